From an optimization exercise on the open Yosys and OpenROAD flow, aimed at a short achievable clock period and few clock cycles; shortcuts taken in it are not production practice.
Where RTL was checked, it was by simulation tests only, not by an equivalence proof against the original.
Runs are listed by start time; runs that overlapped did not see each other's results, and the first one shown may already differ from the original design.
The series may have gaps, and a smaller design here may also do less where the tests do not look.
The RTL of run 2 was laid out without a check of its function.

## config.mk

```make
export PLATFORM = sky130hd
export DESIGN_NAME = dlt645_rx
export DESIGN_NICKNAME = dlt645_rx
export VERILOG_FILES = /design/flow/design.v
export SDC_FILE = /design/flow/constraint.sdc
export NUM_CORES = 4
export LEC_CHECK = 0
export CAP_MARGIN = 20
export CORE_MARGIN = 2
export CORE_UTILIZATION = 40
export SLEW_MARGIN = 20
```

## constraint.sdc

```tcl
create_clock -name core_clock -period 4.0 [get_ports {clk}]
set_input_delay 0.8000 -clock core_clock [delete_from_list [all_inputs] [get_ports {clk}]]
set_output_delay 0.8000 -clock core_clock [all_outputs]
set_load 0.01 [all_outputs]
```

## design.v

```verilog
module dlt645_rx (
    input  wire        clk,
    input  wire        rst,           
    input  wire        strict,        
    input  wire        in_valid,
    output wire        in_ready,
    input  wire [31:0] in_data,
    input  wire [2:0]  in_nbytes,     
    output reg         out_valid,
    input  wire        out_ready,
    output reg         out_is_result,
    output reg  [31:0] out_data,
    output reg  [2:0]  out_nbytes,
    output reg         out_ok,
    output reg  [2:0]  out_cause,
    output reg  [15:0] out_count,
    output reg  [15:0] out_pre,
    output reg  [47:0] out_addr,
    output reg  [7:0]  out_ctrl,
    output reg  [7:0]  out_len,
    output reg  [7:0]  out_cs,
    output reg  [7:0]  out_end
);
    localparam [7:0] PRE_BYTE   = 8'hFE;
    localparam [7:0] START_BYTE = 8'h68;
    localparam [7:0] END_BYTE   = 8'h16;
    localparam [2:0] C_NONE         = 3'd0;
    localparam [2:0] C_WRONG_START1 = 3'd1;
    localparam [2:0] C_WRONG_START2 = 3'd2;
    localparam [2:0] C_BAD_CHECKSUM = 3'd4;
    localparam [2:0] C_WRONG_END    = 3'd5;
    localparam [2:0] S_PRE  = 3'd0;
    localparam [2:0] S_ADDR = 3'd1;
    localparam [2:0] S_S2   = 3'd2;
    localparam [2:0] S_CTRL = 3'd3;
    localparam [2:0] S_LEN  = 3'd4;
    localparam [2:0] S_DATA = 3'd5;
    localparam [2:0] S_CS   = 3'd6;
    localparam [2:0] S_END  = 3'd7;
    reg        buf_full;
    reg [31:0] buf_data;
    reg [2:0]  buf_cnt;
    reg [1:0]  buf_idx;
    wire out_free = !out_valid || out_ready;
    wire       step     = buf_full && out_free;
    wire [7:0] cur_byte = buf_data[8*buf_idx +: 8];
    wire       buf_last = ({1'b0, buf_idx} + 3'd1 == buf_cnt);
    assign in_ready = !buf_full || (step && buf_last);
    always @(posedge clk) begin
        if (rst) begin
            buf_full <= 1'b0;
            buf_idx  <= 2'd0;
        end else if (in_valid && in_ready) begin
            buf_full <= 1'b1;
            buf_data <= in_data;
            buf_cnt  <= in_nbytes;
            buf_idx  <= 2'd0;
        end else if (step) begin
            if (buf_last)
                buf_full <= 1'b0;
            buf_idx <= buf_idx + 2'd1;
        end
    end
    reg [2:0]  state;
    reg [15:0] pos;        
    reg [15:0] pre_cnt;
    reg [7:0]  sum;
    reg [7:0]  len;
    reg [7:0]  k;          
    reg [47:0] addr;
    reg [7:0]  ctrl;
    reg [7:0]  cs;
    reg [23:0] pack;       
    reg [1:0]  pack_cnt;
    wire [7:0]  sum_next = sum + cur_byte;
    wire [15:0] pos_next = pos + 16'd1;
    task restart;
        begin
            state    <= S_PRE;
            pos      <= 16'd0;
            pre_cnt  <= 16'd0;
            sum      <= 8'd0;
            len      <= 8'd0;
            k        <= 8'd0;
            pack_cnt <= 2'd0;
        end
    endtask
    task emit_result(input ok, input [2:0] cause, input [15:0] count);
        begin
            out_valid     <= 1'b1;
            out_is_result <= 1'b1;
            out_ok        <= ok;
            out_cause     <= cause;
            out_count     <= count;
        end
    endtask
    always @(posedge clk) begin
        if (rst) begin
            out_valid <= 1'b0;
            restart;
        end else begin
            if (out_valid && out_ready)
                out_valid <= 1'b0;
            if (step) begin
                pos <= pos_next;
                case (state)
                    S_PRE: begin
                        if (cur_byte == START_BYTE) begin
                            sum     <= START_BYTE;
                            pre_cnt <= pos;
                            k       <= 8'd0;
                            state   <= S_ADDR;
                        end else if (cur_byte != PRE_BYTE) begin
                            emit_result(1'b0, C_WRONG_START1, pos);
                            restart;
                        end
                    end
                    S_ADDR: begin
                        sum <= sum_next;
                        addr[8*k[2:0] +: 8] <= cur_byte;
                        k <= k + 8'd1;
                        if (k == 8'd5)
                            state <= S_S2;
                    end
                    S_S2: begin
                        if (cur_byte != START_BYTE) begin
                            emit_result(1'b0, C_WRONG_START2, pos);
                            restart;
                        end else begin
                            sum   <= sum_next;
                            state <= S_CTRL;
                        end
                    end
                    S_CTRL: begin
                        sum   <= sum_next;
                        ctrl  <= cur_byte;
                        state <= S_LEN;
                    end
                    S_LEN: begin
                        sum   <= sum_next;
                        len   <= cur_byte;
                        k     <= 8'd0;
                        state <= (cur_byte == 8'd0) ? S_CS : S_DATA;
                    end
                    S_DATA: begin
                        sum <= sum_next;
                        k   <= k + 8'd1;
                        if (pack_cnt == 2'd3 || k + 8'd1 == len) begin
                            out_valid     <= 1'b1;
                            out_is_result <= 1'b0;
                            out_data      <= {8'd0, pack};
                            out_data[8*pack_cnt +: 8] <= cur_byte;
                            out_nbytes    <= {1'b0, pack_cnt} + 3'd1;
                            pack_cnt      <= 2'd0;
                        end else begin
                            pack[8*pack_cnt +: 8] <= cur_byte;
                            pack_cnt <= pack_cnt + 2'd1;
                        end
                        if (k + 8'd1 == len)
                            state <= S_CS;
                    end
                    S_CS: begin
                        if (strict && cur_byte != sum) begin
                            emit_result(1'b0, C_BAD_CHECKSUM, pos);
                            restart;
                        end else begin
                            cs    <= cur_byte;
                            state <= S_END;
                        end
                    end
                    S_END: begin
                        if (strict && cur_byte != END_BYTE) begin
                            emit_result(1'b0, C_WRONG_END, pos);
                        end else begin
                            emit_result(1'b1, C_NONE, pos_next);
                            out_pre  <= pre_cnt;
                            out_addr <= addr;
                            out_ctrl <= ctrl;
                            out_len  <= len;
                            out_cs   <= cs;
                            out_end  <= cur_byte;
                        end
                        restart;
                    end
                    default: restart;
                endcase
            end
        end
    end
endmodule
```

## run.sh

```bash
#!/bin/bash
# synth_recipe.tcl (not shown) runs the flow's synth.tcl, then flattens the netlist and writes it again
# the make line also repeats each setting of config.mk as NAME=value (left out here)
make -C /OpenROAD-flow-scripts/flow DESIGN_CONFIG=/design/flow/config.mk WORK_HOME=/design/flow/orfs CLKGATE_MAP_FILE= SYNTH_SCRIPT=/design/flow/synth_recipe.tcl finish
```

==> results of run 1 <==
-- per-stage QoR --
| step | hold slack, ns | std cells |
|---|---|---|
| 6_report | 0.408 | 1663 |
| 5_1_grt | 0.427 | 1663 |
| 4_1_cts | 0.406 | 1662 |
| 3_5_place_dp | 0.405 | 1595 |
| 3_3_place_gp | 0.401 | 1595 |
| 2_1_floorplan | 0.400 | 979 |
-- area by class of cell --
cell class | instances | area [um^2] | area share [%]
Sequential cell | 340 | 9560 | 55.5
Multi-Input combinational cell | 542 | 3620 | 21.0
Timing Repair Buffer | 222 | 2150 | 12.5
Clock buffer | 41 | 951 | 5.52
Tap cell | 448 | 561 | 3.25
Clock inverter | 26 | 231 | 1.34
Inverter | 44 | 165 | 0.958
-- critical path: stages (launching register included) --
cell and delay, ns:
sky130_fd_sc_hd__dfxtp_2 0.52, sky130_fd_sc_hd__mux4_2 0.57, sky130_fd_sc_hd__ha_1 0.42, sky130_fd_sc_hd__nor4_1 0.10, sky130_fd_sc_hd__nand4b_1 0.10, sky130_fd_sc_hd__o311a_1 0.38, sky130_fd_sc_hd__o2111a_2 0.50, sky130_fd_sc_hd__nor3b_4 0.30
sky130_fd_sc_hd__buf_4 0.30
-- worst paths after layout --
check,from,to,slack (ns),cells after the start
worst min-delay path,cs[6],out_cs[6],0.41,0
worst max-delay path,buf_idx[0],out_count[5],0.47,8
worst min register to register,cs[6],out_cs[6],0.41,0
worst max register to register,buf_idx[0],out_count[5],0.47,8
-- state kept, by name, summed over array words and instances, names as in the netlist, 16 cells and up --
register and flops:
out_addr 48, out_count 16, pre_cnt 16, buf_data 32, pos 16, out_data 32, addr 48, out_pre 16
pack 24
-- layout by cell type (no fill, tap or decap), drive strengths merged, types with 5 or more instances in the layout --
master / count
nand3: 38
a31oi: 5
clkinv: 20
xor2: 9
clkdlybuf4s50: 192
dfxtp: 65
inv: 46
nand3b: 21
xnor2: 25
nor4: 10
nor2: 39
edfxtp: 275
nand2b: 6
clkbuf: 41
nand2: 92
o21ai: 35
ha: 22
and3: 10
mux4: 8
and2: 10
a21oi: 51
o31ai: 7
buf: 30
o22ai: 25
nor3: 15
nand4: 5
or3: 9
a22o: 48
-- per-layer routing --
| metal | global-route usage (%) | vias up | wire [um] |
|---|---|---|---|
| met1 | 24.4 | 4112 | 13900 |
| met2 | 26.6 | 257 | 14000 |
| met5 | 0 | - | 0 |
| li1 | - | 4107 | - |
| met4 | 4.78 | 0 | 623 |
| met3 | 2.95 | 48 | 1580 |
-- logic make-up (layout without fill, tap and decap cells) --
| kind of cell | after synthesis | count (layout) | synth area share [%] |
|---|---|---|---|
| DFF | 340 | 340 | 71.0 |
| and+or+nand+nor | 276 | 276 | 10.4 |
| AOI/OAI and AO/OA | 199 | 199 | 9.87 |
| buffers and inverters | 97 | 333 | 2.79 |
| xor gates and xnor gates | 34 | 34 | 2.21 |
| adders and majority gates | 23 | 23 | 2.19 |
| muxes | 10 | 10 | 1.50 |
==> impl_metrics.ini, run 1 <==
[floorplan]
die_area_um2 = 35100
core.rowCount = 67
y_dimension_of_the_die_um = 187
start_util_pct = 40.4
floorplan.core_area_um2 = 33400
io_pins = 194
die_width_um = 187

[logic_synthesis]
avgSynthCellArea_um2 = 13.8
synth_largest_area_cell = sky130_fd_sc_hd__edfxtp_1
syn-cell-area_um2 = 13500
synth.yosys.warnings = 1
synth_top_cell_area_share_pct = 61.3
area_contributors_post_synth = sky130_fd_sc_hd__edfxtp_1 61%, sky130_fd_sc_hd__dfxtp_1 9.7%, sky130_fd_sc_hd__a22o_1 3.1%
postSynthRegisterBits = 340
synth.yosys.seq_area_share_pct = 71.0
syn-num-nets = 1042
ys_async_rst_share_pct = 0
most_frequently_used_flop_master_after_synthesis = sky130_fd_sc_hd__edfxtp_1
yosys.cell_count.top_type = sky130_fd_sc_hd__edfxtp_1
synthesis.instances = 979
synth_enable_flop_cells = 275
synth_cell_count_leaders = 275 x sky130_fd_sc_hd__edfxtp_1, 92 x sky130_fd_sc_hd__nand2_1, 65 x sky130_fd_sc_hd__dfxtp_1, 51 x sky130_fd_sc_hd__a21oi_1, 48 x sky130_fd_sc_hd__a22o_1
number_of_distinct_standard_cells_referenced_by_the_synthesized_netlist = 60

[cts]
cts.sink_count = 340
cts.root.buffer_cell = sky130_fd_sc_hd__clkbuf_16
cts_tree = built
post_cts.resized_instances = 0
worst_setup_hold_path_clk_slew_ns = 0.06
post_cts_buffers = 0
cts.path.max_buffers = 3
later_pin_clock_latency_in_the_skew_report_ns = 0.53
cts-htree-levels = 2
post_cts_hold_buffer_count = 0
numCtsBuffers = 37

[timing]
timing.setup.tns_ns = 0
final-setup-viol-count = 0
finalCriticalPeriod_ns = 3.53
timing.final.crit_share_pct = 88.2
max_freq_ghz = 0.284
worst_slack_ns = 0.473
tightestPinTransition_ns = 1.07
hold_viol_final = 0
setup_repair_after_global_routing_missed_its_margin = false
fin_skew_ns = 0.0256
slew_violations = 0
slew_headroom_pct = 28.6

[worst_setup_path]
end_kind = flip-flop
cp_data_arrival_time_ns = 3.72
cp.required_ns = 4.20
crit_type = reg -> reg
crit_path_max_fanout = 19
critical_path.startpoint_type = flip-flop

[grt]
wire_length_of_the_first_global_routing_pass_um = 47100
antenna_found_initial = 0
grt_overflow = 0
grt_pass1_vias = 8338
track_usage_pct = 17.0
largest_net_degree_at_the_start_of_global_routing = 97

[finish]
layout.core_utilization_pct = 51.7
num-fill-cells = 2850
synthToLayoutAreaGrowth_pct = 28.0
final_nets = 1250
antennaDiodeCount = 0
fraction_of_layout_cells_with_a_size_suffix_above_1_pct = 8.81
postLayoutCellArea_um2 = 17200

[route]
route.detailed.wl_per_inst_um = 18.1
avgViaCountPerCell = 5.13
drc = 0
detail_route.first_pass.iterations = 5
final_antenna_net_count = 0
detailedRoute.firstIterationViolations = 652
vias = 8524
wirelength_um = 30100

[worst_hold_path]
min-delay-path-class = reg -> reg

[placed_design]
preCtsSetupSlack_ns = 0.465
post_place_cell_area_um2 = 16100
finalWeightedCongestion = 0.829
dp.final_hpwl_um = 20000
buffer_ports.inserted = 193

[job]
max_cap_violations = 0

[run_status]
run_status = complete, no violations
Testbench counts, summed over its fixed seeds: cycles 26,110.
Power of run 1 is not shown: the default activity estimate is doubtful for this run.
==> inputs of run 2 (changes only) <==
==> design.v (replaced) <==
module dlt645_rx (
    input  wire        clk,
    input  wire        rst,           
    input  wire        strict,        
    input  wire        in_valid,
    output wire        in_ready,
    input  wire [31:0] in_data,
    input  wire [2:0]  in_nbytes,     
    output reg         out_valid,
    input  wire        out_ready,
    output reg         out_is_result,
    output wire [31:0] out_data,
    output wire [2:0]  out_nbytes,
    output reg         out_ok,
    output wire [2:0]  out_cause,
    output wire [15:0] out_count,
    output reg  [15:0] out_pre,
    output reg  [47:0] out_addr,
    output reg  [7:0]  out_ctrl,
    output reg  [7:0]  out_len,
    output reg  [7:0]  out_cs,
    output reg  [7:0]  out_end
);
    localparam [7:0] PRE_BYTE   = 8'hFE;
    localparam [7:0] START_BYTE = 8'h68;
    localparam [7:0] END_BYTE   = 8'h16;
    integer i, j;
    localparam QD = 8;
    reg [3:0] q_cnt;
    wire adv = (q_cnt <= QD - 4);
    assign in_ready = adv;
    reg        s0_v;
    reg [31:0] s0_d;
    reg [2:0]  s0_n;
    always @(posedge clk) begin
        if (rst) begin
            s0_v <= 1'b0;
        end else if (adv) begin
            s0_v <= in_valid;
            s0_d <= in_data;
            s0_n <= in_nbytes;
        end
    end
    reg  [7:0] base;           
    reg  [7:0] psum;           
    reg  [7:0] a_b   [0:3];
    reg  [3:0] a_v;
    reg  [7:0] a_ps  [0:3];    
    reg  [7:0] a_tot;
    reg  [7:0] a_q   [0:3];    
    reg  [7:0] a_d   [0:3];    
    always @(*) begin
        for (j = 0; j < 4; j = j + 1) begin
            a_b[j] = s0_d[8*j +: 8];
            a_v[j] = (j < s0_n);
        end
        a_ps[0] = 8'd0;
        a_ps[1] = a_b[0];
        a_ps[2] = a_b[0] + a_b[1];
        a_ps[3] = a_b[0] + a_b[1] + a_b[2];
        a_tot = (a_v[0] ? a_b[0] : 8'd0) + (a_v[1] ? a_b[1] : 8'd0)
              + (a_v[2] ? a_b[2] : 8'd0) + (a_v[3] ? a_b[3] : 8'd0);
        for (j = 0; j < 4; j = j + 1) begin
            a_q[j] = a_ps[j] - a_b[j];
            a_d[j] = a_b[j] - ({5'd0, s0_n} - 8'd1 - j[7:0]);
        end
    end
    reg        s1_v;
    reg [2:0]  s1_n;
    reg [7:0]  s1_b   [0:3];
    reg [3:0]  s1_lv;
    reg [3:0]  s1_fe, s1_s68, s1_e16, s1_z, s1_one, s1_two, s1_thr, s1_eq;
    reg [7:0]  s1_d   [0:3];
    reg [7:0]  s1_p   [0:3];
    always @(posedge clk) begin
        if (rst) begin
            s1_v <= 1'b0;
            psum <= 8'd0;
        end else if (adv) begin
            s1_v <= s0_v;
            if (s0_v)
                psum <= psum + a_tot;
            s1_n  <= s0_n;
            s1_lv <= a_v;
            for (j = 0; j < 4; j = j + 1) begin
                s1_b[j]   <= a_b[j];
                s1_fe[j]  <= (a_b[j] == PRE_BYTE);
                s1_s68[j] <= (a_b[j] == START_BYTE);
                s1_e16[j] <= (a_b[j] == END_BYTE);
                s1_z[j]   <= (a_b[j] == 8'd0);
                s1_one[j] <= (a_b[j] == 8'd1);
                s1_two[j] <= (a_b[j] == 8'd2);
                s1_thr[j] <= (a_b[j] == 8'd3);
                s1_eq[j]  <= ((psum - base + a_q[j]) == 8'd0);
                s1_d[j]   <= a_d[j];
                s1_p[j]   <= psum + a_ps[j];
            end
        end
    end
    reg        mP, mH, mD, mE;
    reg [3:0]  o;
    reg [7:0]  r;
    reg [15:0] pos;
    reg [15:0] pre_r;
    reg [7:0]  addr_r [0:5];
    reg [7:0]  ctrl_r, len_r, cs_r;
    reg [4:0]  hA, hS2, hC, hL, hD, hCS, hE;
    reg [4:0]  rA, rS2, rC, rL, rD, rCS, rE;
    reg [3:0]  off   [0:4];
    reg [3:0]  m;
    reg        Lz, L1, L2, L3;
    reg [1:0]  jl;
    reg [3:0]  fend, alive, pscan, s1c, after_s, s1err, restart, fendm;
    reg [4:0]  alive5;
    reg [15:0] posj  [0:4];
    reg [15:0] posi  [0:4];
    reg        nor_r;
    reg [2:0]  lr;
    reg        has_s;
    reg [1:0]  s_l;
    reg [3:0]  dl, ld, resv, okv;
    reg [2:0]  cause [0:3];
    reg [15:0] cnt   [0:3];
    reg        n_mP, n_mH, n_mD, n_mE;
    reg [3:0]  n_o;
    reg [7:0]  n_r;
    reg [15:0] n_pos;
    reg [4:0]  onb;
    reg        roleE_nb;
    reg [7:0]  f_ctrl, f_len, f_cs, f_end;
    reg        has_ok;
    always @(*) begin
        case (o)
            4'd6: jl = 2'd3;
            4'd7: jl = 2'd2;
            4'd8: jl = 2'd1;
            default: jl = 2'd0;
        endcase
        Lz = s1_z[jl]; L1 = s1_one[jl]; L2 = s1_two[jl]; L3 = s1_thr[jl];
        for (j = 0; j < 5; j = j + 1) begin
            off[j] = o + j[3:0];
            hA[j]  = (off[j] <= 4'd6);
            hS2[j] = (off[j] == 4'd7);
            hC[j]  = (off[j] == 4'd8);
            hL[j]  = (off[j] == 4'd9);
            m      = off[j] - 4'd10;
            hD[j]  = 1'b0; hCS[j] = 1'b0; hE[j] = 1'b0;
            if (off[j] >= 4'd10) begin
                case (m[1:0])
                    2'd0: begin hD[j] = !Lz;                   hCS[j] = Lz;                      end
                    2'd1: begin hD[j] = !(Lz | L1);            hCS[j] = L1; hE[j] = Lz;          end
                    2'd2: begin hD[j] = !(Lz | L1 | L2);       hCS[j] = L2; hE[j] = L1;          end
                    2'd3: begin hD[j] = !(Lz | L1 | L2 | L3);  hCS[j] = L3; hE[j] = L2;          end
                endcase
            end
            rA[j]  = mH & hA[j];
            rS2[j] = mH & hS2[j];
            rC[j]  = mH & hC[j];
            rL[j]  = mH & hL[j];
            rD[j]  = (mH & hD[j])  | (mD & (r > j));
            rCS[j] = (mH & hCS[j]) | (mD & (r == j));
            rE[j]  = (mH & hE[j])  | (mD & (j >= 1) & (r == j - 1)) | (mE & (j == 0));
        end
        for (j = 0; j < 4; j = j + 1)
            fend[j] = s1_lv[j] & ((rS2[j] & !s1_s68[j])
                                | (rCS[j] & strict & !s1_eq[j])
                                | rE[j]);
        alive5[0] = !mP;
        for (j = 0; j < 4; j = j + 1)
            alive5[j+1] = alive5[j] & !fend[j];
        alive = alive5[3:0];
        for (j = 0; j < 4; j = j + 1) begin
            fendm[j] = alive[j] & fend[j];
            pscan[j] = !alive[j];
            s1c[j]   = s1_lv[j] & pscan[j] & s1_s68[j];
        end
        after_s[0] = 1'b0;
        for (j = 1; j < 4; j = j + 1)
            after_s[j] = after_s[j-1] | s1c[j-1];
        has_s = |s1c;
        s_l = s1c[0] ? 2'd0 : s1c[1] ? 2'd1 : s1c[2] ? 2'd2 : 2'd3;
        for (j = 0; j < 4; j = j + 1) begin
            s1err[j]   = s1_lv[j] & pscan[j] & !after_s[j] & !s1_s68[j] & !s1_fe[j];
            restart[j] = fendm[j] | s1err[j];
        end
        for (j = 0; j < 5; j = j + 1) begin
            posi[j] = pos + j[15:0];
            nor_r = 1'b1;
            lr = 3'd0;
            for (i = 0; i < j; i = i + 1)
                if (restart[i]) begin
                    nor_r = 1'b0;
                    lr = i[2:0];
                end
            posj[j] = nor_r ? posi[j] : (j[15:0] - 16'd1 - {13'd0, lr});
        end
        for (j = 0; j < 4; j = j + 1) begin
            resv[j] = restart[j];
            okv[j]  = fendm[j] & rE[j] & (!strict | s1_e16[j]);
            if (s1err[j])               cause[j] = 3'd1;
            else if (rS2[j])            cause[j] = 3'd2;
            else if (rCS[j])            cause[j] = 3'd4;
            else if (okv[j])            cause[j] = 3'd0;
            else                        cause[j] = 3'd5;
            cnt[j] = posj[j] + {15'd0, okv[j]};
            dl[j]  = alive[j] & s1_lv[j] & rD[j];
            ld[j]  = dl[j] & rCS[j+1];
        end
        onb = {1'b0, o} + {2'b0, s1_n};
        roleE_nb = rE[s1_n];
        n_mP = mP; n_mH = mH; n_mD = mD; n_mE = mE; n_o = o; n_r = r;
        if (has_s) begin
            {n_mP, n_mH, n_mD, n_mE} = 4'b0100;
            n_o = {1'b0, s1_n} - {2'b0, s_l};
        end else if (!alive5[4] || mP) begin
            {n_mP, n_mH, n_mD, n_mE} = 4'b1000;
        end else if (mH && onb <= 5'd9) begin
            {n_mP, n_mH, n_mD, n_mE} = 4'b0100;
            n_o = onb[3:0];
        end else if (roleE_nb) begin
            {n_mP, n_mH, n_mD, n_mE} = 4'b0001;
        end else begin
            {n_mP, n_mH, n_mD, n_mE} = 4'b0010;
            n_r = mH ? s1_d[jl] : r - {5'd0, s1_n};
        end
        n_pos = posj[s1_n];
        has_ok = |okv;
        f_ctrl = ctrl_r; f_len = len_r; f_cs = cs_r; f_end = s1_b[0];
        for (j = 0; j < 4; j = j + 1) begin
            if (alive[j] & s1_lv[j] & rC[j])  f_ctrl = s1_b[j];
            if (alive[j] & s1_lv[j] & rL[j])  f_len  = s1_b[j];
            if (alive[j] & s1_lv[j] & rCS[j]) f_cs   = s1_b[j];
            if (okv[j])                       f_end  = s1_b[j];
        end
    end
    reg        s2_v;
    reg [7:0]  s2_b    [0:3];
    reg [3:0]  s2_dl, s2_ld, s2_resv, s2_ok;
    reg [2:0]  s2_cause [0:3];
    reg [15:0] s2_cnt  [0:3];
    reg        s2_hasok;
    reg [95:0] s2_fi;
    always @(posedge clk) begin
        if (rst) begin
            s2_v <= 1'b0;
            {mP, mH, mD, mE} <= 4'b1000;
            pos <= 16'd0;
        end else if (adv) begin
            s2_v <= s1_v;
            if (s1_v) begin
                {mP, mH, mD, mE} <= {n_mP, n_mH, n_mD, n_mE};
                o   <= n_o;
                r   <= n_r;
                pos <= n_pos;
                if (has_s) begin
                    base  <= s1_p[s_l];
                    pre_r <= posj[s_l];
                end
                for (j = 0; j < 4; j = j + 1) begin
                    if (alive[j] & s1_lv[j] & rA[j])  addr_r[off[j] - 4'd1] <= s1_b[j];
                    if (alive[j] & s1_lv[j] & rC[j])  ctrl_r <= s1_b[j];
                    if (alive[j] & s1_lv[j] & rL[j])  len_r  <= s1_b[j];
                    if (alive[j] & s1_lv[j] & rCS[j]) cs_r   <= s1_b[j];
                    if (s1_lv[j] & after_s[j])        addr_r[j - s_l - 1] <= s1_b[j];
                end
            end
            for (j = 0; j < 4; j = j + 1) begin
                s2_b[j]     <= s1_b[j];
                s2_cause[j] <= cause[j];
                s2_cnt[j]   <= cnt[j];
            end
            s2_dl    <= dl;
            s2_ld    <= ld;
            s2_resv  <= resv;
            s2_ok    <= okv;
            s2_hasok <= has_ok;
            s2_fi    <= {pre_r, addr_r[5], addr_r[4], addr_r[3], addr_r[2], addr_r[1], addr_r[0],
                         f_ctrl, f_len, f_cs, f_end};
        end
    end
    reg [1:0]  pc;
    reg [7:0]  pk [0:2];
    reg [2:0]  nd;
    reg [1:0]  ds;
    reg        last;
    reg [1:0]  ll;
    reg [2:0]  total;
    reg [7:0]  W [0:6];
    reg [3:0]  idx;
    reg        recA, recB;
    reg [1:0]  laneA;
    reg [2:0]  nA, nB;
    reg [1:0]  n_pc;
    reg [3:0]  sv;
    reg        sres [0:3];
    reg        sok  [0:3];
    reg [2:0]  sf   [0:3];
    reg [31:0] spl  [0:3];
    always @(*) begin
        nd = 3'd0;
        for (j = 0; j < 4; j = j + 1)
            nd = nd + {2'd0, s2_dl[j]};
        ds = s2_dl[0] ? 2'd0 : s2_dl[1] ? 2'd1 : s2_dl[2] ? 2'd2 : 2'd3;
        last = |s2_ld;
        ll = s2_ld[0] ? 2'd0 : s2_ld[1] ? 2'd1 : s2_ld[2] ? 2'd2 : 2'd3;
        total = {1'b0, pc} + nd;
        for (i = 0; i < 7; i = i + 1) begin
            idx = {2'd0, ds} + i[3:0] - {2'd0, pc};
            if (i < pc)
                W[i] = pk[i];
            else
                W[i] = s2_b[idx[1:0]];
        end
        recA  = (total >= 3'd4) | last;
        laneA = (total >= 3'd4) ? (ds + 2'd3 - pc) : ll;
        nA    = (total >= 3'd4) ? 3'd4 : total;
        recB  = last & (total > 3'd4);
        nB    = total - 3'd4;
        n_pc  = last ? 2'd0 : (total >= 3'd4) ? nB[1:0] : total[1:0];
        for (j = 0; j < 4; j = j + 1) begin
            sres[j] = s2_resv[j];
            sok[j]  = s2_ok[j];
            sv[j]   = s2_v & (s2_resv[j] | (recA & laneA == j) | (recB & ll == j));
            if (s2_resv[j]) begin
                sf[j]  = s2_cause[j];
                spl[j] = {16'd0, s2_cnt[j]};
            end else if (recB & ll == j) begin
                sf[j]  = nB;
                spl[j] = {8'd0, W[6], W[5], W[4]};
            end else begin
                sf[j]  = nA;
                spl[j] = {W[3], W[2], W[1], W[0]};
            end
        end
    end
    reg        s3_v;
    reg [3:0]  s3_sv;
    reg [3:0]  s3_res, s3_ok;
    reg [2:0]  s3_f   [0:3];
    reg [31:0] s3_pl  [0:3];
    reg        s3_hasok;
    reg [95:0] s3_fi;
    always @(posedge clk) begin
        if (rst) begin
            s3_v <= 1'b0;
            pc   <= 2'd0;
        end else if (adv) begin
            s3_v <= s2_v;
            if (s2_v) begin
                pc <= n_pc;
                if (total >= 3'd4) begin
                    pk[0] <= W[4]; pk[1] <= W[5]; pk[2] <= W[6];
                end else begin
                    pk[0] <= W[0]; pk[1] <= W[1]; pk[2] <= W[2];
                end
            end
            s3_sv <= sv;
            for (j = 0; j < 4; j = j + 1) begin
                s3_res[j] <= sres[j];
                s3_ok[j]  <= sok[j];
                s3_f[j]   <= sf[j];
                s3_pl[j]  <= spl[j];
            end
            s3_hasok <= s2_v & s2_hasok;
            s3_fi    <= s2_fi;
        end
    end
    reg [2:0]  q_wp, q_rp;
    reg        q_res [0:QD-1];
    reg        q_ok  [0:QD-1];
    reg [2:0]  q_f   [0:QD-1];
    reg [31:0] q_pl  [0:QD-1];
    reg [2:0]  f_wp, f_rp;
    reg [95:0] f_q   [0:QD-1];
    reg [2:0]  wofs [0:4];
    reg [2:0]  widx [0:3];
    always @(*) begin
        wofs[0] = 3'd0;
        for (j = 0; j < 4; j = j + 1)
            wofs[j+1] = wofs[j] + {2'd0, s3_sv[j]};
        for (j = 0; j < 4; j = j + 1)
            widx[j] = q_wp + wofs[j];
    end
    wire q_wr  = adv & s3_v;
    wire o_ld  = (!out_valid || out_ready) && (q_cnt != 4'd0);
    wire [3:0] q_nw = q_wr ? {1'b0, wofs[4]} : 4'd0;
    reg [31:0] out_pl;
    reg [2:0]  out_f;
    assign out_data   = out_pl;
    assign out_count  = out_pl[15:0];
    assign out_nbytes = out_f;
    assign out_cause  = out_f;
    always @(posedge clk) begin
        if (rst) begin
            q_wp <= 3'd0; q_rp <= 3'd0; q_cnt <= 4'd0;
            f_wp <= 3'd0; f_rp <= 3'd0;
            out_valid <= 1'b0;
        end else begin
            if (q_wr) begin
                for (j = 0; j < 4; j = j + 1)
                    if (s3_sv[j]) begin
                        q_res[widx[j]] <= s3_res[j];
                        q_ok [widx[j]] <= s3_ok[j];
                        q_f  [widx[j]] <= s3_f[j];
                        q_pl [widx[j]] <= s3_pl[j];
                    end
                q_wp <= q_wp + wofs[4];
                if (s3_hasok) begin
                    f_q[f_wp] <= s3_fi;
                    f_wp <= f_wp + 3'd1;
                end
            end
            q_cnt <= q_cnt + q_nw - {3'd0, o_ld};
            if (o_ld) begin
                out_valid     <= 1'b1;
                out_is_result <= q_res[q_rp];
                out_ok        <= q_ok[q_rp];
                out_f         <= q_f[q_rp];
                out_pl        <= q_pl[q_rp];
                q_rp <= q_rp + 3'd1;
                if (q_ok[q_rp]) begin
                    {out_pre, out_addr[47:40], out_addr[39:32], out_addr[31:24], out_addr[23:16],
                     out_addr[15:8], out_addr[7:0], out_ctrl, out_len, out_cs, out_end} <= f_q[f_rp];
                    f_rp <= f_rp + 3'd1;
                end
            end else if (out_valid && out_ready) begin
                out_valid <= 1'b0;
            end
        end
    end
endmodule
==> run 2 against run 1 <==
Now fails the layout checks on setup timing. Synthesized cell count rose to 7.7 times the previous value. Non-clock buffer count up 814. Via count rose to 7.7 times the previous value. Clock-buffer cell count up 211. Die area rose to 7.1 times the previous value. Largest cell class unchanged. Highest routed layer is now met5. Setup slack worse by 1.1 ns. Register-to-register slack worse by 1.1 ns. Global-route usage up 6.4 points.
==> impl_metrics.ini, run 2 <==
[worst_setup_path]
worst-r2r-setup-slack_ns = -0.62
r2r_end = s2_cnt[1][15]
rr_worst_depth = 19
crit_type = reg -> reg
critical_path.cell_chain = buf_4, ha_4, nand2b_1, or3_4, nand4_1, a311oi_4, buf_4, o31a_1, nor2_4, nand2_2, nor2_2, ha_2, and3_4, nand3_2, nor2_1, nand4_1, or3_4, nor4b_4, mux2_4
timing.critical_path.slowest_cell_delay_ns = 0.46
end_kind = flip-flop
critical_path.startpoint_type = flip-flop
worstPathBufferInverterCount = 2
cp_data_arrival_time_ns = 5.19
cp.required_ns = 4.58
cpLargestDelayFamily = simple AND/OR/NAND/NOR gates
crit_path_max_fanout = 9
slowest_stage_cell_cp = sky130_fd_sc_hd__edfxtp_1
timing.rr.start = o[1]

[finish]
leading_cell_type_in_the_layout_fill_and_taps_excluded = sky130_fd_sc_hd__edfxtp_1
fraction_of_layout_cells_with_a_size_suffix_above_1_pct = 24.9
max_flop_register = f_q
number_of_flip_flops_under_the_largest_register_name = 768
synthToLayoutAreaGrowth_pct = 21.1
layout.cells.most_common_list = 1968 x sky130_fd_sc_hd__edfxtp_1, 711 x sky130_fd_sc_hd__nand2_1, 672 x sky130_fd_sc_hd__buf_4, 569 x sky130_fd_sc_hd__a21oi_1, 533 x sky130_fd_sc_hd__nor2_1
final_nets = 8426

[timing]
slew_headroom_pct = 21.8
timing.final.crit_share_pct = 115
slew_violations = 0
max_freq_ghz = 0.217
tightestPinTransition_ns = 1.16
worst_slack_ns = -0.616
hold_viol_final = 0
finalCriticalPeriod_ns = 4.62
fin_skew_ns = 0.120
final-setup-viol-count = 255
setup_repair_after_global_routing_missed_its_margin = true

[floorplan]
io_pins = 194
die_width_um = 500
core.rowCount = 182
die_area_um2 = 250000
start_util_pct = 40.1
floorplan.core_area_um2 = 245000
y_dimension_of_the_die_um = 500

[route]
final_antenna_net_count = 0
avgViaCountPerCell = 5.68
detailedRoute.firstIterationViolations = 7524
detail_route.first_pass.iterations = 9
vias = 65500
drc = 0
route.detailed.wl_per_inst_um = 25.8
wirelength_um = 298000

[cts]
cts.path.max_buffers = 3
later_pin_clock_latency_in_the_skew_report_ns = 0.94
cts.root.buffer_cell = sky130_fd_sc_hd__clkbuf_16
post_cts_hold_buffer_count = 0
cts-htree-levels = 4
numCtsBuffers = 211
cts.sink_count = 2022
cts_tree = built
worst_setup_hold_path_clk_slew_ns = 0.07

[worst_hold_path]
hold_path_depth = 0
critical_hold_path_startpoint = s2_fi[6]
worst_hold_path.endpoint = s3_fi[6]
min-delay-path-class = reg -> reg

[grt]
antenna_found_initial = 6
wire_length_of_the_first_global_routing_pass_um = 436000
largest_net_degree_at_the_start_of_global_routing = 89
track_usage_pct = 23.4
grt_overflow = 0
grt_pass1_vias = 64700

[logic_synthesis]
synth_top_cell_area_share_pct = 60.0
synthesis.instances = 7494
yosys.cell_count.top_type = sky130_fd_sc_hd__edfxtp_1
number_of_distinct_standard_cells_referenced_by_the_synthesized_netlist = 105
avgSynthCellArea_um2 = 13.1
syn-num-nets = 7792
postSynthRegisterBits = 2022
most_frequently_used_flop_master_after_synthesis = sky130_fd_sc_hd__edfxtp_1
synth.yosys.warnings = 26
area_contributors_post_synth = sky130_fd_sc_hd__edfxtp_1 60%, sky130_fd_sc_hd__mux4_2 6.6%, sky130_fd_sc_hd__mux2i_1 4.4%
synth_largest_area_cell = sky130_fd_sc_hd__edfxtp_1
syn-cell-area_um2 = 98500
synth_cell_count_leaders = 1968 x sky130_fd_sc_hd__edfxtp_1, 732 x sky130_fd_sc_hd__nand2_1, 609 x sky130_fd_sc_hd__a21oi_1, 606 x sky130_fd_sc_hd__nor2_1, 496 x sky130_fd_sc_hd__o21ai_0
ys_async_rst_share_pct = 0
synth_enable_flop_cells = 1968
synth.yosys.seq_area_share_pct = 61.1

[placed_design]
preCtsSetupSlack_ns = -1.08
buffer_ports.inserted = 193
finalWeightedCongestion = 0.954
dp.final_hpwl_um = 200000

[job]
max_cap_violations = 0

[run_status]
run_status = finished with violations
failed_checks = setup timing
-- run 2: cell count changes in the layout (fill, tap and decap cells not counted), sizes merged, moves of 144 or more --
cell / delta
nand2: +640
ha: +172
mux2i: +435
clkbuf: +211
mux2: +212
nor2: +572
edfxtp: +1693
inv: +144
mux4: +282
buf: +814
a21oi: +558
o21ai: +468
-- run 2: kinds of logic (layout without fill, tap and decap cells) --
family                   after synthesis  count (layout)  synth area share (%)
AO/OA/AOI/OAI                       1387            1387                  8.05
AND/OR/NAND/NOR                     1837            1837                  8.15
adder cells (fa/ha/maj)              258             258                  3.76
XOR/XNOR                             248             248                  2.22
multiplexers                         939             939                  13.5
flip-flops                          2022            2022                  61.1
buffers and inverters                803            1617                  3.25
other                                  0               2                     0
-- run 2: timing repair --
action	in CTS	in global routing
gates cloned	6	0
pin swaps	160	116
setup endpoints to repair	294	292
setup buffers	115	52
gates resized for setup	449	99
-- run 2: cell type report --
| type | instances | area, um^2 |
|---|---|---|
| fill | 21100 | 126000 |
| sequential | 2022 | 60200 |
| multi-input combinational | 4669 | 37400 |
| timing repair buffer | 1036 | 9780 |
| clock buffer | 252 | 5470 |
| tap | 3220 | 4030 |
| clock inverter | 141 | 1730 |
| inverter | 188 | 708 |
| antenna | 2 | 5.00 |
-- run 2: layer usage --
metal	routed length, um	GRT usage (%)	part of all wire [%]	up-vias
li1	-	-	-	29100
met5	21	0	0.0070	-
met2	140000	37.7	47	2794
met1	127000	32.9	43	33000
met4	8380	6.77	2.8	4
met3	22600	3.66	7.6	493
-- run 2: worst reg2reg max path, stage by stage (launching register included) --
cell and delay (ns):
sky130_fd_sc_hd__edfxtp_1 0.46, sky130_fd_sc_hd__buf_4 0.19, sky130_fd_sc_hd__ha_4 0.21, sky130_fd_sc_hd__nand2b_1 0.18
sky130_fd_sc_hd__or3_4 0.37, sky130_fd_sc_hd__nand4_1 0.21, sky130_fd_sc_hd__a311oi_4 0.15, sky130_fd_sc_hd__buf_4 0.17
sky130_fd_sc_hd__o31a_1 0.33, sky130_fd_sc_hd__nor2_4 0.16, sky130_fd_sc_hd__nand2_2 0.10, sky130_fd_sc_hd__nor2_2 0.12
sky130_fd_sc_hd__ha_2 0.24, sky130_fd_sc_hd__and3_4 0.20, sky130_fd_sc_hd__nand3_2 0.08, sky130_fd_sc_hd__nor2_1 0.11
sky130_fd_sc_hd__nand4_1 0.12, sky130_fd_sc_hd__or3_4 0.38, sky130_fd_sc_hd__nor4b_4 0.24, sky130_fd_sc_hd__mux2_4 0.33
-- run 2: how the worst max path moves through the flow --
stage | slack (ns) | depth (start not counted) | end | start
after floorplan | -7.06 | 4 | s0_d[0] | rst
after global placement | -1.06 | 18 | s2_cnt[1][15] | o[3]
after detailed placement | -1.08 | 18 | s2_cnt[1][15] | o[3]
final | -0.62 | 19 | s2_cnt[1][15] | o[1]
after CTS | -0.61 | 20 | s2_cnt[1][15] | o[1]
after global routing | -0.76 | 20 | s2_cnt[1][15] | o[1]
-- run 2: per-stage QoR --
| stage | TNS [ns] | area [um^2] | hold WS [ns] | utilization, % | std cells |
|---|---|---|---|---|---|
| 3_5_place_dp | -120.20 | 109000 | 0.405 | 44.3 | 11000 |
| 5_1_grt | -109.21 | 119000 | 0.355 | 48.6 | 11500 |
| 2_1_floorplan | -6378.10 | 98600 | 0.400 | - | 7494 |
| 3_3_place_gp | -110.35 | 109000 | 0.404 | 44.3 | 11000 |
| 6_report | -74.88 | 119000 | 0.357 | 48.6 | 11500 |
| 4_1_cts | -69.18 | 119000 | 0.343 | 48.3 | 11500 |
Power of run 2 is not shown: the default activity estimate is doubtful for this run.
==> inputs of run 3 (changes only) <==
==> design.v (replaced) <==
module dlt645_scan (
    input  wire [15:0] cls,
    input  wire [7:0]  r,           
    input  wire        strict,
    input  wire [2:0]  nb,
    input  wire [3:0]  lv,          
    input  wire [3:0]  fe, s68, e16, z, one, two, thr, eq,
    input  wire [15:0] dsm,         
    input  wire [31:0] dv,          
    output reg  [3:0]  s1err,       
    output reg  [3:0]  restart,     
    output reg  [3:0]  okv,         
    output reg  [11:0] cause,
    output reg  [3:0]  dl,          
    output reg  [3:0]  ld,          
    output reg  [3:0]  alive,
    output reg  [3:0]  after_s,
    output reg  [4:0]  rC, rL, rCS,
    output reg         has_s,
    output reg  [1:0]  s_l,
    output reg  [3:0]  nrs,         
    output reg  [7:0]  sm,          
    output reg  [1:0]  pv,          
    output reg         any_rs,
    output reg  [15:0] ncls,
    output reg  [7:0]  nr
);
    integer j, o, k, i;
    reg [4:0] rA, rS2, rD, rE;
    reg [3:0] fend, fendm;
    reg [4:0] alive5;
    reg [3:0] pscan, s1c;
    reg       Lz, L1, L2, L3;
    reg       cont;
    reg [1:0] lr;
    always @(*) begin
        rA = 5'd0; rS2 = 5'd0; rC = 5'd0; rL = 5'd0; rD = 5'd0; rCS = 5'd0; rE = 5'd0;
        for (o = 1; o <= 9; o = o + 1) begin
            for (j = 0; j < 5; j = j + 1) begin
                if (o + j <= 6) rA[j]  = rA[j]  | cls[o];
                if (o + j == 7) rS2[j] = rS2[j] | cls[o];
                if (o + j == 8) rC[j]  = rC[j]  | cls[o];
                if (o + j == 9) rL[j]  = rL[j]  | cls[o];
                if (o + j >= 10) begin
                    Lz = z[(9-o)%4]; L1 = one[(9-o)%4]; L2 = two[(9-o)%4]; L3 = thr[(9-o)%4];
                    case (o + j - 10)
                        0: begin rD[j] = rD[j] | (cls[o] & !Lz);
                                 rCS[j] = rCS[j] | (cls[o] & Lz); end
                        1: begin rD[j] = rD[j] | (cls[o] & !(Lz | L1));
                                 rCS[j] = rCS[j] | (cls[o] & L1);
                                 rE[j]  = rE[j]  | (cls[o] & Lz); end
                        2: begin rD[j] = rD[j] | (cls[o] & !(Lz | L1 | L2));
                                 rCS[j] = rCS[j] | (cls[o] & L2);
                                 rE[j]  = rE[j]  | (cls[o] & L1); end
                        default: begin rD[j] = rD[j] | (cls[o] & !(Lz | L1 | L2 | L3));
                                 rCS[j] = rCS[j] | (cls[o] & L3);
                                 rE[j]  = rE[j]  | (cls[o] & L2); end
                    endcase
                end
            end
        end
        for (k = 0; k < 4; k = k + 1) begin
            for (j = 0; j < 5; j = j + 1) begin
                if (j < k)      rD[j]  = rD[j]  | cls[10+k];
                if (j == k)     rCS[j] = rCS[j] | cls[10+k];
                if (j == k + 1) rE[j]  = rE[j]  | cls[10+k];
            end
        end
        rD[3:0] = rD[3:0] | {4{cls[14]}};
        rD[4]   = rD[4]  | (cls[14] & (r != 8'd4));
        rCS[4]  = rCS[4] | (cls[14] & (r == 8'd4));
        rE[0]   = rE[0]  | cls[15];
        for (j = 0; j < 4; j = j + 1)
            fend[j] = lv[j] & ((rS2[j] & !s68[j]) | (rCS[j] & strict & !eq[j]) | rE[j]);
        alive5[0] = !cls[0];
        for (j = 0; j < 4; j = j + 1)
            alive5[j+1] = alive5[j] & !fend[j];
        alive = alive5[3:0];
        for (j = 0; j < 4; j = j + 1) begin
            fendm[j] = alive[j] & fend[j];
            pscan[j] = !alive[j];
            s1c[j]   = lv[j] & pscan[j] & s68[j];
        end
        after_s[0] = 1'b0;
        for (j = 1; j < 4; j = j + 1)
            after_s[j] = after_s[j-1] | s1c[j-1];
        has_s = |s1c;
        s_l = s1c[0] ? 2'd0 : s1c[1] ? 2'd1 : s1c[2] ? 2'd2 : 2'd3;
        for (j = 0; j < 4; j = j + 1) begin
            s1err[j]   = lv[j] & pscan[j] & !after_s[j] & !s68[j] & !fe[j];
            restart[j] = fendm[j] | s1err[j];
        end
        any_rs = |restart;
        for (j = 0; j < 4; j = j + 1) begin
            nrs[j] = 1'b1;
            lr = 2'd0;
            for (i = 0; i < j; i = i + 1)
                if (restart[i]) begin
                    nrs[j] = 1'b0;
                    lr = i;
                end
            sm[2*j +: 2] = j - 1 - lr;
        end
        lr = restart[3] ? 2'd3 : restart[2] ? 2'd2 : restart[1] ? 2'd1 : 2'd0;
        pv = nb[1:0] - 2'd1 - lr;
        for (j = 0; j < 4; j = j + 1) begin
            okv[j] = fendm[j] & rE[j] & (!strict | e16[j]);
            if (s1err[j])      cause[3*j +: 3] = 3'd1;
            else if (rS2[j])   cause[3*j +: 3] = 3'd2;
            else if (rCS[j])   cause[3*j +: 3] = 3'd4;
            else if (okv[j])   cause[3*j +: 3] = 3'd0;
            else               cause[3*j +: 3] = 3'd5;
            dl[j] = alive[j] & lv[j] & rD[j];
            ld[j] = dl[j] & rCS[j+1];
        end
        cont = alive5[4];
        ncls = 16'd0;
        nr   = 8'd0;
        if (has_s) begin
            for (j = 1; j <= 4; j = j + 1)
                ncls[j] = (nb == j + s_l);
        end else if (!cont) begin
            ncls[0] = 1'b1;
        end else begin
            for (o = 1; o <= 5; o = o + 1)
                for (j = 1; j <= 4; j = j + 1)
                    if (o + j <= 9)
                        ncls[o + j] = ncls[o + j] | (cls[o] & (nb == j));
            for (o = 6; o <= 9; o = o + 1) begin
                if (cls[o]) begin
                    if (o + nb <= 9) begin
                        for (j = 1; j <= 3; j = j + 1)
                            if (o + j <= 9)
                                ncls[o + j] = ncls[o + j] | (nb == j);
                    end else if (rE[nb]) begin
                        ncls[15] = 1'b1;
                    end else begin
                        nr = dv[8*((9-o)%4) +: 8];
                        for (k = 0; k < 4; k = k + 1)
                            ncls[10 + k] = dsm[4*((9-o)%4) + k];
                        ncls[14] = !(|dsm[4*((9-o)%4) +: 4]);
                    end
                end
            end
            for (k = 0; k < 4; k = k + 1) begin
                if (cls[10+k]) begin
                    if (rE[nb]) ncls[15] = 1'b1;
                    else
                        for (j = 0; j <= k; j = j + 1)
                            ncls[10 + k - j] = ncls[10 + k - j] | (nb == j);
                end
            end
            if (cls[15]) ncls[15] = 1'b1;
        end
    end
endmodule
module dlt645_rx (
    input  wire        clk,
    input  wire        rst,           
    input  wire        strict,        
    input  wire        in_valid,
    output wire        in_ready,
    input  wire [31:0] in_data,
    input  wire [2:0]  in_nbytes,     
    output reg         out_valid,
    input  wire        out_ready,
    output reg         out_is_result,
    output wire [31:0] out_data,
    output wire [2:0]  out_nbytes,
    output reg         out_ok,
    output wire [2:0]  out_cause,
    output wire [15:0] out_count,
    output reg  [15:0] out_pre,
    output reg  [47:0] out_addr,
    output reg  [7:0]  out_ctrl,
    output reg  [7:0]  out_len,
    output reg  [7:0]  out_cs,
    output reg  [7:0]  out_end
);
    localparam [7:0] PRE_BYTE   = 8'hFE;
    localparam [7:0] START_BYTE = 8'h68;
    localparam [7:0] END_BYTE   = 8'h16;
    genvar g;
    function [7:0] add8;
        input [7:0] a, b;
        input       ci;
        reg   [7:0] gg, pp, G, P, Gn, Pn;
        integer d, n;
        begin
            gg = a & b;
            pp = a ^ b;
            G = gg; P = pp;
            G[0] = gg[0] | (pp[0] & ci);
            for (d = 1; d < 8; d = d * 2) begin
                Gn = G; Pn = P;
                for (n = d; n < 8; n = n + 1) begin
                    Gn[n] = G[n] | (P[n] & G[n-d]);
                    Pn[n] = P[n] & P[n-d];
                end
                G = Gn; P = Pn;
            end
            add8 = pp ^ {G[6:0], ci};
        end
    endfunction
    function [15:0] inc16;
        input [15:0] a;
        input [2:0]  k;
        reg   [2:0]  lo;
        reg          c;
        integer n;
        begin
            lo = {1'b0, a[1:0]} + {1'b0, k[1:0]};
            c  = lo[2] | k[2];
            inc16[1:0] = lo[1:0];
            for (n = 2; n < 16; n = n + 1)
                inc16[n] = a[n] ^ (c & (&(a | ~(((16'd1 << n) - 16'd1) & 16'hFFFC))));
        end
    endfunction
    function [3:0] enc16;
        input [15:0] a;
        integer n;
        begin
            enc16 = 4'd0;
            for (n = 0; n < 16; n = n + 1)
                enc16 = enc16 | ({4{a[n]}} & n);
        end
    endfunction
    function [7:0] dec8;
        input [7:0] a;
        input [2:0] k;
        reg   [2:0] lo;
        reg         bw;
        integer n;
        begin
            lo = {1'b0, a[1:0]} - {1'b0, k[1:0]};
            bw = lo[2] | k[2];
            dec8[1:0] = lo[1:0];
            for (n = 2; n < 8; n = n + 1)
                dec8[n] = a[n] ^ (bw & !(|(a & (((8'd1 << n) - 8'd1) & 8'hFC))));
        end
    endfunction
    reg adv;
    assign in_ready = adv;
    reg        s0_v;
    reg [31:0] s0_d;
    reg [2:0]  s0_n;
    reg [3:0]  s0_lv;
    reg [4:0]  s0_nbh;
    reg [2:0]  s0_dk [0:3];    
    integer j0;
    always @(posedge clk) begin
        if (rst) begin
            s0_v <= 1'b0;
        end else if (adv) begin
            s0_v <= in_valid;
            s0_d <= in_data;
            s0_n <= in_nbytes;
            for (j0 = 0; j0 < 4; j0 = j0 + 1) begin
                s0_lv[j0] <= (j0 < in_nbytes);
                s0_dk[j0] <= in_nbytes - 3'd1 - j0;
            end
            for (j0 = 0; j0 < 5; j0 = j0 + 1)
                s0_nbh[j0] <= (in_nbytes == j0);
        end
    end
    reg [7:0] b0 [0:3];
    reg [3:0] v0;
    reg [7:0] m0 [0:3];
    integer j1;
    always @(*) begin
        for (j1 = 0; j1 < 4; j1 = j1 + 1) begin
            b0[j1] = s0_d[8*j1 +: 8];
            v0[j1] = s0_lv[j1];
            m0[j1] = v0[j1] ? b0[j1] : 8'd0;
        end
    end
    reg        s1_v;
    reg [2:0]  s1_n;
    reg [4:0]  s1_nbh;
    reg [31:0] s1_d;
    reg [3:0]  s1_lv;
    reg [2:0]  s1_dk [0:3];
    reg [7:0]  s1_s01, s1_t23, s1_q0, s1_q1, s1_u01, s1_u23;
    integer j2;
    always @(posedge clk) begin
        if (rst) begin
            s1_v <= 1'b0;
        end else if (adv) begin
            s1_v  <= s0_v;
            s1_n  <= s0_n;
            s1_nbh <= s0_nbh;
            s1_d  <= s0_d;
            s1_lv <= v0;
            for (j2 = 0; j2 < 4; j2 = j2 + 1) begin
                s1_dk[j2] <= s0_dk[j2];
            end
            s1_s01 <= add8(b0[0], b0[1], 1'b0);
            s1_t23 <= add8(b0[2], ~b0[3], 1'b1);
            s1_q0  <= add8(8'd0, ~b0[0], 1'b1);
            s1_q1  <= add8(b0[0], ~b0[1], 1'b1);
            s1_u01 <= add8(m0[0], m0[1], 1'b0);
            s1_u23 <= add8(m0[2], m0[3], 1'b0);
        end
    end
    reg        s2_v;
    reg [2:0]  s2_n;
    reg [4:0]  s2_nbh;
    reg [31:0] s2_d;
    reg [3:0]  s2_lv;
    reg [2:0]  s2_dk [0:3];
    reg [31:0] s2_q;           
    reg [31:0] s2_ps;          
    reg [7:0]  s2_tot;
    integer j3, k3;
    always @(posedge clk) begin
        if (rst) begin
            s2_v <= 1'b0;
        end else if (adv) begin
            s2_v   <= s1_v;
            s2_n   <= s1_n;
            s2_nbh <= s1_nbh;
            s2_d   <= s1_d;
            s2_lv  <= s1_lv;
            for (j3 = 0; j3 < 4; j3 = j3 + 1)
                s2_dk[j3] <= s1_dk[j3];
            s2_q[7:0]   <= s1_q0;
            s2_q[15:8]  <= s1_q1;
            s2_q[23:16] <= add8(s1_s01, ~s1_d[23:16], 1'b1);
            s2_q[31:24] <= add8(s1_s01, s1_t23, 1'b0);
            s2_ps[7:0]  <= 8'd0;
            s2_ps[15:8] <= s1_d[7:0];
            s2_ps[23:16] <= s1_s01;
            s2_ps[31:24] <= add8(s1_s01, s1_d[23:16], 1'b0);
            s2_tot <= add8(s1_u01, s1_u23, 1'b0);
        end
    end
    reg  [7:0] psum;           
    reg        s3_v;
    reg [2:0]  s3_n;
    reg [4:0]  s3_nbh;
    reg [31:0] s3_d;
    reg [3:0]  s3_lv;
    reg [2:0]  s3_dk [0:3];
    reg [31:0] s3_x;           
    reg [31:0] s3_p;           
    integer j4;
    always @(posedge clk) begin
        if (rst) begin
            s3_v <= 1'b0;
            psum <= 8'd0;
        end else if (adv) begin
            s3_v   <= s2_v;
            if (s2_v)
                psum <= add8(psum, s2_tot, 1'b0);
            s3_n   <= s2_n;
            s3_nbh <= s2_nbh;
            s3_d   <= s2_d;
            s3_lv  <= s2_lv;
            s3_dk[0] <= s2_dk[0]; s3_dk[1] <= s2_dk[1];
            s3_dk[2] <= s2_dk[2]; s3_dk[3] <= s2_dk[3];
            for (j4 = 0; j4 < 4; j4 = j4 + 1) begin
                s3_x[8*j4 +: 8] <= add8(psum, s2_q[8*j4 +: 8], 1'b0);
                s3_p[8*j4 +: 8] <= add8(psum, s2_ps[8*j4 +: 8], 1'b0);
            end
        end
    end
    reg  [7:0] base;           
    wire [7:0] base_new;       
    wire       base_upd;       
    reg  [3:0] a_eq;
    reg  [7:0] a_dv [0:3];
    integer j5;
    always @(*)
        for (j5 = 0; j5 < 4; j5 = j5 + 1) begin
            a_eq[j5] = base_upd ? (s3_x[8*j5 +: 8] == base_new) : (s3_x[8*j5 +: 8] == base);
            a_dv[j5] = dec8(s3_d[8*j5 +: 8], s3_dk[j5]);
        end
    reg        t3_v;
    reg [2:0]  t3_n;
    reg [4:0]  t3_nbh;
    reg [31:0] t3_d;
    reg [3:0]  t3_lv;
    reg [3:0]  t3_fe, t3_s68, t3_e16, t3_z, t3_one, t3_two, t3_thr, b_eq;
    reg [31:0] t3_dv;
    reg [15:0] t3_dsm;
    reg [31:0] t3_p;
    always @(posedge clk) begin
        if (rst) begin
            t3_v <= 1'b0;
        end else if (adv) begin
            t3_v   <= s3_v;
            t3_n   <= s3_n;
            t3_nbh <= s3_nbh;
            t3_d   <= s3_d;
            t3_lv  <= s3_lv;
            for (j5 = 0; j5 < 4; j5 = j5 + 1) begin
                t3_fe[j5]  <= (s3_d[8*j5 +: 8] == PRE_BYTE);
                t3_s68[j5] <= (s3_d[8*j5 +: 8] == START_BYTE);
                t3_e16[j5] <= (s3_d[8*j5 +: 8] == END_BYTE);
                t3_z[j5]   <= (s3_d[8*j5 +: 8] == 8'd0);
                t3_one[j5] <= (s3_d[8*j5 +: 8] == 8'd1);
                t3_two[j5] <= (s3_d[8*j5 +: 8] == 8'd2);
                t3_thr[j5] <= (s3_d[8*j5 +: 8] == 8'd3);
                t3_dv[8*j5 +: 8] <= a_dv[j5];
                t3_dsm[4*j5 +: 4] <= {a_dv[j5] == 8'd3, a_dv[j5] == 8'd2, a_dv[j5] == 8'd1, a_dv[j5] == 8'd0};
            end
            b_eq   <= a_eq;
            t3_p   <= s3_p;
        end
    end
    wire [15:0] c_ncls [0:15];
    wire [7:0]  c_nr   [0:15];
    wire        c_any  [0:15];
    wire [1:0]  c_pv   [0:15];
    wire        c_hs   [0:15];
    wire [1:0]  c_sl   [0:15];
    generate
        for (g = 0; g < 16; g = g + 1) begin : cl
            if (g != 14) begin : sc
                wire [3:0]  u_s1err, u_restart, u_okv, u_dl, u_ld, u_alive, u_after, u_nor;
                wire [11:0] u_cause;
                wire [7:0]  u_sm;
                wire [4:0]  u_rC, u_rL, u_rCS;
                dlt645_scan scan (
                    .cls(16'd1 << g), .r(8'd0), .strict(strict), .nb(t3_n), .lv(t3_lv),
                    .fe(t3_fe), .s68(t3_s68), .e16(t3_e16), .z(t3_z), .one(t3_one),
                    .two(t3_two), .thr(t3_thr), .eq(b_eq), .dsm(t3_dsm), .dv(t3_dv),
                    .s1err(u_s1err), .restart(u_restart), .okv(u_okv),
                    .cause(u_cause), .dl(u_dl), .ld(u_ld), .alive(u_alive), .after_s(u_after),
                    .rC(u_rC), .rL(u_rL), .rCS(u_rCS),
                    .has_s(c_hs[g]), .s_l(c_sl[g]), .nrs(u_nor), .sm(u_sm), .pv(c_pv[g]),
                    .any_rs(c_any[g]), .ncls(c_ncls[g]), .nr(c_nr[g]));
            end else begin : db
                assign c_ncls[g] = 16'd0;
                assign c_nr[g]   = 8'd0;
                assign c_any[g]  = 1'b0;
                assign c_pv[g]   = 2'd0;
                assign c_hs[g]   = 1'b0;
                assign c_sl[g]   = 2'd0;
            end
        end
    endgenerate
    reg        s4_v;
    reg [2:0]  s4_n;
    reg [4:0]  s4_nbh;
    reg [31:0] s4_d;
    reg [3:0]  s4_lv;
    reg [3:0]  s4_fe, s4_s68, s4_e16, s4_z, s4_one, s4_two, s4_thr, s4_eq;
    reg [31:0] s4_dv;
    reg [15:0] s4_dsm;
    reg [31:0] s4_p;
    reg [3:0]  s4_nc   [0:15];
    reg [7:0]  s4_nr   [6:9];
    reg [15:0] s4_add;         
    reg [1:0]  s4_pv   [0:15]; 
    reg [15:0] s4_hs;          
    reg [1:0]  s4_sl   [0:15]; 
    reg [7:0]  s4_bv   [0:15]; 
    integer c6;
    always @(posedge clk) begin
        if (rst) begin
            s4_v <= 1'b0;
        end else if (adv) begin
            s4_v   <= t3_v;
            s4_n   <= t3_n;
            s4_nbh <= t3_nbh;
            s4_d   <= t3_d;
            s4_lv  <= t3_lv;
            s4_fe  <= t3_fe;  s4_s68 <= t3_s68; s4_e16 <= t3_e16;
            s4_z   <= t3_z;   s4_one <= t3_one; s4_two <= t3_two; s4_thr <= t3_thr;
            s4_eq  <= b_eq;
            s4_dv  <= t3_dv;
            s4_dsm <= t3_dsm;
            s4_p   <= t3_p;
            for (c6 = 0; c6 < 16; c6 = c6 + 1) begin
                s4_nc[c6]   <= enc16(c_ncls[c6]);
                s4_add[c6]  <= !c_any[c6];
                s4_pv[c6]   <= c_pv[c6];
                s4_hs[c6]   <= c_hs[c6];
                s4_sl[c6]   <= c_sl[c6];
                s4_bv[c6]   <= t3_p[8*c_sl[c6] +: 8] & {8{c_hs[c6]}};
            end
            for (c6 = 6; c6 <= 9; c6 = c6 + 1)
                s4_nr[c6] <= c_nr[c6];
        end
    end
    reg [15:0] cls;
    reg [7:0]  r;
    reg [15:0] pos;
    reg [15:0] m_ncls, db_ncls;
    reg [3:0]  m_nc;
    reg [7:0]  m_nr;
    reg        m_add, m_hs;
    reg [1:0]  m_pv, m_sl;
    reg [7:0]  m_bv;
    reg [7:0]  req;            
    integer c7, j7;
    always @(*) begin
        m_nc = 4'd0; m_nr = 8'd0; m_add = 1'b0; m_pv = 2'd0; m_hs = 1'b0; m_sl = 2'd0; m_bv = 8'd0;
        for (c7 = 0; c7 < 16; c7 = c7 + 1) begin
            m_nc   = m_nc   | ({4{cls[c7]}}  & s4_nc[c7]);
            m_add  = m_add  | (cls[c7] & s4_add[c7]);
            m_pv   = m_pv   | ({2{cls[c7]}}  & s4_pv[c7]);
            m_hs   = m_hs   | (cls[c7] & s4_hs[c7]);
            m_sl   = m_sl   | ({2{cls[c7]}}  & s4_sl[c7]);
            m_bv   = m_bv   | ({8{cls[c7]}}  & s4_bv[c7]);
        end
        for (c7 = 6; c7 <= 9; c7 = c7 + 1)
            m_nr = m_nr | ({8{cls[c7]}} & s4_nr[c7]);
        for (c7 = 0; c7 < 16; c7 = c7 + 1)
            m_ncls[c7] = (m_nc == c7);
        for (j7 = 0; j7 < 8; j7 = j7 + 1)
            req[j7] = (r == j7);
        db_ncls = 16'd0;
        for (j7 = 0; j7 < 4; j7 = j7 + 1)
            db_ncls[10+j7] = (s4_nbh[1] & req[j7+1]) | (s4_nbh[2] & req[j7+2])
                           | (s4_nbh[3] & req[j7+3]) | (s4_nbh[4] & req[j7+4]);
        db_ncls[14] = !(|db_ncls[13:10]);
    end
    assign base_new = m_bv;
    assign base_upd = s4_v & !cls[14] & m_hs;
    reg        s5_v;
    reg [15:0] s5_cls;
    reg [7:0]  s5_r;
    reg [15:0] s5_pos;
    reg [2:0]  s5_n;
    reg [31:0] s5_d;
    reg [3:0]  s5_lv;
    reg [3:0]  s5_fe, s5_s68, s5_e16, s5_z, s5_one, s5_two, s5_thr, s5_eq;
    reg [31:0] s5_dv;
    reg [15:0] s5_dsm;
    always @(posedge clk) begin
        if (rst) begin
            s5_v <= 1'b0;
            cls  <= 16'd1;
            pos  <= 16'd0;
        end else if (adv) begin
            s5_v <= s4_v;
            if (s4_v) begin
                if (cls[14]) begin
                    cls <= db_ncls;
                    r   <= dec8(r, s4_n);
                    pos <= inc16(pos, s4_n);
                end else begin
                    cls <= m_ncls;
                    r   <= m_nr;
                    pos <= m_add ? inc16(pos, s4_n) : {14'd0, m_pv};
                    if (m_hs)
                        base <= m_bv;
                end
            end
            s5_cls <= cls;
            s5_r   <= r;
            s5_pos <= pos;
            s5_n   <= s4_n;
            s5_d   <= s4_d;
            s5_lv  <= s4_lv;
            s5_fe  <= s4_fe;  s5_s68 <= s4_s68; s5_e16 <= s4_e16;
            s5_z   <= s4_z;   s5_one <= s4_one; s5_two <= s4_two; s5_thr <= s4_thr;
            s5_eq  <= s4_eq;
            s5_dv  <= s4_dv;
            s5_dsm <= s4_dsm;
        end
    end
    wire [3:0]  x_s1err, x_restart, x_okv, x_dl, x_ld, x_alive, x_after, x_nor;
    wire [11:0] x_cause;
    wire [7:0]  x_sm;
    wire [4:0]  x_rC, x_rL, x_rCS;
    wire        x_hs, x_any;
    wire [1:0]  x_sl, x_pv;
    wire [15:0] x_ncls;
    wire [7:0]  x_nr;
    dlt645_scan scan6 (
        .cls(s5_cls), .r(s5_r), .strict(strict), .nb(s5_n), .lv(s5_lv),
        .fe(s5_fe), .s68(s5_s68), .e16(s5_e16), .z(s5_z), .one(s5_one),
        .two(s5_two), .thr(s5_thr), .eq(s5_eq), .dsm(s5_dsm), .dv(s5_dv),
        .s1err(x_s1err), .restart(x_restart), .okv(x_okv),
        .cause(x_cause), .dl(x_dl), .ld(x_ld), .alive(x_alive), .after_s(x_after),
        .rC(x_rC), .rL(x_rL), .rCS(x_rCS),
        .has_s(x_hs), .s_l(x_sl), .nrs(x_nor), .sm(x_sm), .pv(x_pv),
        .any_rs(x_any), .ncls(x_ncls), .nr(x_nr));
    reg        s6_v;
    reg [15:0] s6_cls;
    reg [15:0] s6_pos;
    reg [31:0] s6_d;
    reg [3:0]  s6_lv;
    reg [3:0]  s6_restart, s6_okv, s6_dl, s6_ld, s6_nor, s6_after;
    reg [3:0]  s6_wc, s6_wl, s6_wcs;    
    reg [11:0] s6_cause;
    reg [7:0]  s6_sm;
    reg        s6_hs;
    reg [1:0]  s6_sl;
    reg [4:0]  s6_ndh;                  
    reg [1:0]  s6_ds, s6_ll;            
    reg        s6_last;
    reg [15:0] s6_posk [0:4];           
    reg        s6_pnor;                 
    reg [1:0]  s6_psm;
    integer j8;
    always @(posedge clk) begin
        if (rst) begin
            s6_v <= 1'b0;
        end else if (adv) begin
            s6_v       <= s5_v;
            s6_cls     <= s5_cls;
            s6_pos     <= s5_pos;
            s6_d       <= s5_d;
            s6_lv      <= s5_lv;
            s6_restart <= x_restart;
            s6_okv     <= x_okv;
            s6_dl      <= x_dl;
            s6_ld      <= x_ld;
            s6_nor     <= x_nor;
            s6_after   <= x_after;
            s6_wc      <= x_alive & s5_lv & x_rC[3:0];
            s6_wl      <= x_alive & s5_lv & x_rL[3:0];
            s6_wcs     <= x_alive & s5_lv & x_rCS[3:0];
            s6_cause   <= x_cause;
            s6_sm      <= x_sm;
            s6_hs      <= x_hs;
            s6_sl      <= x_sl;
            for (j8 = 0; j8 < 5; j8 = j8 + 1)
                s6_posk[j8] <= inc16(s5_pos, j8);
            s6_ndh  <= 5'd0;
            s6_ds   <= 2'd0;
            for (j8 = 0; j8 < 16; j8 = j8 + 1)
                if (x_dl == j8) begin
                    s6_ndh  <= 5'd1 << (((j8 >> 0) & 1) + ((j8 >> 1) & 1) + ((j8 >> 2) & 1) + ((j8 >> 3) & 1));
                    s6_ds   <= (j8 & 1) ? 0 : (j8 & 2) ? 1 : (j8 & 4) ? 2 : 3;
                end
            s6_last <= |x_ld;
            s6_ll   <= x_ld[0] ? 2'd0 : x_ld[1] ? 2'd1 : x_ld[2] ? 2'd2 : 2'd3;
            s6_pnor    <= x_nor[x_sl];
            s6_psm     <= x_sm[2*x_sl +: 2];
        end
    end
    reg [15:0] pre_r;
    reg [7:0]  addr_r [0:5];
    reg [7:0]  ctrl_r, len_r, cs_r;
    reg [7:0]  b7 [0:3];
    reg [15:0] cnt [0:3];
    reg [15:0] posk [0:4];
    reg [15:0] pre_n;
    reg [7:0]  f_ctrl, f_len, f_cs, f_end;
    reg [5:0]  a_we [0:3];
    integer i9, j9;
    always @(*) begin
        for (j9 = 0; j9 < 4; j9 = j9 + 1)
            b7[j9] = s6_d[8*j9 +: 8];
        for (j9 = 0; j9 < 5; j9 = j9 + 1)
            posk[j9] = s6_posk[j9];
        for (j9 = 0; j9 < 4; j9 = j9 + 1)
            cnt[j9] = s6_nor[j9] ? (s6_okv[j9] ? posk[j9+1] : posk[j9]) : {14'd0, s6_sm[2*j9 +: 2]};
        pre_n = s6_pnor ? posk[s6_sl] : {14'd0, s6_psm};
        f_ctrl = ctrl_r; f_len = len_r; f_cs = cs_r; f_end = b7[0];
        for (j9 = 0; j9 < 4; j9 = j9 + 1) begin
            if (s6_wc[j9])  f_ctrl = b7[j9];
            if (s6_wl[j9])  f_len  = b7[j9];
            if (s6_wcs[j9]) f_cs   = b7[j9];
            if (s6_okv[j9]) f_end  = b7[j9];
        end
        for (j9 = 0; j9 < 4; j9 = j9 + 1)
            for (i9 = 0; i9 < 6; i9 = i9 + 1) begin
                a_we[j9][i9] = s6_after[j9] & ({1'b0, s6_sl} + i9 + 1 == j9);
                if (i9 + 1 - j9 >= 1)
                    a_we[j9][i9] = a_we[j9][i9] | s6_cls[i9 + 1 - j9];
                a_we[j9][i9] = a_we[j9][i9] & s6_lv[j9];
            end
    end
    reg [1:0]  pc;
    reg [7:0]  pk [0:2];
    reg [1:0]  ds, ll;
    reg        last;
    reg [2:0]  total;
    reg [7:0]  W [0:6];
    reg        recA, recB, big;
    reg [1:0]  laneA;
    reg [2:0]  nA, nB;
    reg [1:0]  n_pc;
    reg [3:0]  sv;
    reg [2:0]  sf   [0:3];
    reg [31:0] spl  [0:3];
    integer i10, j10, v10;
    always @(*) begin
        ds = s6_ds;
        last = s6_last;
        ll = s6_ll;
        total = 3'd0;
        for (v10 = 0; v10 < 4; v10 = v10 + 1)
            for (i10 = 0; i10 < 5; i10 = i10 + 1)
                if (pc == v10 && s6_ndh[i10])
                    total = v10 + i10;
        for (i10 = 0; i10 < 7; i10 = i10 + 1) begin
            W[i10] = 8'd0;
            for (v10 = 0; v10 < 16; v10 = v10 + 1)
                if ({pc, ds} == v10) begin
                    if (i10 < (v10 >> 2))
                        W[i10] = pk[i10 % 3];
                    else if ((v10 & 3) + i10 - (v10 >> 2) < 4)
                        W[i10] = b7[((v10 & 3) + i10 - (v10 >> 2)) % 4];
                end
        end
        big   = total[2];
        recA  = big | last;
        laneA = ll;
        for (v10 = 0; v10 < 16; v10 = v10 + 1)
            if (big && {pc, ds} == v10)
                laneA = ((v10 & 3) + 3 - (v10 >> 2)) % 4;
        nA    = big ? 3'd4 : total;
        recB  = last & big & (total != 3'd4);
        nB    = {1'b0, total[1:0]};
        n_pc  = last ? 2'd0 : total[1:0];
        for (j10 = 0; j10 < 4; j10 = j10 + 1) begin
            sv[j10] = s6_v & (s6_restart[j10] | (recA & laneA == j10) | (recB & ll == j10));
            if (s6_restart[j10]) begin
                sf[j10]  = s6_cause[3*j10 +: 3];
                spl[j10] = {16'd0, cnt[j10]};
            end else if (recB & ll == j10) begin
                sf[j10]  = nB;
                spl[j10] = {8'd0, W[6], W[5], W[4]};
            end else begin
                sf[j10]  = nA;
                spl[j10] = {W[3], W[2], W[1], W[0]};
            end
        end
    end
    reg        s7_v;
    reg [3:0]  s7_sv;
    reg [3:0]  s7_res, s7_ok;
    reg [2:0]  s7_f   [0:3];
    reg [31:0] s7_pl  [0:3];
    wire       fq_wr = s6_v & (|s6_okv);
    reg        f_wp, f_rp;     
    reg [1:0]  f_cnt;
    reg [95:0] f_q   [0:1];
    integer j11, i11;
    always @(posedge clk) begin
        if (rst) begin
            s7_v <= 1'b0;
            pc   <= 2'd0;
            f_wp <= 1'b0;
        end else if (adv) begin
            s7_v <= s6_v;
            if (s6_v) begin
                pc <= n_pc;
                if (big) begin
                    pk[0] <= W[4]; pk[1] <= W[5]; pk[2] <= W[6];
                end else begin
                    pk[0] <= W[0]; pk[1] <= W[1]; pk[2] <= W[2];
                end
                if (s6_hs)
                    pre_r <= pre_n;
                for (j11 = 0; j11 < 4; j11 = j11 + 1) begin
                    for (i11 = 0; i11 < 6; i11 = i11 + 1)
                        if (a_we[j11][i11]) addr_r[i11] <= b7[j11];
                    if (s6_wc[j11])  ctrl_r <= b7[j11];
                    if (s6_wl[j11])  len_r  <= b7[j11];
                    if (s6_wcs[j11]) cs_r   <= b7[j11];
                end
            end
            s7_sv <= sv;
            for (j11 = 0; j11 < 4; j11 = j11 + 1) begin
                s7_res[j11] <= s6_restart[j11];
                s7_ok[j11]  <= s6_okv[j11];
                s7_f[j11]   <= sf[j11];
                s7_pl[j11]  <= spl[j11];
            end
            if (fq_wr) begin
                f_q[f_wp] <= {pre_r, addr_r[5], addr_r[4], addr_r[3], addr_r[2], addr_r[1], addr_r[0],
                              f_ctrl, f_len, f_cs, f_end};
                f_wp <= !f_wp;
            end
        end
    end
    reg [1:0]  csrc [0:3];
    reg [3:0]  ccv;
    reg [2:0]  cnw;
    integer k13, v13, j13, n13;
    always @(*) begin
        for (k13 = 0; k13 < 4; k13 = k13 + 1) begin
            csrc[k13] = 2'd0;
            ccv[k13]  = 1'b0;
        end
        cnw = 3'd0;
        for (v13 = 0; v13 < 16; v13 = v13 + 1)
            if (s7_sv == v13) begin
                n13 = 0;
                for (j13 = 0; j13 < 4; j13 = j13 + 1)
                    if ((v13 >> j13) & 1) begin
                        csrc[n13 % 4] = j13;
                        ccv[n13 % 4]  = 1'b1;
                        n13 = n13 + 1;
                    end
                cnw = n13;
            end
    end
    reg        s8_v;
    reg [3:0]  s8_cv;
    reg [2:0]  s8_nw;
    reg [3:0]  s8_res, s8_ok;
    reg [2:0]  s8_f   [0:3];
    reg [31:0] s8_pl  [0:3];
    always @(posedge clk) begin
        if (rst) begin
            s8_v <= 1'b0;
        end else if (adv) begin
            s8_v  <= s7_v;
            s8_cv <= s7_v ? ccv : 4'd0;
            s8_nw <= s7_v ? cnw : 3'd0;
            for (k13 = 0; k13 < 4; k13 = k13 + 1) begin
                s8_res[k13] <= s7_res[csrc[k13]];
                s8_ok[k13]  <= s7_ok[csrc[k13]];
                s8_f[k13]   <= s7_f[csrc[k13]];
                s8_pl[k13]  <= s7_pl[csrc[k13]];
            end
        end
    end
    localparam QD = 8;
    reg [7:0]  q_wp, q_rp;     
    reg [3:0]  q_cnt;
    reg        q_res [0:QD-1];
    reg        q_ok  [0:QD-1];
    reg [2:0]  q_f   [0:QD-1];
    reg [31:0] q_pl  [0:QD-1];
    reg [7:0]  wp_n;
    reg        q_wr, o_ld, hd_res, hd_ok;
    reg [2:0]  hd_f;
    reg [31:0] hd_pl;
    reg [3:0]  q_cnt_n;
    reg [1:0]  f_cnt_n;
    integer j12, e12;
    always @(*) begin
        case (s8_nw)
            3'd0: wp_n = q_wp;
            3'd1: wp_n = {q_wp[6:0], q_wp[7]};
            3'd2: wp_n = {q_wp[5:0], q_wp[7:6]};
            3'd3: wp_n = {q_wp[4:0], q_wp[7:5]};
            default: wp_n = {q_wp[3:0], q_wp[7:4]};
        endcase
        q_wr = adv & s8_v;
        o_ld = (!out_valid || out_ready) && (q_cnt != 4'd0);
        hd_res = 1'b0; hd_ok = 1'b0; hd_f = 3'd0; hd_pl = 32'd0;
        for (e12 = 0; e12 < QD; e12 = e12 + 1) begin
            hd_res = hd_res | (q_rp[e12] & q_res[e12]);
            hd_ok  = hd_ok  | (q_rp[e12] & q_ok[e12]);
            hd_f   = hd_f   | ({3{q_rp[e12]}} & q_f[e12]);
            hd_pl  = hd_pl  | ({32{q_rp[e12]}} & q_pl[e12]);
        end
        q_cnt_n = q_cnt + (q_wr ? {1'b0, s8_nw} : 4'd0) - {3'd0, o_ld};
        f_cnt_n = f_cnt + {1'b0, adv & fq_wr} - {1'b0, o_ld & hd_ok};
    end
    reg [31:0] out_pl;
    reg [2:0]  out_f;
    assign out_data   = out_pl;
    assign out_count  = out_pl[15:0];
    assign out_nbytes = out_f;
    assign out_cause  = out_f;
    always @(posedge clk) begin
        if (rst) begin
            q_wp <= 8'd1; q_rp <= 8'd1; q_cnt <= 4'd0;
            f_rp <= 1'b0; f_cnt <= 2'd0;
            out_valid <= 1'b0;
            adv <= 1'b1;
        end else begin
            if (q_wr) begin
                for (e12 = 0; e12 < QD; e12 = e12 + 1)
                    for (j12 = 0; j12 < 4; j12 = j12 + 1)
                        if (s8_cv[j12] && q_wp[(e12 + QD - j12) % QD]) begin
                            q_res[e12] <= s8_res[j12];
                            q_ok [e12] <= s8_ok[j12];
                            q_f  [e12] <= s8_f[j12];
                            q_pl [e12] <= s8_pl[j12];
                        end
                q_wp <= wp_n;
            end
            q_cnt <= q_cnt_n;
            f_cnt <= f_cnt_n;
            adv   <= (q_cnt_n <= QD - 4) && (f_cnt_n <= 2'd1);
            if (o_ld) begin
                out_valid     <= 1'b1;
                out_is_result <= hd_res;
                out_ok        <= hd_ok;
                out_f         <= hd_f;
                out_pl        <= hd_pl;
                q_rp <= {q_rp[6:0], q_rp[7]};
                if (hd_ok) begin
                    {out_pre, out_addr[47:40], out_addr[39:32], out_addr[31:24], out_addr[23:16],
                     out_addr[15:8], out_addr[7:0], out_ctrl, out_len, out_cs, out_end} <= f_q[f_rp];
                    f_rp <= !f_rp;
                end
            end else if (out_valid && out_ready) begin
                out_valid <= 1'b0;
            end
        end
    end
endmodule
--- a/config.mk
+++ b/config.mk
@@ -7,5 +7,7 @@
 export LEC_CHECK = 0
+export ABC_CLOCK_PERIOD_IN_PS = 2000
 export CAP_MARGIN = 20
 export CORE_MARGIN = 2
-export CORE_UTILIZATION = 40
+export CORE_UTILIZATION = 35
+export SETUP_SLACK_MARGIN = 1.8
 export SLEW_MARGIN = 20
==> run 3 against run 2 <==
The run now finishes clean. Core utilization decreased by 5.5 points. Setup slack improved by 2.0 ns. Global-route usage decreased by 0.58 points. Hold slack got worse by 0.11 ns. Clock-buffer cell count increased by 35. Register-to-register slack improved by 2.0 ns. Maximum frequency increased by 74%. Sequential share of layout area increased by 0.78 points. Synthesized cell count increased by 20%. Critical endpoint is now s7_pl[0][18]. Largest cell class unchanged.
==> impl_metrics.ini, run 3 <==
[grt]
track_usage_pct = 22.8
largest_net_degree_at_the_start_of_global_routing = 188
antenna_found_initial = 6
grt.met1_usage_pct = 29.7
grt_util_met2_pct = 36.4
grt_overflow = 0
wire_length_of_the_first_global_routing_pass_um = 512000
grt_pass1_vias = 74300
grt_busiest_layer = met2
grt_util_met3_pct = 4.78

[worst_setup_path]
timing.critical_path.from = s6_ndh[1]
cp.required_ns = 4.65
crit_type = reg -> reg
timing.critical_path.to = s7_pl[0][18]
timing.rr.start = s6_ndh[1]
crit_top_cell = sky130_fd_sc_hd__buf_12
r2r_end = s7_pl[0][18]
end_kind = flip-flop
critical_path_cell_count = 13
worst-r2r-setup-slack_ns = 1.35
cpLargestDelayFamily = buffers and inverters
slowest_stage_cell_cp = sky130_fd_sc_hd__edfxtp_1
crit_path_max_fanout = 7
cp_data_arrival_time_ns = 3.30
timing.critical_path.slowest_cell_delay_ns = 0.47
critical_path.cell_chain = nor2b_4, o211ai_1, buf_4, a41oi_4, a211oi_4, buf_6, buf_8, a21oi_4, buf_12, buf_16, buf_12, mux2i_1, nor2_1
worstPathBufferInverterCount = 6
critical_path.startpoint_type = flip-flop
rr_worst_depth = 13

[timing]
worst_slack_ns = 1.35
hold_viol_final = 0
timing.final.crit_share_pct = 66.3
slew_headroom_pct = 31.1
final-setup-viol-count = 0
slew_violations = 0
setup_repair_after_global_routing_missed_its_margin = true
fin_skew_ns = 0.0921
finalCriticalPeriod_ns = 2.65
tightestPinTransition_ns = 1.02
max_freq_ghz = 0.377
timing.setup.tns_ns = 0

[floorplan]
start_util_pct = 35.2
y_dimension_of_the_die_um = 550
io_pins = 194
die_width_um = 550
die_area_um2 = 303000
core.rowCount = 200
floorplan.core_area_um2 = 297000

[route]
drc = 0
route.detailed.wl_per_inst_um = 26.7
final_antenna_net_count = 0
vias = 77900
avgViaCountPerCell = 5.75
detail_route.first_pass.iterations = 13
wirelength_um = 361000
detailedRoute.firstIterationViolations = 11900

[logic_synthesis]
syn-cell-area_um2 = 104000
synth.yosys.warnings = 64
yosys.cell_count.top_type = sky130_fd_sc_hd__edfxtp_1
synth_largest_area_cell = sky130_fd_sc_hd__edfxtp_1
synth.yosys.seq_area_share_pct = 62.6
synth_enable_flop_cells = 2126
avgSynthCellArea_um2 = 11.6
most_frequently_used_flop_master_after_synthesis = sky130_fd_sc_hd__edfxtp_1
ys_async_rst_share_pct = 0
syn-num-nets = 9213
synth_top_cell_area_share_pct = 61.1
number_of_distinct_standard_cells_referenced_by_the_synthesized_netlist = 88
synthesis.instances = 8966
postSynthRegisterBits = 2204
area_contributors_post_synth = sky130_fd_sc_hd__edfxtp_1 61%, sky130_fd_sc_hd__nand2_1 4.4%, sky130_fd_sc_hd__o21ai_0 4.2%
synth_cell_count_leaders = 2126 x sky130_fd_sc_hd__edfxtp_1, 1213 x sky130_fd_sc_hd__nand2_1, 878 x sky130_fd_sc_hd__o21ai_0, 719 x sky130_fd_sc_hd__nand3_1, 585 x sky130_fd_sc_hd__clkbuf_1

[cts]
numCtsBuffers = 234
cts-htree-levels = 4
cts.path.max_buffers = 4
post_cts_hold_buffer_count = 0
worst_setup_hold_path_clk_slew_ns = 0.07
cts.root.buffer_cell = sky130_fd_sc_hd__clkbuf_16
cts_tree = built
later_pin_clock_latency_in_the_skew_report_ns = 0.92
cts.sink_count = 2204

[finish]
max_flop_register = q_pl
synthToLayoutAreaGrowth_pct = 22.4
leading_cell_type_in_the_layout_fill_and_taps_excluded = sky130_fd_sc_hd__edfxtp_1
sequential_cell_area_um2 = 65500
multi_input_gate_area_in_the_final_layout_um2 = 39200
final_nets = 9663
layout.cells.most_common_list = 2126 x sky130_fd_sc_hd__edfxtp_1, 1166 x sky130_fd_sc_hd__nand2_1, 814 x sky130_fd_sc_hd__o21ai_0, 710 x sky130_fd_sc_hd__nand3_1, 498 x sky130_fd_sc_hd__buf_4
number_of_flip_flops_under_the_largest_register_name = 256
fraction_of_layout_cells_with_a_size_suffix_above_1_pct = 23.2
num-fill-cells = 27000

[placed_design]
buffer_ports.inserted = 193
dp.final_hpwl_um = 228000
finalWeightedCongestion = 0.945
preCtsSetupSlack_ns = 0.282

[job]
max_cap_violations = 0

[worst_hold_path]
min-delay-path-class = in -> reg

[run_status]
run_status = complete, no violations
==> run 3: changes by cell type in the layout (fill, tap and decap cells not counted), moves of 220 or more <==
cell / change
sky130_fd_sc_hd__nand2_1: +455
sky130_fd_sc_hd__a21oi_1: -323
sky130_fd_sc_hd__o21ai_0: +347
sky130_fd_sc_hd__a22oi_1: +220
sky130_fd_sc_hd__mux2i_1: -276
sky130_fd_sc_hd__mux4_2: -289
sky130_fd_sc_hd__nand3_1: +578
==> run 3: how the worst min path moves through the flow <==
stage	endpoint	startpoint	cells after the start
floorplan	s1_dk[0][0]	s0_dk[0][0]	0
global placement	t3_p[26]	s3_p[26]	0
detailed placement	s1_dk[0][2]	s0_dk[0][2]	0
CTS	f_rp	rst	2
global route	f_rp	rst	2
finish	f_rp	rst	2
==> run 3: logic make-up after synthesis <==
| kind of cell | count (synthesis) | synth area share (%) |
|---|---|---|
| simple gates | 2847 | 12.2 |
| xor+xnor | 288 | 2.42 |
| mux | 397 | 4.07 |
| flops | 2204 | 62.6 |
| buf+inv | 1004 | 3.80 |
| fa+ha+maj | 208 | 2.66 |
| compound gates | 2018 | 12.2 |
==> run 3: stage by stage <==
stage / hold slack [ns] / cell area, um^2 / instances / utilization, %
after detailed placement: 0.405 / 111000 / 12600 / 37.4
final: 0.252 / 128000 / 13500 / 43.1
after floorplan: 0.400 / 104000 / 8966 / -
after global routing: 0.199 / 128000 / 13500 / 43.1
after global placement: 0.402 / 111000 / 12600 / 37.4
after CTS: 0.195 / 124000 / 13400 / 41.8
==> run 3: cell type report <==
| cell class | count | area share, % |
|---|---|---|
| Tap cell | 3939 | 3.86 |
| Clock buffer | 287 | 4.83 |
| Antenna cell | 1 | 0.00196 |
| Inverter | 231 | 0.708 |
| Timing Repair Buffer | 981 | 7.56 |
| Multi-Input combinational cell | 5764 | 30.7 |
| Sequential cell | 2204 | 51.2 |
| Clock inverter | 141 | 1.16 |
==> run 3: timing repair <==
item                       in CTS  in global routing
setup endpoints to repair    2754               1143
setup buffers                 313                162
pin swaps                     175                231
cloned                         26                 14
gates resized for setup      1393                542
==> run 3: routing by layer <==
metal / vias to the layer above / part of all wire, %
li1: 34100 / -
met1: 37900 / 38
met2: 4778 / 46
met3: 1102 / 11
met4: 8 / 5.8
met5: - / 0.019
Testbench counts for the RTL of run 3, summed over its fixed seeds: cycles 7,339.
Power of run 3 is not shown: the default activity estimate is doubtful for this run.
==> inputs of run 4 (changes only) <==
--- a/design.v
+++ b/design.v
@@ -496,2 +496,3 @@
     reg [7:0]  req;            
+    reg [15:0] pos_nb;         
     integer c7, j7;
@@ -511,2 +512,4 @@
             m_ncls[c7] = (m_nc == c7);
+        pos_nb = ({16{s4_nbh[1]}} & inc16(pos, 3'd1)) | ({16{s4_nbh[2]}} & inc16(pos, 3'd2))
+               | ({16{s4_nbh[3]}} & inc16(pos, 3'd3)) | ({16{s4_nbh[4]}} & inc16(pos, 3'd4));
         for (j7 = 0; j7 < 8; j7 = j7 + 1)
@@ -542,3 +545,3 @@
                     r   <= dec8(r, s4_n);
-                    pos <= inc16(pos, s4_n);
+                    pos <= pos_nb;
                 end else begin
@@ -546,3 +549,3 @@
                     r   <= m_nr;
-                    pos <= m_add ? inc16(pos, s4_n) : {14'd0, m_pv};
+                    pos <= m_add ? pos_nb : {14'd0, m_pv};
                     if (m_hs)
@@ -679,5 +682,3 @@
     reg [1:0]  n_pc;
-    reg [3:0]  sv;
-    reg [2:0]  sf   [0:3];
-    reg [31:0] spl  [0:3];
+    reg [3:0]  sv, selB;
     integer i10, j10, v10;
@@ -713,13 +714,4 @@
         for (j10 = 0; j10 < 4; j10 = j10 + 1) begin
-            sv[j10] = s6_v & (s6_restart[j10] | (recA & laneA == j10) | (recB & ll == j10));
-            if (s6_restart[j10]) begin
-                sf[j10]  = s6_cause[3*j10 +: 3];
-                spl[j10] = {16'd0, cnt[j10]};
-            end else if (recB & ll == j10) begin
-                sf[j10]  = nB;
-                spl[j10] = {8'd0, W[6], W[5], W[4]};
-            end else begin
-                sf[j10]  = nA;
-                spl[j10] = {W[3], W[2], W[1], W[0]};
-            end
+            sv[j10]   = s6_v & (s6_restart[j10] | (recA & laneA == j10) | (recB & ll == j10));
+            selB[j10] = recB & (ll == j10);
         end
@@ -727,6 +719,9 @@
     reg        s7_v;
-    reg [3:0]  s7_sv;
+    reg [3:0]  s7_sv, s7_selB;
     reg [3:0]  s7_res, s7_ok;
-    reg [2:0]  s7_f   [0:3];
-    reg [31:0] s7_pl  [0:3];
+    reg [2:0]  s7_cause [0:3];
+    reg [15:0] s7_cnt [0:3];
+    reg [31:0] s7_w03;
+    reg [23:0] s7_w46;
+    reg [2:0]  s7_nA, s7_nB;
     wire       fq_wr = s6_v & (|s6_okv);
@@ -760,8 +755,13 @@
             end
-            s7_sv <= sv;
+            s7_sv   <= sv;
+            s7_selB <= selB;
+            s7_w03  <= {W[3], W[2], W[1], W[0]};
+            s7_w46  <= {W[6], W[5], W[4]};
+            s7_nA   <= nA;
+            s7_nB   <= nB;
             for (j11 = 0; j11 < 4; j11 = j11 + 1) begin
-                s7_res[j11] <= s6_restart[j11];
-                s7_ok[j11]  <= s6_okv[j11];
-                s7_f[j11]   <= sf[j11];
-                s7_pl[j11]  <= spl[j11];
+                s7_res[j11]   <= s6_restart[j11];
+                s7_ok[j11]    <= s6_okv[j11];
+                s7_cause[j11] <= s6_cause[3*j11 +: 3];
+                s7_cnt[j11]   <= cnt[j11];
             end
@@ -777,4 +777,18 @@
     reg [2:0]  cnw;
+    reg [2:0]  s7_f   [0:3];
+    reg [31:0] s7_pl  [0:3];
     integer k13, v13, j13, n13;
     always @(*) begin
+        for (j13 = 0; j13 < 4; j13 = j13 + 1) begin
+            if (s7_res[j13]) begin
+                s7_f[j13]  = s7_cause[j13];
+                s7_pl[j13] = {16'd0, s7_cnt[j13]};
+            end else if (s7_selB[j13]) begin
+                s7_f[j13]  = s7_nB;
+                s7_pl[j13] = {8'd0, s7_w46};
+            end else begin
+                s7_f[j13]  = s7_nA;
+                s7_pl[j13] = s7_w03;
+            end
+        end
         for (k13 = 0; k13 < 4; k13 = k13 + 1) begin
--- a/config.mk
+++ b/config.mk
@@ -11,2 +11,4 @@
 export CORE_UTILIZATION = 35
+export CTS_CLUSTER_DIAMETER = 100
+export CTS_CLUSTER_SIZE = 20
 export SETUP_SLACK_MARGIN = 1.8
==> run 4 against run 3 <==
Die area is 1.0% higher. Non-clock buffer count is 43 lower. Critical path type unchanged. Sequential share of layout area is 1.6 points higher. Critical endpoint is now b_eq[1]. Still clean. Core utilization is 1.7 points lower. Maximum frequency is 9.2% higher.
==> impl_metrics.ini, run 4 <==
[worst_setup_path]
cp.required_ns = 4.71
worstPathBufferInverterCount = 2
crit_path_max_fanout = 4
critical_path.startpoint_type = flip-flop
crit_type = reg -> reg
cp_data_arrival_time_ns = 3.13
rr_worst_depth = 9
slowest_stage_cell_cp = sky130_fd_sc_hd__edfxtp_1
timing.critical_path.from = s4_hs[8]
timing.rr.start = s4_hs[8]
critical_path.cell_chain = a22o_4, a221oi_4, buf_6, a311o_2, buf_12, mux2i_4, xor2_1, nand4_1, nor2_1
r2r_end = b_eq[1]
end_kind = flip-flop
cpLargestDelayFamily = compound AO/OA/AOI/OAI gates
worst-r2r-setup-slack_ns = 1.57
timing.critical_path.slowest_cell_delay_ns = 0.50

[cts]
cts_tree = built
cts.root.buffer_cell = sky130_fd_sc_hd__clkbuf_16
later_pin_clock_latency_in_the_skew_report_ns = 0.86
cts-htree-levels = 4
numCtsBuffers = 142
worst_setup_hold_path_clk_slew_ns = 0.08
cts.sink_count = 2204
cts.path.max_buffers = 4

[route]
route.detailed.wl_per_inst_um = 26.4
vias = 77500
detail_route.first_pass.iterations = 7
drc = 0
wirelength_um = 357000
final_antenna_net_count = 0
avgViaCountPerCell = 5.73
detailedRoute.firstIterationViolations = 10400

[logic_synthesis]
postSynthRegisterBits = 2204
number_of_distinct_standard_cells_referenced_by_the_synthesized_netlist = 92
yosys.cell_count.top_type = sky130_fd_sc_hd__edfxtp_1
ys_async_rst_share_pct = 0
area_contributors_post_synth = sky130_fd_sc_hd__edfxtp_1 61%, sky130_fd_sc_hd__o21ai_0 4.7%, sky130_fd_sc_hd__nand2_1 4.2%
synth.yosys.seq_area_share_pct = 62.0
synth_enable_flop_cells = 2126
synthesis.instances = 9194
synth_top_cell_area_share_pct = 60.5
yosys.area_share.simple_pct = 12.7
syn-num-nets = 9447
syn-cell-area_um2 = 105000
proportion_of_synthesized_area_in_mux_cells_pct = 3.86
synth_cell_count_leaders = 2126 x sky130_fd_sc_hd__edfxtp_1, 1173 x sky130_fd_sc_hd__nand2_1, 999 x sky130_fd_sc_hd__o21ai_0, 707 x sky130_fd_sc_hd__nand3_1, 593 x sky130_fd_sc_hd__clkbuf_1
most_frequently_used_flop_master_after_synthesis = sky130_fd_sc_hd__edfxtp_1
synth_comb_area_leader = simple AND/OR/NAND/NOR gates
avgSynthCellArea_um2 = 11.5
post_synth_xor_area_fraction_pct = 2.35
synth_compound_gate_area_share_pct = 12.6
synth_largest_area_cell = sky130_fd_sc_hd__edfxtp_1
synth_fa_ha_area_share_pct = 2.70
synth.yosys.warnings = 64

[placed_design]
dp.final_hpwl_um = 226000
buffer_ports.inserted = 193
finalWeightedCongestion = 0.940

[timing]
timing.setup.tns_ns = 0
slew_violations = 0
final-setup-viol-count = 0
timing.final.crit_share_pct = 60.7
slew_headroom_pct = 32.1
finalCriticalPeriod_ns = 2.43
hold_viol_final = 0
tightestPinTransition_ns = 1.02
setup_repair_after_global_routing_missed_its_margin = true
fin_skew_ns = 0.0757
max_freq_ghz = 0.412

[worst_hold_path]
hold_path_depth = 0
worst_hold_path.endpoint = s6_d[17]
critical_hold_path_startpoint = s5_d[17]
min-delay-path-class = reg -> reg

[finish]
leading_cell_type_in_the_layout_fill_and_taps_excluded = sky130_fd_sc_hd__edfxtp_1
number_of_flip_flops_under_the_largest_register_name = 256
num-fill-cells = 27900
synthToLayoutAreaGrowth_pct = 17.5
fraction_of_layout_cells_with_a_size_suffix_above_1_pct = 19.1
layout.cells.most_common_list = 2126 x sky130_fd_sc_hd__edfxtp_1, 1131 x sky130_fd_sc_hd__nand2_1, 929 x sky130_fd_sc_hd__o21ai_0, 699 x sky130_fd_sc_hd__nand3_1, 486 x sky130_fd_sc_hd__buf_4
max_flop_register = q_pl
final_nets = 9747

[floorplan]
y_dimension_of_the_die_um = 553
die_area_um2 = 306000
core.rowCount = 201
start_util_pct = 35.2
io_pins = 194
die_width_um = 553
floorplan.core_area_um2 = 300000

[run_status]
run_status = complete, no violations

[grt]
antenna_found_initial = 24
grt_pass1_vias = 73500
grt_overflow = 0
track_usage_pct = 22.2
largest_net_degree_at_the_start_of_global_routing = 148
wire_length_of_the_first_global_routing_pass_um = 509000

[job]
max_cap_violations = 0
run 4: cell count changes after synthesis, sizes merged, moves of 24 or more:
cell,change
a22o,+30
nor2b,+73
a21oi,+31
mux2i,+40
mux2,-51
o21ai,+123
and2,+26
o31a,-24
a31oi,+24
a222oi,-51
nand2,-40
run 4: cells by family after synthesis:
kind of cell,Yosys count
simple gates,2922
flops,2204
compound gates,2163
buf+inv,1023
mux,385
xor+xnor,283
fa+ha+maj,214
run 4: timing repair:
action                                   CTS  global route
hold buffers                               0             0
resized for setup                       1148           521
setup buffers                            242           162
hold endpoints to repair                   0             0
pin swaps                                 95           182
endpoints found under the setup margin  2783          1365
gates cloned                              44            14
run 4: how the worst max path moves through the flow:
stage,end,slack (ns),cells past startpoint
final,b_eq[1],1.57,9
after global routing,t3_dsm[7],1.46,11
after CTS,adv,1.53,10
after detailed placement,s4_nr[8][7],0.43,7
after global placement,s4_pv[9][1],0.48,11
after floorplan,q_f[0][0],-23.51,4
run 4: final cells by class:
| class | count | area (um^2) | share of cell area, % |
|---|---|---|---|
| well taps | 3958 | 4950 | 3.99 |
| multi-input cells | 5970 | 39100 | 31.6 |
| repair buffers | 938 | 9430 | 7.61 |
| clock inverters | 19 | 221 | 0.179 |
| flip-flops and latches | 2204 | 65400 | 52.8 |
| diodes | 7 | 17.5 | 0.0141 |
| clock buffers | 189 | 3810 | 3.08 |
| inverters | 238 | 951 | 0.767 |
run 4: layer usage:
layer  vias to the layer above  share of wire (%)  global-route usage [%]
li1                      34300                  -                       -
met1                     37700                 39                    28.8
met2                      4401                 46                    35.6
met3                      1037                9.5                    4.78
met4                        16                5.5                    10.2
met5                         -              0.029                       0
run 4: through the flow:
step                setup WS (ns)  util, %  hold WS, ns  instances  cell area (um^2)
floorplan                  -23.51        -        0.400       9194            106000
CTS                          1.53     40.2        0.372      13300            120000
global route                 1.46     41.3        0.397      13500            124000
detailed placement          0.425     37.4        0.405      12800            112000
global placement            0.479     37.4        0.401      12800            112000
finish                       1.57     41.4        0.381      13500            124000
Testbench counts for the RTL of run 4, summed over its fixed seeds: cycles 7,339.
Power of run 4 is not shown: the default activity estimate is doubtful for this run.
==> inputs of run 5 (changes only) <==
--- a/design.v
+++ b/design.v
@@ -242,3 +242,2 @@
     reg adv;
-    assign in_ready = adv;
     reg        s0_v;
@@ -342,3 +341,3 @@
     reg [3:0]  s3_lv;
-    reg [2:0]  s3_dk [0:3];
+    reg [31:0] s3_dv;
     reg [31:0] s3_x;           
@@ -358,4 +357,4 @@
             s3_lv  <= s2_lv;
-            s3_dk[0] <= s2_dk[0]; s3_dk[1] <= s2_dk[1];
-            s3_dk[2] <= s2_dk[2]; s3_dk[3] <= s2_dk[3];
+            for (j4 = 0; j4 < 4; j4 = j4 + 1)
+                s3_dv[8*j4 +: 8] <= dec8(s2_d[8*j4 +: 8], s2_dk[j4]);
             for (j4 = 0; j4 < 4; j4 = j4 + 1) begin
@@ -369,3 +368,3 @@
     wire       base_upd;       
-    reg  [3:0] a_eq;
+    reg  [3:0] a_eqo, a_eqn;
     reg  [7:0] a_dv [0:3];
@@ -374,4 +373,5 @@
         for (j5 = 0; j5 < 4; j5 = j5 + 1) begin
-            a_eq[j5] = base_upd ? (s3_x[8*j5 +: 8] == base_new) : (s3_x[8*j5 +: 8] == base);
-            a_dv[j5] = dec8(s3_d[8*j5 +: 8], s3_dk[j5]);
+            a_eqo[j5] = (s3_x[8*j5 +: 8] == base);
+            a_eqn[j5] = (s3_x[8*j5 +: 8] == base_new);
+            a_dv[j5]  = s3_dv[8*j5 +: 8];
         end
@@ -382,3 +382,6 @@
     reg [3:0]  t3_lv;
-    reg [3:0]  t3_fe, t3_s68, t3_e16, t3_z, t3_one, t3_two, t3_thr, b_eq;
+    reg [3:0]  t3_fe, t3_s68, t3_e16, t3_z, t3_one, t3_two, t3_thr;
+    reg [3:0]  t3_eqo, t3_eqn;
+    reg        t3_upd;
+    wire [3:0] b_eq = t3_upd ? t3_eqn : t3_eqo;
     reg [31:0] t3_dv;
@@ -406,3 +409,5 @@
             end
-            b_eq   <= a_eq;
+            t3_eqo <= a_eqo;
+            t3_eqn <= a_eqn;
+            t3_upd <= base_upd;
             t3_p   <= s3_p;
@@ -798,2 +803,3 @@
         cnw = 3'd0;
+        n13 = 0;
         for (v13 = 0; v13 < 16; v13 = v13 + 1)
@@ -838,6 +844,11 @@
     reg [31:0] q_pl  [0:QD-1];
-    reg [7:0]  wp_n;
-    reg        q_wr, o_ld, hd_res, hd_ok;
-    reg [2:0]  hd_f;
-    reg [31:0] hd_pl;
+    reg        rdy;            
+    reg [7:0]  wp_n, rp1;
+    reg        q_wr, pop, byp;
+    reg        ha_res, ha_ok, hb_res, hb_ok;
+    reg [2:0]  ha_f, hb_f;
+    reg [31:0] ha_pl, hb_pl;
+    reg        n_res, n_ok;
+    reg [2:0]  n_f;
+    reg [31:0] n_pl;
     reg [3:0]  q_cnt_n;
@@ -853,13 +864,27 @@
         endcase
+        rp1  = {q_rp[6:0], q_rp[7]};
         q_wr = adv & s8_v;
-        o_ld = (!out_valid || out_ready) && (q_cnt != 4'd0);
-        hd_res = 1'b0; hd_ok = 1'b0; hd_f = 3'd0; hd_pl = 32'd0;
+        pop  = out_valid & out_ready;
+        byp  = q_wr & s8_cv[0] & ((q_cnt == 4'd0) | ((q_cnt == 4'd1) & pop));
+        ha_res = 1'b0; ha_ok = 1'b0; ha_f = 3'd0; ha_pl = 32'd0;
+        hb_res = 1'b0; hb_ok = 1'b0; hb_f = 3'd0; hb_pl = 32'd0;
         for (e12 = 0; e12 < QD; e12 = e12 + 1) begin
-            hd_res = hd_res | (q_rp[e12] & q_res[e12]);
-            hd_ok  = hd_ok  | (q_rp[e12] & q_ok[e12]);
-            hd_f   = hd_f   | ({3{q_rp[e12]}} & q_f[e12]);
-            hd_pl  = hd_pl  | ({32{q_rp[e12]}} & q_pl[e12]);
+            ha_res = ha_res | (q_rp[e12] & q_res[e12]);
+            ha_ok  = ha_ok  | (q_rp[e12] & q_ok[e12]);
+            ha_f   = ha_f   | ({3{q_rp[e12]}} & q_f[e12]);
+            ha_pl  = ha_pl  | ({32{q_rp[e12]}} & q_pl[e12]);
+            hb_res = hb_res | (rp1[e12] & q_res[e12]);
+            hb_ok  = hb_ok  | (rp1[e12] & q_ok[e12]);
+            hb_f   = hb_f   | ({3{rp1[e12]}} & q_f[e12]);
+            hb_pl  = hb_pl  | ({32{rp1[e12]}} & q_pl[e12]);
+        end
+        if (byp) begin
+            n_res = s8_res[0]; n_ok = s8_ok[0]; n_f = s8_f[0]; n_pl = s8_pl[0];
+        end else if (pop) begin
+            n_res = hb_res; n_ok = hb_ok; n_f = hb_f; n_pl = hb_pl;
+        end else begin
+            n_res = ha_res; n_ok = ha_ok; n_f = ha_f; n_pl = ha_pl;
         end
-        q_cnt_n = q_cnt + (q_wr ? {1'b0, s8_nw} : 4'd0) - {3'd0, o_ld};
-        f_cnt_n = f_cnt + {1'b0, adv & fq_wr} - {1'b0, o_ld & hd_ok};
+        q_cnt_n = q_cnt + (q_wr ? {1'b0, s8_nw} : 4'd0) - {3'd0, pop};
+        f_cnt_n = f_cnt + {1'b0, adv & fq_wr} - {1'b0, pop & out_ok};
     end
@@ -871,3 +896,11 @@
     assign out_cause  = out_f;
+    assign in_ready   = rdy;
     always @(posedge clk) begin
+        out_is_result <= n_res;
+        out_ok        <= n_ok;
+        out_f         <= n_f;
+        out_pl        <= n_pl;
+        {out_pre, out_addr[47:40], out_addr[39:32], out_addr[31:24], out_addr[23:16],
+         out_addr[15:8], out_addr[7:0], out_ctrl, out_len, out_cs, out_end}
+            <= (pop & out_ok) ? f_q[!f_rp] : f_q[f_rp];
         if (rst) begin
@@ -877,2 +910,3 @@
             adv <= 1'b1;
+            rdy <= 1'b1;
         end else begin
@@ -892,16 +926,8 @@
             adv   <= (q_cnt_n <= QD - 4) && (f_cnt_n <= 2'd1);
-            if (o_ld) begin
-                out_valid     <= 1'b1;
-                out_is_result <= hd_res;
-                out_ok        <= hd_ok;
-                out_f         <= hd_f;
-                out_pl        <= hd_pl;
-                q_rp <= {q_rp[6:0], q_rp[7]};
-                if (hd_ok) begin
-                    {out_pre, out_addr[47:40], out_addr[39:32], out_addr[31:24], out_addr[23:16],
-                     out_addr[15:8], out_addr[7:0], out_ctrl, out_len, out_cs, out_end} <= f_q[f_rp];
+            rdy   <= !q_cnt_n[3] && !(q_cnt_n[2] && (q_cnt_n[1:0] != 2'd0)) && !f_cnt_n[1];
+            out_valid <= (q_cnt_n != 4'd0);
+            if (pop) begin
+                q_rp <= rp1;
+                if (out_ok)
                     f_rp <= !f_rp;
-                end
-            end else if (out_valid && out_ready) begin
-                out_valid <= 1'b0;
             end
==> run 5 against run 4 <==
Setup slack worse by 0.016 ns. Global-route usage down 0.12 points. First-iteration DRC count up 8.7%. Routed wire length up 2.9%. Die area up 2.7%. Still clean on timing, DRC and antenna. Non-clock buffer count up 81. Cell count up 5.5%. Via count up 5.7%. Largest cell class unchanged. Core utilization down 0.051 points. Synthesized cell count up 6.1%. Design area up 2.7%.
==> impl_metrics.ini, run 5 <==
[grt]
largest_net_degree_at_the_start_of_global_routing = 139
wire_length_of_the_first_global_routing_pass_um = 522000
track_usage_pct = 22.1
antenna_found_initial = 9
grt_overflow = 0
grt_pass1_vias = 77300

[finish]
max_flop_register = q_pl
fraction_of_layout_cells_with_a_size_suffix_above_1_pct = 19.5
leading_cell_type_in_the_layout_fill_and_taps_excluded = sky130_fd_sc_hd__edfxtp_1
final_nets = 10300
layout.cells.most_common_list = 2022 x sky130_fd_sc_hd__edfxtp_1, 1186 x sky130_fd_sc_hd__nand2_1, 979 x sky130_fd_sc_hd__o21ai_0, 703 x sky130_fd_sc_hd__nand3_1, 580 x sky130_fd_sc_hd__buf_4
synthToLayoutAreaGrowth_pct = 17.6
number_of_flip_flops_under_the_largest_register_name = 256

[worst_setup_path]
crit_type = reg -> reg
timing.rr.start = t3_lv[0]
timing.critical_path.from = t3_lv[0]
cp_data_arrival_time_ns = 3.03
end_kind = flip-flop
cp.required_ns = 4.58
crit_path_max_fanout = 20
slowest_stage_cell_cp = sky130_fd_sc_hd__or3_4
critical_path.cell_chain = buf_4, nand2_1, or3_4, a21boi_4, a31oi_1, nor2_2, ha_4, xor2_1, xnor2_1
critical_path.startpoint_type = flip-flop
timing.critical_path.slowest_cell_delay_ns = 0.46

[timing]
timing.setup.tns_ns = 0
finalCriticalPeriod_ns = 2.44
timing.final.crit_share_pct = 61.1
worst_slack_ns = 1.56
slew_headroom_pct = 22.2
tightestPinTransition_ns = 1.17
setup_repair_after_global_routing_missed_its_margin = true
max_freq_ghz = 0.409
slew_violations = 0
fin_skew_ns = 0.0625
hold_viol_final = 0
final-setup-viol-count = 0

[job]
max_cap_violations = 0

[logic_synthesis]
synthesis.instances = 9753
synth_top_cell_area_share_pct = 56.1
most_frequently_used_flop_master_after_synthesis = sky130_fd_sc_hd__edfxtp_1
synth_enable_flop_cells = 2022
syn-num-nets = 10000
synth.yosys.seq_area_share_pct = 60.0
synth_cell_count_leaders = 2022 x sky130_fd_sc_hd__edfxtp_1, 1223 x sky130_fd_sc_hd__nand2_1, 1069 x sky130_fd_sc_hd__o21ai_0, 715 x sky130_fd_sc_hd__nand3_1, 665 x sky130_fd_sc_hd__clkbuf_1
area_contributors_post_synth = sky130_fd_sc_hd__edfxtp_1 56%, sky130_fd_sc_hd__o21ai_0 4.9%, sky130_fd_sc_hd__nand2_1 4.2%
avgSynthCellArea_um2 = 11.1
postSynthRegisterBits = 2235
syn-cell-area_um2 = 108000
number_of_distinct_standard_cells_referenced_by_the_synthesized_netlist = 95
synth_largest_area_cell = sky130_fd_sc_hd__edfxtp_1
yosys.cell_count.top_type = sky130_fd_sc_hd__edfxtp_1
synth.yosys.warnings = 62
ys_async_rst_share_pct = 0

[placed_design]
dp.final_hpwl_um = 232000
buffer_ports.inserted = 193
finalWeightedCongestion = 0.945
preCtsSetupSlack_ns = 0.306

[cts]
cts-htree-levels = 4
cts_tree = built
cts.root.buffer_cell = sky130_fd_sc_hd__clkbuf_16
later_pin_clock_latency_in_the_skew_report_ns = 0.85
cts.sink_count = 2235
cts.path.max_buffers = 4
numCtsBuffers = 140
post_cts_hold_buffer_count = 0
worst_setup_hold_path_clk_slew_ns = 0.09

[worst_hold_path]
min-delay-path-class = in -> reg
critical_hold_path_startpoint = rst

[floorplan]
start_util_pct = 35.1
floorplan.core_area_um2 = 308000
core.rowCount = 204
die_width_um = 560
y_dimension_of_the_die_um = 560
die_area_um2 = 314000
io_pins = 194

[route]
final_antenna_net_count = 0
vias = 81900
avgViaCountPerCell = 5.74
detail_route.first_pass.iterations = 19
detailedRoute.firstIterationViolations = 11300
drc = 0
wirelength_um = 367000
route.detailed.wl_per_inst_um = 25.7

[run_status]
run_status = complete, no violations
run 5: path summary, 6_finish.rpt:
path / cells after the start / slack [ns] / to
worst max-delay path: 9 / 1.56 / s4_pv[10][1]
worst max register to register: 9 / 1.56 / s4_pv[10][1]
worst min register to register: 0 / 0.40 / s4_d[2]
worst min-delay path: 2 / 0.20 / s6_v
run 5: final cells by class:
cell class | count | area [um^2]
fillers | 28800 | 181000
well taps | 4120 | 5150
repair buffers | 1019 | 9770
clock inverters | 15 | 154
diodes | 5 | 12.5
flip-flops and latches | 2235 | 65300
multi-input cells | 6402 | 42200
clock buffers | 203 | 3750
inverters | 265 | 1050
run 5: logic make-up (layout without fill, tap and decap cells):
logic type	Yosys count	after routing	synth area share [%]
simple gates	3086	3086	13.1
mux	394	394	3.85
xor+xnor	296	296	2.39
compound gates	2412	2413	14.0
other cells	0	5	0
fa+ha+maj	213	213	2.62
buf+inv	1117	1502	4.00
flops	2235	2235	60.0
run 5: critical path: cells and delay by family (launching register included):
family | cells | cell delay, ns
AOI/OAI and AO/OA | 2 | 0.33
buffers and inverters | 1 | 0.29
adders and majority gates | 1 | 0.16
DFF | 1 | 0.33
xor gates and xnor gates | 2 | 0.26
and+or+nand+nor | 3 | 0.81
run 5: stage by stage:
| step | cells | hold slack [ns] | utilization, % | instance area (um^2) |
|---|---|---|---|---|
| floorplan | 9753 | 0.400 | - | 108000 |
| global placement | 13500 | 0.400 | 37.3 | 115000 |
| detailed placement | 13500 | 0.405 | 37.3 | 115000 |
| CTS | 14000 | 0.151 | 40.0 | 123000 |
| global route | 14300 | 0.169 | 41.3 | 127000 |
| finish | 14300 | 0.198 | 41.3 | 127000 |
run 5: per-layer routing:
layer | track usage, % | wire length [um] | up-vias
met5 | 0 | 27 | -
met4 | 10.6 | 20200 | 4
met3 | 3.90 | 33600 | 1101
met2 | 36.1 | 171000 | 4786
met1 | 28.4 | 142000 | 39500
li1 | - | - | 36500
run 5: timing repair:
action	in CTS	in global routing
pin swaps	124	227
gates resized for setup	1278	570
gates cloned	19	9
setup buffers	309	206
endpoints found under the setup margin	3022	1100
Testbench counts for the RTL of run 5, summed over its fixed seeds: cycles 7,331.
Power of run 5 is not shown: the default activity estimate is doubtful for this run.
==> inputs of run 6 (changes only) <==
--- a/design.v
+++ b/design.v
@@ -603,2 +603,6 @@
     reg        s6_last;
+    reg        s6_hasok;                
+    reg [3:0]  s6_cm [0:3];             
+    reg [3:0]  s6_eb [0:3];             
+    reg [1:0]  s6_cn [0:3];             
     reg [15:0] s6_posk [0:4];           
@@ -606,3 +610,19 @@
     reg [1:0]  s6_psm;
-    integer j8;
+    integer j8, i8;
+    function integer popc4;
+        input integer v;
+        begin
+            popc4 = (v & 1) + ((v >> 1) & 1) + ((v >> 2) & 1) + ((v >> 3) & 1);
+        end
+    endfunction
+    function [3:0] ebm;
+        input integer v, j;
+        integer i;
+        begin
+            ebm = 4'd0;
+            for (i = 0; i < 4; i = i + 1)
+                if (i < j && ((v >> i) & 1))
+                    ebm = ebm | (4'd1 << ((4 - popc4(v & ((2 << i) - 1))) % 4));
+        end
+    endfunction
     always @(posedge clk) begin
@@ -610,2 +630,3 @@
             s6_v <= 1'b0;
+            s6_hasok <= 1'b0;
         end else if (adv) begin
@@ -638,2 +659,15 @@
                 end
+            for (j8 = 0; j8 < 4; j8 = j8 + 1) begin
+                s6_cm[j8] <= 4'd0;
+                s6_eb[j8] <= 4'd0;
+                s6_cn[j8] <= 2'd0;
+            end
+            for (i8 = 0; i8 < 16; i8 = i8 + 1)
+                if (x_dl == i8)
+                    for (j8 = 0; j8 < 4; j8 = j8 + 1) begin
+                        s6_cn[j8] <= popc4(i8 & ((2 << j8) - 1));
+                        if ((i8 >> j8) & 1)
+                            s6_cm[j8] <= 4'd1 << ((4 - popc4(i8 & ((2 << j8) - 1))) % 4);
+                        s6_eb[j8] <= ebm(i8, j8);
+                    end
             s6_last <= |x_ld;
@@ -641,2 +675,3 @@
             s6_pnor    <= x_nor[x_sl];
+            s6_hasok   <= s5_v & (|x_okv);
             s6_psm     <= x_sm[2*x_sl +: 2];
@@ -687,3 +722,4 @@
     reg [1:0]  n_pc;
-    reg [3:0]  sv, selB;
+    reg [3:0]  sv, selB, pch;
+    reg [2:0]  nj [0:3];
     integer i10, j10, v10;
@@ -718,5 +754,10 @@
         n_pc  = last ? 2'd0 : total[1:0];
+        pch = 4'd1 << pc;
         for (j10 = 0; j10 < 4; j10 = j10 + 1) begin
-            sv[j10]   = s6_v & (s6_restart[j10] | (recA & laneA == j10) | (recB & ll == j10));
-            selB[j10] = recB & (ll == j10);
+            sv[j10]   = s6_v & (s6_restart[j10] | s6_ld[j10] | (|(s6_cm[j10] & pch)));
+            selB[j10] = s6_ld[j10] & (|(s6_eb[j10] & pch));
+            nj[j10]   = 3'd4;
+            for (v10 = 0; v10 < 16; v10 = v10 + 1)
+                if ({pc, s6_cn[j10]} == v10 && ((v10 >> 2) + (v10 & 3)) % 4 != 0)
+                    nj[j10] = ((v10 >> 2) + (v10 & 3)) % 4;
         end
@@ -730,4 +771,4 @@
     reg [23:0] s7_w46;
-    reg [2:0]  s7_nA, s7_nB;
-    wire       fq_wr = s6_v & (|s6_okv);
+    reg [2:0]  s7_n [0:3];
+    wire       fq_wr = s6_hasok;
     reg        f_wp, f_rp;     
@@ -764,4 +805,4 @@
             s7_w46  <= {W[6], W[5], W[4]};
-            s7_nA   <= nA;
-            s7_nB   <= nB;
+            for (j11 = 0; j11 < 4; j11 = j11 + 1)
+                s7_n[j11] <= nj[j11];
             for (j11 = 0; j11 < 4; j11 = j11 + 1) begin
@@ -791,6 +832,6 @@
             end else if (s7_selB[j13]) begin
-                s7_f[j13]  = s7_nB;
+                s7_f[j13]  = s7_n[j13];
                 s7_pl[j13] = {8'd0, s7_w46};
             end else begin
-                s7_f[j13]  = s7_nA;
+                s7_f[j13]  = s7_n[j13];
                 s7_pl[j13] = s7_w03;
@@ -854,2 +895,5 @@
     reg [3:0]  q_cnt_n;
+    reg [2:0]  nwv;
+    reg        adv_q, adv_q5, adv_n;
+    integer a12, b12;
     reg [1:0]  f_cnt_n;
@@ -889,2 +933,11 @@
         f_cnt_n = f_cnt + {1'b0, adv & fq_wr} - {1'b0, pop & out_ok};
+        nwv = q_wr ? s8_nw : 3'd0;
+        adv_q = 1'b0; adv_q5 = 1'b0;
+        for (a12 = 0; a12 <= QD; a12 = a12 + 1)
+            for (b12 = 0; b12 <= 4; b12 = b12 + 1)
+                if (q_cnt == a12 && nwv == b12) begin
+                    adv_q  = (a12 + b12 <= QD - 4);
+                    adv_q5 = (a12 + b12 == QD - 3);
+                end
+        adv_n = (adv_q | (pop & adv_q5)) & (f_cnt_n <= 2'd1);
     end
@@ -925,3 +978,3 @@
             f_cnt <= f_cnt_n;
-            adv   <= (q_cnt_n <= QD - 4) && (f_cnt_n <= 2'd1);
+            adv   <= adv_n;
             rdy   <= !q_cnt_n[3] && !(q_cnt_n[2] && (q_cnt_n[1:0] != 2'd0)) && !f_cnt_n[1];
==> run 6 against run 5 <==
Critical endpoint is now pk[1][3]. Design area is essentially flat. Global-route usage is 0.20 points lower. Maximum frequency down 4.5%. Sequential cell count rose by 28. Synthesized area increased by 0.34%. Clock skew decreased by 0.0035 ns. Still clean on timing, DRC and antenna. Critical path depth fell by 3.
==> impl_metrics.ini, run 6 <==
[logic_synthesis]
synth_fa_ha_area_share_pct = 2.71
synthesis.instances = 9682
synth_top_cell_area_share_pct = 56.6
most_frequently_used_flop_master_after_synthesis = sky130_fd_sc_hd__edfxtp_1
yosys.cell_count.top_type = sky130_fd_sc_hd__edfxtp_1
synth_comb_area_leader = compound AO/OA/AOI/OAI gates
synth_cell_count_leaders = 2049 x sky130_fd_sc_hd__edfxtp_1, 1163 x sky130_fd_sc_hd__nand2_1, 1027 x sky130_fd_sc_hd__o21ai_0, 722 x sky130_fd_sc_hd__nand3_1, 674 x sky130_fd_sc_hd__clkbuf_1
post_synth_xor_area_fraction_pct = 2.50
postSynthRegisterBits = 2263
avgSynthCellArea_um2 = 11.2
area_contributors_post_synth = sky130_fd_sc_hd__edfxtp_1 57%, sky130_fd_sc_hd__o21ai_0 4.7%, sky130_fd_sc_hd__nand2_1 4.0%
synth_compound_gate_area_share_pct = 13.7
ys_async_rst_share_pct = 0
yosys.area_share.simple_pct = 12.9
synth_enable_flop_cells = 2049
synth.yosys.warnings = 72
syn-num-nets = 9943
synth.yosys.seq_area_share_pct = 60.6
syn-cell-area_um2 = 109000
number_of_distinct_standard_cells_referenced_by_the_synthesized_netlist = 94
synth_largest_area_cell = sky130_fd_sc_hd__edfxtp_1
proportion_of_synthesized_area_in_mux_cells_pct = 3.79

[finish]
number_of_flip_flops_under_the_largest_register_name = 256
max_flop_register = q_pl
num-fill-cells = 28700
synthToLayoutAreaGrowth_pct = 17.3
layout.core_utilization_pct = 41.3
layout.cells.most_common_list = 2049 x sky130_fd_sc_hd__edfxtp_1, 1108 x sky130_fd_sc_hd__nand2_1, 954 x sky130_fd_sc_hd__o21ai_0, 706 x sky130_fd_sc_hd__nand3_1, 526 x sky130_fd_sc_hd__buf_4
leading_cell_type_in_the_layout_fill_and_taps_excluded = sky130_fd_sc_hd__edfxtp_1
final_nets = 10200
postLayoutCellArea_um2 = 127000
fraction_of_layout_cells_with_a_size_suffix_above_1_pct = 19.1

[route]
wirelength_um = 362000
vias = 81400
final_antenna_net_count = 0
drc = 0
detail_route.first_pass.iterations = 11
detailedRoute.firstIterationViolations = 10500
route.detailed.wl_per_inst_um = 25.6
avgViaCountPerCell = 5.76

[timing]
timing.setup.tns_ns = 0
finalCriticalPeriod_ns = 2.56
final-setup-viol-count = 0
tightestPinTransition_ns = 1.25
setup_repair_after_global_routing_missed_its_margin = true
worst_slack_ns = 1.44
hold_viol_final = 0
slew_headroom_pct = 16.8
timing.final.crit_share_pct = 64.0
fin_skew_ns = 0.0590
max_freq_ghz = 0.391
slew_violations = 0

[worst_setup_path]
critical_path.cell_chain = nand2b_1, a31oi_2, a2bb2oi_1, a221o_1, nand2_1, mux2_4
cp_data_arrival_time_ns = 3.17
critical_path.startpoint_type = flip-flop
timing.rr.start = s6_d[19]
worstPathBufferInverterCount = 0
rr_worst_depth = 6
timing.critical_path.to = pk[1][3]
cpLargestDelayFamily = compound AO/OA/AOI/OAI gates
cp.required_ns = 4.61
worst-r2r-setup-slack_ns = 1.44
timing.critical_path.from = s6_d[19]
crit_path_max_fanout = 10
crit_type = reg -> reg
timing.critical_path.slowest_cell_delay_ns = 0.79
critical_path_cell_count = 6
end_kind = flip-flop
slowest_stage_cell_cp = sky130_fd_sc_hd__edfxtp_1
r2r_end = pk[1][3]

[grt]
track_usage_pct = 21.9
grt_pass1_vias = 76600
antenna_found_initial = 13
largest_net_degree_at_the_start_of_global_routing = 113
wire_length_of_the_first_global_routing_pass_um = 520000
grt_overflow = 0

[cts]
worst_setup_hold_path_clk_slew_ns = 0.08
cts-htree-levels = 4
numCtsBuffers = 143
cts.path.max_buffers = 4
post_cts_hold_buffer_count = 0
cts_tree = built
cts.sink_count = 2263
cts.root.buffer_cell = sky130_fd_sc_hd__clkbuf_16
later_pin_clock_latency_in_the_skew_report_ns = 0.87

[worst_hold_path]
min-delay-path-class = reg -> reg
critical_hold_path_startpoint = s4_d[2]

[floorplan]
start_util_pct = 35.2
die_area_um2 = 315000
y_dimension_of_the_die_um = 561
die_width_um = 561
core.rowCount = 204
floorplan.core_area_um2 = 309000
io_pins = 194

[placed_design]
buffer_ports.inserted = 193
preCtsSetupSlack_ns = 0.197
post_place_cell_area_um2 = 115000
finalWeightedCongestion = 0.925
dp.final_hpwl_um = 233000

[job]
max_cap_violations = 0

[run_status]
run_status = complete, no violations
==> run 6: cells by family (layout without fill, tap and decap cells) <==
group / after synthesis / after routing
XOR/XNOR: 309 / 309
adder cells (fa/ha/maj): 222 / 222
AO/OA/AOI/OAI: 2363 / 2364
other: 0 / 5
flip-flops: 2263 / 2263
AND/OR/NAND/NOR: 3031 / 3033
buffers and inverters: 1103 / 1440
multiplexers: 391 / 391
==> run 6: layout make-up <==
class | instances | area, um^2 | area share (%)
well taps | 4120 | 5150 | 4.05
repair buffers | 940 | 8970 | 7.04
inverters | 267 | 1090 | 0.856
flip-flops and latches | 2263 | 66100 | 51.9
clock buffers | 218 | 3970 | 3.11
multi-input cells | 6319 | 41900 | 32.9
diodes | 5 | 12.5 | 0.00982
clock inverters | 14 | 189 | 0.148
repair inverters | 1 | 7.51 | 0.00589
==> run 6: what timing repair did <==
item / in CTS / in global routing
setup endpoints to repair: 2706 / 840
pin swaps: 110 / 192
gates cloned: 21 / 10
gates resized for setup: 1299 / 537
setup buffers: 275 / 155
==> run 6: worst min-delay path by stage <==
stage / end / slack [ns] / depth (start not counted)
detailed placement: s1_dk[2][1] / 0.40 / 0
CTS: s5_d[2] / 0.37 / 0
floorplan: s1_dk[0][1] / 0.40 / 0
global placement: s5_fe[3] / 0.40 / 0
finish: s5_d[2] / 0.37 / 0
global route: s5_d[2] / 0.39 / 0
==> run 6: per-stage QoR <==
stage	cells	hold slack [ns]
detailed placement	13400	0.405
floorplan	9682	0.400
finish	14100	0.374
global route	14100	0.387
CTS	14000	0.370
global placement	13400	0.401
==> run 6: per-layer routing <==
metal,up-vias,routed length (um),GRT usage [%]
li1,36200,-,-
met1,39200,141000,28.6
met2,4834,169000,35.7
met3,1198,31300,3.32
met4,2,20800,10.6
met5,-,13,0
Testbench counts for the RTL of run 6, summed over its fixed seeds: cycles 7,331.
Power of run 6 is not shown: the default activity estimate is doubtful for this run.
==> inputs of run 7 (changes only) <==
--- a/design.v
+++ b/design.v
@@ -418,2 +418,3 @@
     wire        c_any  [0:15];
+    wire [3:0]  c_rs   [0:15];
     wire [1:0]  c_pv   [0:15];
@@ -437,2 +438,3 @@
                     .any_rs(c_any[g]), .ncls(c_ncls[g]), .nr(c_nr[g]));
+                assign c_rs[g] = u_restart;
             end else begin : db
@@ -441,2 +443,3 @@
                 assign c_any[g]  = 1'b0;
+                assign c_rs[g]   = 4'd0;
                 assign c_pv[g]   = 2'd0;
@@ -456,6 +459,6 @@
     reg [31:0] s4_p;
-    reg [3:0]  s4_nc   [0:15];
+    reg [15:0] s4_ncls [0:15];
     reg [7:0]  s4_nr   [6:9];
     reg [15:0] s4_add;         
-    reg [1:0]  s4_pv   [0:15]; 
+    reg [3:0]  s4_rs   [0:15]; 
     reg [15:0] s4_hs;          
@@ -480,5 +483,5 @@
             for (c6 = 0; c6 < 16; c6 = c6 + 1) begin
-                s4_nc[c6]   <= enc16(c_ncls[c6]);
+                s4_ncls[c6] <= c_ncls[c6];
                 s4_add[c6]  <= !c_any[c6];
-                s4_pv[c6]   <= c_pv[c6];
+                s4_rs[c6]   <= c_rs[c6];
                 s4_hs[c6]   <= c_hs[c6];
@@ -495,3 +498,3 @@
     reg [15:0] m_ncls, db_ncls;
-    reg [3:0]  m_nc;
+    reg [3:0]  m_rs;
     reg [7:0]  m_nr;
@@ -504,7 +507,7 @@
     always @(*) begin
-        m_nc = 4'd0; m_nr = 8'd0; m_add = 1'b0; m_pv = 2'd0; m_hs = 1'b0; m_sl = 2'd0; m_bv = 8'd0;
+        m_ncls = 16'd0; m_rs = 4'd0; m_nr = 8'd0; m_add = 1'b0; m_pv = 2'd0; m_hs = 1'b0; m_sl = 2'd0; m_bv = 8'd0;
         for (c7 = 0; c7 < 16; c7 = c7 + 1) begin
-            m_nc   = m_nc   | ({4{cls[c7]}}  & s4_nc[c7]);
+            m_ncls = m_ncls | ({16{cls[c7]}} & s4_ncls[c7]);
+            m_rs   = m_rs   | ({4{cls[c7]}}  & s4_rs[c7]);
             m_add  = m_add  | (cls[c7] & s4_add[c7]);
-            m_pv   = m_pv   | ({2{cls[c7]}}  & s4_pv[c7]);
             m_hs   = m_hs   | (cls[c7] & s4_hs[c7]);
@@ -515,4 +518,3 @@
             m_nr = m_nr | ({8{cls[c7]}} & s4_nr[c7]);
-        for (c7 = 0; c7 < 16; c7 = c7 + 1)
-            m_ncls[c7] = (m_nc == c7);
+        m_pv = s4_n[1:0] - 2'd1 - (m_rs[3] ? 2'd3 : m_rs[2] ? 2'd2 : m_rs[1] ? 2'd1 : 2'd0);
         pos_nb = ({16{s4_nbh[1]}} & inc16(pos, 3'd1)) | ({16{s4_nbh[2]}} & inc16(pos, 3'd2))
==> run 7 against run 6 <==
Cell count rose by 0.79%. Setup slack better by 0.19 ns. Critical endpoint is now pos[1]. Clock-buffer cell count increased by 10. Highest routed layer unchanged. Sequential cell count up 55.
==> impl_metrics.ini, run 7 <==
[logic_synthesis]
post_synth_xor_area_fraction_pct = 2.25
postSynthRegisterBits = 2318
yosys.cell_count.top_type = sky130_fd_sc_hd__edfxtp_1
synth_compound_gate_area_share_pct = 13.2
syn-cell-area_um2 = 111000
most_frequently_used_flop_master_after_synthesis = sky130_fd_sc_hd__edfxtp_1
synth_fa_ha_area_share_pct = 2.48
avgSynthCellArea_um2 = 11.3
proportion_of_synthesized_area_in_mux_cells_pct = 3.91
syn-num-nets = 10100
synth_largest_area_cell = sky130_fd_sc_hd__edfxtp_1
ys_async_rst_share_pct = 0
synth_top_cell_area_share_pct = 57.1
number_of_distinct_standard_cells_referenced_by_the_synthesized_netlist = 101
synth_enable_flop_cells = 2104
synth.yosys.seq_area_share_pct = 61.0
synth_comb_area_leader = compound AO/OA/AOI/OAI gates
yosys.area_share.simple_pct = 13.2
synthesis.instances = 9822
synth_cell_count_leaders = 2104 x sky130_fd_sc_hd__edfxtp_1, 1187 x sky130_fd_sc_hd__nand2_1, 1034 x sky130_fd_sc_hd__o21ai_0, 716 x sky130_fd_sc_hd__nand3_1, 656 x sky130_fd_sc_hd__clkbuf_1
synth.yosys.warnings = 72
area_contributors_post_synth = sky130_fd_sc_hd__edfxtp_1 57%, sky130_fd_sc_hd__o21ai_0 4.7%, sky130_fd_sc_hd__nand2_1 4.0%

[route]
met2RoutedLength_um = 171000
avgViaCountPerCell = 5.76
route.met3.wl_um = 34700
route.detailed.wl_per_inst_um = 25.6
final_antenna_net_count = 0
wirelength_met1_um = 140000
vias = 82200
drc = 0
top_layer_used = met5
detail_route.first_pass.iterations = 10
wirelength_um = 365000
detailedRoute.firstIterationViolations = 12700

[timing]
setup_repair_after_global_routing_missed_its_margin = true
timing.setup.tns_ns = 0
max_freq_ghz = 0.421
finalCriticalPeriod_ns = 2.37
final-setup-viol-count = 0
hold_viol_final = 0
fin_skew_ns = 0.0940
tightestPinTransition_ns = 1.13
slew_violations = 0
timing.final.crit_share_pct = 59.3
slew_headroom_pct = 24.7
worst_hold_slack_ns = 0.323

[cts]
later_pin_clock_latency_in_the_skew_report_ns = 0.88
cts.root.buffer_cell = sky130_fd_sc_hd__clkbuf_16
post_cts_hold_buffer_count = 0
worst_setup_hold_path_clk_slew_ns = 0.08
cts_tree = built
cts.path.max_buffers = 4
cts-htree-levels = 4
cts.sink_count = 2318
numCtsBuffers = 144

[placed_design]
finalWeightedCongestion = 0.923
placedCellCount = 13600
dp.final_hpwl_um = 227000
buffer_ports.inserted = 193

[floorplan]
y_dimension_of_the_die_um = 566
io_pins = 194
die_area_um2 = 321000
floorplan.core_area_um2 = 315000
die_width_um = 566
start_util_pct = 35.1
core.rowCount = 206

[worst_setup_path]
worstPathBufferInverterCount = 0
cp_data_arrival_time_ns = 3.07
cpLargestDelayFamily = compound AO/OA/AOI/OAI gates
end_kind = flip-flop
critical_path.cell_chain = a22o_1, a221oi_2, nand4_1, a31oi_2, nor3_2, ha_2, xnor2_1, or4_1, a311oi_1, a211oi_1
crit_path_max_fanout = 2
crit_type = reg -> reg
rr_worst_depth = 10
cp.required_ns = 4.70
critical_path.startpoint_type = flip-flop
timing.critical_path.slowest_cell_delay_ns = 0.41
slowest_stage_cell_cp = sky130_fd_sc_hd__or4_1
critical_path_cell_count = 10

[finish]
layout.cells.most_common_list = 2104 x sky130_fd_sc_hd__edfxtp_1, 1147 x sky130_fd_sc_hd__nand2_1, 1000 x sky130_fd_sc_hd__o21ai_0, 702 x sky130_fd_sc_hd__nand3_1, 500 x sky130_fd_sc_hd__buf_4
synthToLayoutAreaGrowth_pct = 15.8
final_nets = 10200
post_layout_nonfiller_instances = 14300
fraction_of_layout_cells_with_a_size_suffix_above_1_pct = 18.2
number_of_flip_flops_under_the_largest_register_name = 256
leading_cell_type_in_the_layout_fill_and_taps_excluded = sky130_fd_sc_hd__edfxtp_1
max_flop_register = q_pl
num-fill-cells = 29200

[grt]
track_usage_pct = 21.4
largest_net_degree_at_the_start_of_global_routing = 209
grt_overflow = 0
antenna_found_initial = 8
grt_pass1_vias = 76900
wire_length_of_the_first_global_routing_pass_um = 517000

[run_status]
run_status = complete, no violations

[worst_hold_path]
min-delay-path-class = in -> reg
hold_path_depth = 2

[job]
max_cap_violations = 0
[run 7: changes by cell type after synthesis, moves of 39 or more]
cell	change
sky130_fd_sc_hd__buf_2	+52
sky130_fd_sc_hd__nor3_1	+40
sky130_fd_sc_hd__edfxtp_1	+55
sky130_fd_sc_hd__and2_1	+41
sky130_fd_sc_hd__a211oi_1	+39
sky130_fd_sc_hd__nor2_1	+42
[run 7: metal layers]
layer,GRT usage (%),up-vias
met4,9.39,2
met2,35.1,4990
met5,0,-
met1,27.6,39600
met3,3.68,1121
li1,-,36500
[run 7: path summary, 6_finish.rpt]
kind / start / to / slack, ns
hold / removal: rst / s6_v / 0.32
hold reg to reg: s3_p[7] / t3_p[7] / 0.40
setup / recovery: s4_rs[0][2] / pos[1] / 1.63
setup reg to reg: s4_rs[0][2] / pos[1] / 1.63
[run 7: layout make-up]
| cell class | count | area (um^2) | share of cell area, % |
|---|---|---|---|
| clock buffer | 228 | 4010 | 3.13 |
| clock inverter | 13 | 120 | 0.0938 |
| sequential | 2318 | 67700 | 52.9 |
| inverter | 271 | 1080 | 0.845 |
| tap | 4160 | 5200 | 4.06 |
| multi-input combinational | 6379 | 41600 | 32.5 |
| antenna | 2 | 5.00 | 0.00391 |
| timing repair buffer | 888 | 8340 | 6.51 |
[run 7: timing repair]
action | in CTS | in global routing
resized for setup | 1202 | 489
gates cloned | 6 | 14
endpoints found under the setup margin | 2973 | 925
pin swaps | 97 | 167
setup buffers | 255 | 183
[run 7: worst reg2reg max path: stages (launching register included)]
cell                       delay [ns]
sky130_fd_sc_hd__edfxtp_1        0.37
sky130_fd_sc_hd__a22o_1          0.23
sky130_fd_sc_hd__a221oi_2        0.17
sky130_fd_sc_hd__nand4_1         0.17
sky130_fd_sc_hd__a31oi_2         0.22
sky130_fd_sc_hd__nor3_2          0.06
sky130_fd_sc_hd__ha_2            0.17
sky130_fd_sc_hd__xnor2_1         0.13
sky130_fd_sc_hd__or4_1           0.41
sky130_fd_sc_hd__a311oi_1        0.23
sky130_fd_sc_hd__a211oi_1        0.07
[run 7: logic make-up (layout without fill, tap and decap cells)]
group / after synthesis / after routing
adder cells (fa/ha/maj): 205 / 205
multiplexers: 411 / 411
buffers and inverters: 1128 / 1400
AO/OA/AOI/OAI: 2326 / 2327
flip-flops: 2318 / 2318
AND/OR/NAND/NOR: 3151 / 3153
XOR/XNOR: 283 / 283
other: 0 / 2
[run 7: stage by stage]
stage | area, um^2 | utilization (%) | setup WS (ns)
2_1_floorplan | 111000 | - | -25.32
3_5_place_dp | 117000 | 37.1 | 0.000782
4_1_cts | 124000 | 39.5 | 1.64
3_3_place_gp | 117000 | 37.1 | 0.0748
5_1_grt | 128000 | 40.7 | 1.51
6_report | 128000 | 40.7 | 1.63
Testbench counts for the RTL of run 7, summed over its fixed seeds: cycles 7,331.
Power of run 7 is not shown: the default activity estimate is doubtful for this run.

static timing again, ports no longer ideal:
In the flow no input, the clock included, has a driving cell. The finished layouts below were timed again as built, in two steps. Step 1, drivers: a clkbuf_16 drives clk and a buf_2 each remaining input, both assumed. Step 2 also shifts input and output timing later by t, the mid clock arrival at the registers, as if the neighbouring blocks saw the same clock. Three values: no drivers, after step 1, after step 2; two values: the first two.
run | t (ns) | slack for setup (ns) | hold WS [ns]
run 1 | 0.566 | 0.473 / 0.473 / 0.473 | 0.408 / 0.408 / 0.408
run 2 | 0.967 | -0.616 / -0.616 / -0.686 | 0.357 / 0.357 / 0.357
run 3 | 0.975 | 1.350 / 1.350 / 0.937 | 0.252 / 0.181 / 0.390
run 4 | 0.917 | 1.574 / 1.574 / 0.768 | 0.381 / 0.381 / 0.381
run 5 | 0.922 | 1.558 / 1.558 / 0.879 | 0.198 / 0.310 / 0.396
run 6 | 0.934 | 1.442 / 1.442 / 0.704 | 0.374 / 0.374 / 0.374
run 7 | 0.933 | 1.627 / 1.626 / 0.902 | 0.323 / 0.380 / 0.403
For run 4, which loses most, drivers alone change the setup slack by 0.000 ns; drivers and shift together by -0.806 ns.
